Background: an optimization exercise with open tools, aiming at a short achievable clock period and few clock cycles. Do not read the settings as production practice. In this exercise RTL edits were held to simulation tests only and were not proved equivalent to the original. Runs are listed by start time; runs that overlapped did not see each other's results, and the first one shown may already differ from the original design. Some runs may be left out. An edit can pass the tests and still lose a function that they never use. Power figures rest on the tool's default switching activity, not on a simulated workload.

===== config.mk =====
export PLATFORM = sky130hd
export DESIGN_NAME = vcpu_core
export DESIGN_NICKNAME = vcpu_core
export VERILOG_FILES = /design/flow/design.v
export SDC_FILE = /design/flow/constraint.sdc
export NUM_CORES = 4
export LEC_CHECK = 0
export CAP_MARGIN = 20
export CORE_MARGIN = 2
export CORE_UTILIZATION = 40
export SLEW_MARGIN = 20

===== constraint.sdc =====
create_clock -name core_clock -period 12.0 [get_ports {clk}]
set_input_delay 2.4000 -clock core_clock [delete_from_list [all_inputs] [get_ports {clk}]]
set_output_delay 2.4000 -clock core_clock [all_outputs]
set_load 0.01 [all_outputs]

===== design.v =====
module vcpu_core (
    input  wire        clk,
    input  wire        rst,
    input  wire [31:0] prog_len,
    input  wire        terminate,
    output reg         imem_req,
    output reg  [31:0] imem_addr,
    input  wire        imem_ack,
    input  wire [31:0] imem_rdata,
    output reg         dmem_req,
    output reg         dmem_we,
    output reg  [1:0]  dmem_size,
    output reg  [31:0] dmem_addr,
    output reg  [31:0] dmem_wdata,
    input  wire        dmem_ack,
    input  wire        dmem_err,
    input  wire [31:0] dmem_rdata,
    output reg         retire_valid,
    output reg  [31:0] retire_pc,
    output reg  [4:0]  retire_rd,
    output reg  [31:0] retire_wdata,
    output reg         stopped,
    output reg  [3:0]  exit_code,
    output reg  [31:0] pc
);
    localparam [3:0] EX_HALTED     = 4'd1,
                     EX_TERMINATED = 4'd2,
                     EX_DIVZERO    = 4'd3,
                     EX_BADMEM     = 4'd4,
                     EX_BADALIGN   = 4'd5,
                     EX_BADJUMP    = 4'd6,
                     EX_INVALID    = 4'd7,
                     EX_BADPC      = 4'd8;
    localparam [2:0] S_FETCH = 3'd0,
                     S_EXEC  = 3'd1,
                     S_MEM   = 3'd2,
                     S_DIV   = 3'd3,
                     S_STOP  = 3'd4;
    reg [2:0]  state;
    reg [31:0] ir;
    reg [31:0] rf [1:31];
    reg        rf_we;
    reg [4:0]  rf_wa;
    reg [31:0] rf_wd;
    integer i;
    always @(posedge clk) begin
        if (rst) begin
            for (i = 1; i < 32; i = i + 1)
                rf[i] <= 32'd0;
        end else if (rf_we && rf_wa != 5'd0) begin
            rf[rf_wa] <= rf_wd;
        end
    end
    wire [5:0]  opcode = ir[31:26];
    wire [4:0]  f_rd   = ir[25:21];
    wire [4:0]  f_rs1  = ir[20:16];
    wire [4:0]  f_rs2  = ir[15:11];
    wire [10:0] funct  = ir[10:0];
    wire [15:0] imm16  = ir[15:0];
    wire [25:0] imm26  = ir[25:0];
    wire [31:0] imm_sext = {{16{imm16[15]}}, imm16};
    wire [31:0] imm_zext = {16'd0, imm16};
    wire [31:0] x_rd  = (f_rd  == 5'd0) ? 32'd0 : rf[f_rd];
    wire [31:0] x_rs1 = (f_rs1 == 5'd0) ? 32'd0 : rf[f_rs1];
    wire [31:0] x_rs2 = (f_rs2 == 5'd0) ? 32'd0 : rf[f_rs2];
    wire [32:0] pc_plus4_n = {1'b0, pc} + 33'd4;
    wire [31:0] pc_plus4   = pc + 32'd4;
    wire        fetch_ok   = pc_plus4_n <= {1'b0, prog_len};
    wire [31:0] next_pc    = (pc_plus4_n >= {1'b0, prog_len}) ? 32'd0 : pc_plus4;
    wire [31:0] br_target = pc + {imm_sext[29:0], 2'b00};
    wire [31:0] j_target  = {{4{imm26[25]}}, imm26, 2'b00};
    wire [31:0] sh_src   = x_rs1;
    wire        r_form   = (opcode == 6'h00);
    wire [4:0]  sh_amt   = r_form ? x_rs2[4:0] : imm16[4:0];
    wire [31:0] alu_b    = x_rs2;
    reg  [31:0] r_result;
    reg         r_valid;
    always @(*) begin
        r_valid  = 1'b1;
        r_result = 32'd0;
        case (funct)
            11'h000: r_result = x_rs1 + alu_b;
            11'h001: r_result = x_rs1 - alu_b;
            11'h002: r_result = x_rs1 * alu_b;
            11'h008: r_result = x_rs1 & alu_b;
            11'h009: r_result = x_rs1 | alu_b;
            11'h00A: r_result = x_rs1 ^ alu_b;
            11'h00B: r_result = ~(x_rs1 | alu_b);
            11'h00C: r_result = {31'd0, $signed(x_rs1) < $signed(alu_b)};
            11'h00D: r_result = {31'd0, x_rs1 < alu_b};
            11'h010: r_result = sh_src << sh_amt;
            11'h011: r_result = sh_src >> sh_amt;
            11'h012: r_result = $signed(sh_src) >>> sh_amt;
            11'h004, 11'h005, 11'h006, 11'h007, 11'h018: r_result = 32'd0;
            default: r_valid = 1'b0;
        endcase
    end
    reg [31:0] i_result;
    always @(*) begin
        case (opcode)
            6'h01:   i_result = x_rs1 + imm_sext;
            6'h02:   i_result = {31'd0, $signed(x_rs1) < $signed(imm_sext)};
            6'h03:   i_result = {31'd0, x_rs1 < imm_sext};
            6'h04:   i_result = x_rs1 & imm_zext;
            6'h05:   i_result = x_rs1 | imm_zext;
            6'h06:   i_result = x_rs1 ^ imm_zext;
            6'h07:   i_result = {imm16, 16'd0};
            6'h08:   i_result = sh_src << sh_amt;
            6'h09:   i_result = sh_src >> sh_amt;
            6'h0A:   i_result = $signed(sh_src) >>> sh_amt;
            default: i_result = 32'd0;
        endcase
    end
    reg br_taken;
    always @(*) begin
        case (opcode)
            6'h20:   br_taken = (x_rd == x_rs1);
            6'h21:   br_taken = (x_rd != x_rs1);
            6'h22:   br_taken = ($signed(x_rd) <  $signed(x_rs1));
            6'h23:   br_taken = ($signed(x_rd) >= $signed(x_rs1));
            6'h24:   br_taken = (x_rd <  x_rs1);
            6'h25:   br_taken = (x_rd >= x_rs1);
            default: br_taken = 1'b0;
        endcase
    end
    wire is_alu_i  = (opcode >= 6'h01 && opcode <= 6'h0A);
    wire is_load   = (opcode == 6'h10 || opcode == 6'h11 || opcode == 6'h12 ||
                      opcode == 6'h14 || opcode == 6'h15);
    wire is_store  = (opcode == 6'h18 || opcode == 6'h19 || opcode == 6'h1A);
    wire is_branch = (opcode >= 6'h20 && opcode <= 6'h25);
    wire is_div    = r_form && (funct >= 11'h004 && funct <= 11'h007);
    wire is_jalr   = r_form && (funct == 11'h018);
    wire [31:0] ea = x_rs1 + imm_sext;
    reg [4:0]  mem_rd;
    reg [2:0]  mem_op;    
    reg [31:0] div_q;
    reg [32:0] div_r;
    reg [31:0] div_b;
    reg [5:0]  div_cnt;
    reg        div_negq;
    reg        div_negr;
    reg        div_rem;
    reg [4:0]  div_rd;
    wire [32:0] div_shift = {div_r[31:0], div_q[31]};
    wire [32:0] div_sub   = div_shift - {1'b0, div_b};
    wire        div_ge    = !div_sub[32];
    wire        dv_signed = !funct[0];
    wire        dv_nega   = dv_signed && x_rs1[31];
    wire        dv_negb   = dv_signed && alu_b[31];
    wire [31:0] dv_abs_a  = dv_nega ? (32'd0 - x_rs1) : x_rs1;
    wire [31:0] dv_abs_b  = dv_negb ? (32'd0 - alu_b) : alu_b;
    wire [31:0] div_q_final = div_negq ? (32'd0 - div_q) : div_q;
    wire [31:0] div_r_final = div_negr ? (32'd0 - div_r[31:0]) : div_r[31:0];
    reg [31:0] load_val;
    always @(*) begin
        case (mem_op)
            3'd0:    load_val = {{24{dmem_rdata[7]}},  dmem_rdata[7:0]};
            3'd1:    load_val = {{16{dmem_rdata[15]}}, dmem_rdata[15:0]};
            3'd4:    load_val = {24'd0, dmem_rdata[7:0]};
            3'd5:    load_val = {16'd0, dmem_rdata[15:0]};
            default: load_val = dmem_rdata;
        endcase
    end
    always @(posedge clk) begin
        rf_we        <= 1'b0;
        retire_valid <= 1'b0;
        if (rst) begin
            state        <= S_FETCH;
            pc           <= 32'd0;
            ir           <= 32'd0;
            stopped      <= 1'b0;
            exit_code    <= 4'd0;
            imem_req     <= 1'b0;
            imem_addr    <= 32'd0;
            dmem_req     <= 1'b0;
            dmem_we      <= 1'b0;
            dmem_size    <= 2'd0;
            dmem_addr    <= 32'd0;
            dmem_wdata   <= 32'd0;
            retire_pc    <= 32'd0;
            retire_rd    <= 5'd0;
            retire_wdata <= 32'd0;
            rf_wa        <= 5'd0;
            rf_wd        <= 32'd0;
            mem_rd       <= 5'd0;
            mem_op       <= 3'd0;
            div_q        <= 32'd0;
            div_r        <= 33'd0;
            div_b        <= 32'd0;
            div_cnt      <= 6'd0;
            div_negq     <= 1'b0;
            div_negr     <= 1'b0;
            div_rem      <= 1'b0;
            div_rd       <= 5'd0;
        end else begin
            case (state)
            S_FETCH: begin
                if (terminate) begin
                    imem_req  <= 1'b0;
                    stopped   <= 1'b1;
                    exit_code <= EX_TERMINATED;
                    state     <= S_STOP;
                end else if (!fetch_ok) begin
                    imem_req  <= 1'b0;
                    stopped   <= 1'b1;
                    exit_code <= EX_BADPC;
                    state     <= S_STOP;
                end else if (imem_req && imem_ack) begin
                    imem_req <= 1'b0;
                    ir       <= imem_rdata;
                    state    <= S_EXEC;
                end else begin
                    imem_req  <= 1'b1;
                    imem_addr <= pc;
                end
            end
            S_EXEC: begin
                retire_pc <= pc;
                retire_rd <= 5'd0;
                state     <= S_FETCH;
                if (r_form && !r_valid) begin
                    retire_valid <= 1'b1;
                    stopped      <= 1'b1;
                    exit_code    <= EX_INVALID;
                    state        <= S_STOP;
                end else if (is_div) begin
                    if (alu_b == 32'd0) begin
                        retire_valid <= 1'b1;
                        stopped      <= 1'b1;
                        exit_code    <= EX_DIVZERO;
                        state        <= S_STOP;
                    end else begin
                        div_q    <= dv_abs_a;
                        div_r    <= 33'd0;
                        div_b    <= dv_abs_b;
                        div_cnt  <= 6'd32;
                        div_negq <= dv_nega ^ dv_negb;
                        div_negr <= dv_nega;
                        div_rem  <= funct[1];
                        div_rd   <= f_rd;
                        state    <= S_DIV;
                    end
                end else if (is_jalr) begin
                    rf_we        <= 1'b1;
                    rf_wa        <= f_rd;
                    rf_wd        <= pc_plus4;
                    retire_valid <= 1'b1;
                    retire_rd    <= f_rd;
                    retire_wdata <= pc_plus4;
                    if (x_rs1[1:0] != 2'b00) begin
                        stopped   <= 1'b1;
                        exit_code <= EX_BADALIGN;
                        state     <= S_STOP;
                    end else if (x_rs1 >= prog_len) begin
                        stopped   <= 1'b1;
                        exit_code <= EX_BADJUMP;
                        state     <= S_STOP;
                    end else begin
                        pc <= x_rs1;
                    end
                end else if (r_form) begin
                    rf_we        <= 1'b1;
                    rf_wa        <= f_rd;
                    rf_wd        <= r_result;
                    retire_valid <= 1'b1;
                    retire_rd    <= f_rd;
                    retire_wdata <= r_result;
                    pc           <= next_pc;
                end else if (is_alu_i) begin
                    rf_we        <= 1'b1;
                    rf_wa        <= f_rd;
                    rf_wd        <= i_result;
                    retire_valid <= 1'b1;
                    retire_rd    <= f_rd;
                    retire_wdata <= i_result;
                    pc           <= next_pc;
                end else if (is_load || is_store) begin
                    dmem_req   <= 1'b1;
                    dmem_we    <= is_store;
                    dmem_size  <= (opcode[1:0] == 2'd2) ? 2'd2 :
                                  (opcode[0] ? 2'd1 : 2'd0);
                    dmem_addr  <= ea;
                    dmem_wdata <= x_rd;
                    mem_rd     <= is_store ? 5'd0 : f_rd;
                    mem_op     <= opcode[2:0];
                    state      <= S_MEM;
                end else if (is_branch) begin
                    retire_valid <= 1'b1;
                    if (!br_taken) begin
                        pc <= next_pc;
                    end else if (br_target >= prog_len) begin
                        stopped   <= 1'b1;
                        exit_code <= EX_BADJUMP;
                        state     <= S_STOP;
                    end else begin
                        pc <= br_target;
                    end
                end else if (opcode == 6'h30 || opcode == 6'h31) begin
                    retire_valid <= 1'b1;
                    if (opcode[0]) begin
                        rf_we        <= 1'b1;
                        rf_wa        <= 5'd31;
                        rf_wd        <= pc_plus4;
                        retire_rd    <= 5'd31;
                        retire_wdata <= pc_plus4;
                    end
                    if (j_target >= prog_len) begin
                        stopped   <= 1'b1;
                        exit_code <= EX_BADJUMP;
                        state     <= S_STOP;
                    end else begin
                        pc <= j_target;
                    end
                end else if (opcode == 6'h3F) begin
                    retire_valid <= 1'b1;
                    stopped      <= 1'b1;
                    exit_code    <= EX_HALTED;
                    state        <= S_STOP;
                end else begin
                    retire_valid <= 1'b1;
                    stopped      <= 1'b1;
                    exit_code    <= EX_INVALID;
                    state        <= S_STOP;
                end
            end
            S_MEM: begin
                if (dmem_req && dmem_ack) begin
                    dmem_req     <= 1'b0;
                    dmem_we      <= 1'b0;
                    retire_valid <= 1'b1;
                    retire_pc    <= pc;
                    if (dmem_err) begin
                        retire_rd <= 5'd0;
                        stopped   <= 1'b1;
                        exit_code <= EX_BADMEM;
                        state     <= S_STOP;
                    end else begin
                        rf_we        <= 1'b1;
                        rf_wa        <= mem_rd;
                        rf_wd        <= load_val;
                        retire_rd    <= mem_rd;
                        retire_wdata <= load_val;
                        pc           <= next_pc;
                        state        <= S_FETCH;
                    end
                end
            end
            S_DIV: begin
                if (div_cnt != 6'd0) begin
                    div_cnt <= div_cnt - 6'd1;
                    div_q   <= {div_q[30:0], div_ge};
                    div_r   <= div_ge ? div_sub : div_shift;
                end else begin
                    rf_we        <= 1'b1;
                    rf_wa        <= div_rd;
                    rf_wd        <= div_rem ? div_r_final : div_q_final;
                    retire_valid <= 1'b1;
                    retire_pc    <= pc;
                    retire_rd    <= div_rd;
                    retire_wdata <= div_rem ? div_r_final : div_q_final;
                    pc           <= next_pc;
                    state        <= S_FETCH;
                end
            end
            default: begin
                imem_req <= 1'b0;
                dmem_req <= 1'b0;
            end
            endcase
        end
    end
endmodule

===== run.sh =====
#!/bin/bash
# synth_recipe.tcl (not shown) runs the flow's synth.tcl, then flattens the netlist and writes it again
# the make line also repeats each setting of config.mk as NAME=value (left out here)
make -C /OpenROAD-flow-scripts/flow DESIGN_CONFIG=/design/flow/config.mk WORK_HOME=/design/flow/orfs CLKGATE_MAP_FILE= SYNTH_SCRIPT=/design/flow/synth_recipe.tcl finish

==> run notes, run 1 <==
setup slack, reg-to-reg 0.90 ns; DRT Wirelength 595000 um; critical path class flop to flop; CTS tree built; register area share after synthesis 32.9%; clk buf depth 4; f_max 90.1 MHz; RSZ-0062 raised after global routing false; Worst EP required 12.79 ns; total congestion overflow 0; Inserted Clock Buffers 166; Main synth FF type edfxtp_1; Clk Latency, worst-skew pair 0.92 ns; FF+latch count, synth 1406; Setup TNS Final 0 ns; Syn. warnings 1; Root Buffer Master clkbuf_16; R2R Path End rf_wd[28]$_SDFFE_PP0P_; depth of the worst register-to-register path 26; Leak 49.3 nW; Slew @ Worst Pin 1.38 ns; met2 wire len 255000 um; DRT iter0 DRCs 16.4k; Worst-path clk slew 0.06 ns; crit path DAT 11.89 ns; Max Used Layer met5; hold path endpoint mem_rd[1]$_SDFFE_PP0P_; post-CTS setup buffer count 0; Routed Antenna Nets 0; FFs w/ async S/R, synth 0%; pwr/cell area 107 nW/um^2; Mapped Cells 11.0k; min Tclk post-route 11.10 ns; Yosys top cell area share 26.4%; drt drc 0; I/O pin cnt 310; Mapped Area 117000 um^2; number of buffers inserted by hold repair at cts 0; Crit Path Max Fanout 36; vias after detailed routing 102k; Final Max Tran Viols 0; WL/cell 39.2 um; Worst setup SP type flop; final worst setup slack 0.905 ns; global-route wire length before repair 811000 um; hold crit path type flop to flop; DR pass1 iterations 6; row cnt 198; Final #Nets 12.2k; EDFF count, synth 1024; Synth area leader edfxtp_1; initial core utilization 40.1%; hpwl dp 427000 um; count leader, synth and2_1; PortBufs 309; fill count 26.9k; met3 wire len 75600 um; dpl ws 1.17 ns; Distinct cells, synth 103; final hold viol count 0; hold path cells 2; vias in the first global route 99.1k; area grow syn2layout 12.2%; GRT Util Overall 39.5%; Core ar. 291000 um^2; antenna violations before repair 54; cts repair resizes 0; Syn Area/Cell 10.6 um^2; largest net degree at the start of global routing 147; H-tree depth 4; Layout Skew 0.0753 ns; GP Congestion 1.06; max cap viols 0; CTS Sinks 1406; status no timing/DRC/antenna violations; vias per cell 6.73; maximum vdd drop 0.000138 V; die area 296000 um^2; Hold Startpoint mem_rd[1]$_SDFFE_PP0P_; commonest cells in the netlist 1036 x and2_1, 1024 x edfxtp_1, 989 x nor2_1; final setup violation count 0; fraction of layout cells with a size suffix above 1 16.6%; relative slew slack 7.04%; Worst setup EP type flop; Synth area leaders edfxtp_1 26%, mux4_2 18%, fa_1 7.1%, dfxtp_1 6.6%, ha_1 5.6%; Die W 544 um; WL met1 208000 um; DIE HEIGHT 544 um; crit share post-route 92.5%
==> per-layer routing <==
| metal | global-route usage (%) | up-vias |
|---|---|---|
| met5 | 0 | - |
| met4 | 31.1 | 26 |
| met3 | 12.2 | 2236 |
| met2 | 58.4 | 8401 |
| met1 | 47.8 | 51300 |
| li1 | - | 40300 |
==> critical path, cell delays in order (launching register included) <==
cell and delay [ns]:
dfxtp_4 0.91, buf_12 0.34, mux4_2 0.54, mux4_2 0.53
a22oi_2 0.75, clkinv_1 0.66, ha_1 0.55, fa_1 0.54
inv_1 0.05, fa_1 0.46, fa_1 0.48, fa_1 0.55
inv_1 0.06, fa_1 0.60, fa_1 0.45, fa_1 0.40
fa_1 0.43, ha_1 0.37, a211o_1 0.31, nand3_1 0.29
nand2_1 0.11, a21oi_1 0.15, nand3_1 0.25, a221oi_1 0.56
o211a_1 0.24, a211oi_1 0.05, o22a_1 0.20
==> flip-flops by register name, indices dropped and copies added, names as in the netlist, 6 cells and up, named ones only <==
name        cells
rf           1024
div_b          32
div_q          32
div_r          32
dmem_addr      32
dmem_wdata     32
imem_addr      32
ir             32
pc             32
retire_pc      32
rf_wd          32
div_cnt         6
==> cell families after synthesis <==
logic type                 synth area share [%]
muxes                                      20.2
buffers and inverters                      5.59
AOI/OAI and AO/OA                          11.3
adders and majority gates                  12.7
other                                   0.00321
xor gates and xnor gates                   2.40
DFF                                        32.9
and+or+nand+nor                            14.9
==> power breakdown <==
group	internal (W)	switching, W	leakage (nW)	total [W]
sequential	0.00537	0.000190	13.7	0.00556
combinational	0.00105	0.00227	33.1	0.00332
clock	0.00290	0.00226	2.56	0.00515
==> worst max path at each step <==
stage | startpoint | end | slack (ns) | cells past startpoint
2_1_floorplan | flop | rf_wd[28]$_SDFFE_PP0P_ | 2.59 | 37
3_3_place_gp | flop | rf_wd[28]$_SDFFE_PP0P_ | 1.07 | 33
3_5_place_dp | flop | rf_wd[28]$_SDFFE_PP0P_ | 1.17 | 31
4_1_cts | flop | rf_wd[28]$_SDFFE_PP0P_ | 1.12 | 31
5_1_grt | flop | rf_wd[28]$_SDFFE_PP0P_ | 0.48 | 31
6_report | flop | rf_wd[28]$_SDFFE_PP0P_ | 0.90 | 26
==> final cells by class <==
| cell class | instances | area (um^2) | share of cell area, % |
|---|---|---|---|
| multi-input combinational | 8030 | 72500 | 55.4 |
| sequential | 1406 | 38400 | 29.4 |
| timing repair buffer | 781 | 6910 | 5.28 |
| tap | 3900 | 4880 | 3.73 |
| clock buffer | 214 | 4510 | 3.45 |
| inverter | 737 | 2770 | 2.12 |
| clock inverter | 81 | 764 | 0.584 |
| antenna | 37 | 92.6 | 0.0707 |
==> cell usage in the layout, fill, tap and decap left out, types with 83 or more instances in the layout <==
cell type	instances
a211oi_1	135
a21o_1	135
a21oi_1	553
and2_1	1036
buf_4	450
clkbuf_16	171
clkdlybuf4s50_1	308
dfxtp_1	366
edfxtp_1	1024
fa_1	413
ha_1	522
inv_1	707
mux2i_1	269
mux4_2	909
nand2_1	893
nand3_1	117
nor2_1	948
nor3_1	122
o21ai_0	343
xnor2_1	214
xor2_1	83
==> per-stage QoR <==
step / cells / utilization [%] / instance area (um^2) / total power [W] / hold WS, ns
6_report: 15200 / 45.0 / 131000 / 0.0140 / 0.453
2_1_floorplan: 11000 / - / 117000 / 0.00730 / 0.427
3_5_place_dp: 14900 / 43.2 / 125000 / 0.00880 / 0.442
3_3_place_gp: 14900 / 43.2 / 125000 / 0.00877 / 0.433
5_1_grt: 15200 / 45.0 / 131000 / 0.0143 / 0.468
4_1_cts: 15100 / 45.0 / 131000 / 0.0139 / 0.451
Testbench counts, summed over its fixed seeds: cycles 102,988.
==> inputs of run 2 (changes only) <==
==> design.v (replaced) <==
module vcpu_core (
    input  wire        clk,
    input  wire        rst,
    input  wire [31:0] prog_len,
    input  wire        terminate,
    output wire        imem_req,
    output wire [31:0] imem_addr,
    input  wire        imem_ack,
    input  wire [31:0] imem_rdata,
    output wire        dmem_req,
    output wire        dmem_we,
    output wire [1:0]  dmem_size,
    output wire [31:0] dmem_addr,
    output wire [31:0] dmem_wdata,
    input  wire        dmem_ack,
    input  wire        dmem_err,
    input  wire [31:0] dmem_rdata,
    output reg         retire_valid,
    output reg  [31:0] retire_pc,
    output reg  [4:0]  retire_rd,
    output reg  [31:0] retire_wdata,
    output reg         stopped,
    output reg  [3:0]  exit_code,
    output reg  [31:0] pc
);
    localparam [3:0] EX_HALTED     = 4'd1,
                     EX_TERMINATED = 4'd2,
                     EX_DIVZERO    = 4'd3,
                     EX_BADMEM     = 4'd4,
                     EX_BADALIGN   = 4'd5,
                     EX_BADJUMP    = 4'd6,
                     EX_INVALID    = 4'd7,
                     EX_BADPC      = 4'd8;
    reg [31:0] L;
    reg        term_r;
    reg        init;        
    always @(posedge clk) begin
        L      <= prog_len;
        term_r <= terminate & ~rst;
        init   <= rst;
    end
    wire        hold_M, hold_E, hold_D;
    wire        redirect;
    wire [31:0] redirect_pc;
    reg         retry_v;
    reg [31:0] rf [1:31];
    reg        w_we;
    reg [4:0]  w_rd;
    reg [31:0] w_res;
    integer i;
    always @(posedge clk) begin
        if (rst) begin
            for (i = 1; i < 32; i = i + 1)
                rf[i] <= 32'd0;
        end else if (w_we) begin
            rf[w_rd] <= w_res;
        end
    end
    reg        btb_v   [0:31];
    reg [24:0] btb_tag [0:31];
    reg [31:0] btb_tgt [0:31];
    reg [1:0]  btb_ctr [0:31];
    reg  [31:0] pc_f;
    reg         fr_v;           
    reg  [31:0] fr_pc;
    wire [4:0]  f_idx  = pc_f[6:2];
    wire        f_hit  = btb_v[f_idx] && (btb_tag[f_idx] == pc_f[31:7]) && btb_ctr[f_idx][1];
    wire [31:0] f_next = f_hit ? btb_tgt[f_idx] : pc_f + 32'd4;
    wire [31:0] f_pc   = fr_v ? fr_pc : pc_f;
    wire [31:0] f_pred = fr_v ? pc_f  : f_next;
    assign imem_req  = ~stopped;
    assign imem_addr = f_pc;
    always @(posedge clk) begin
        if (rst) begin
            pc_f <= 32'd0;
            fr_v <= 1'b0;
        end else if (!stopped) begin
            if (redirect) begin
                pc_f <= redirect_pc;
                fr_v <= 1'b0;
            end else if (!hold_D) begin
                if (fr_v) begin
                    if (imem_ack) fr_v <= 1'b0;
                end else begin
                    pc_f  <= f_next;
                    fr_pc <= pc_f;
                    fr_v  <= ~imem_ack;
                end
            end
        end
    end
    reg         d_v;
    reg  [31:0] d_ir;
    reg  [31:0] d_pc;
    reg  [31:0] d_pred;
    always @(posedge clk) begin
        if (rst) begin
            d_v <= 1'b0;
        end else if (!stopped) begin
            if (redirect) begin
                d_v <= 1'b0;
            end else if (!hold_D) begin
                d_v    <= imem_ack;
                d_ir   <= imem_rdata;
                d_pc   <= f_pc;
                d_pred <= f_pred;
            end
        end
    end
    wire [5:0]  d_op  = d_ir[31:26];
    wire [4:0]  d_frd = d_ir[25:21];
    wire [4:0]  d_frs = d_ir[20:16];
    wire [4:0]  d_frt = d_ir[15:11];
    wire [10:0] d_fn  = d_ir[10:0];
    wire [15:0] d_i16 = d_ir[15:0];
    wire        d_r   = (d_op == 6'h00);
    wire d_add  = d_r && d_fn == 11'h000;
    wire d_sub  = d_r && d_fn == 11'h001;
    wire d_mul  = d_r && d_fn == 11'h002;
    wire d_div  = d_r && (d_fn == 11'h004 || d_fn == 11'h005 || d_fn == 11'h006 || d_fn == 11'h007);
    wire d_and  = d_r && d_fn == 11'h008;
    wire d_or   = d_r && d_fn == 11'h009;
    wire d_xor  = d_r && d_fn == 11'h00A;
    wire d_nor  = d_r && d_fn == 11'h00B;
    wire d_slt  = d_r && d_fn == 11'h00C;
    wire d_sltu = d_r && d_fn == 11'h00D;
    wire d_sll  = d_r && d_fn == 11'h010;
    wire d_srl  = d_r && d_fn == 11'h011;
    wire d_sra  = d_r && d_fn == 11'h012;
    wire d_jr   = d_r && d_fn == 11'h018;
    wire d_rval = d_add | d_sub | d_mul | d_div | d_and | d_or | d_xor | d_nor |
                  d_slt | d_sltu | d_sll | d_srl | d_sra | d_jr;
    wire d_addi  = d_op == 6'h01;
    wire d_slti  = d_op == 6'h02;
    wire d_sltiu = d_op == 6'h03;
    wire d_andi  = d_op == 6'h04;
    wire d_ori   = d_op == 6'h05;
    wire d_xori  = d_op == 6'h06;
    wire d_lui   = d_op == 6'h07;
    wire d_slli  = d_op == 6'h08;
    wire d_srli  = d_op == 6'h09;
    wire d_srai  = d_op == 6'h0A;
    wire d_ialu  = d_op >= 6'h01 && d_op <= 6'h0A;
    wire d_load  = d_op == 6'h10 || d_op == 6'h11 || d_op == 6'h12 || d_op == 6'h14 || d_op == 6'h15;
    wire d_store = d_op == 6'h18 || d_op == 6'h19 || d_op == 6'h1A;
    wire d_br    = d_op >= 6'h20 && d_op <= 6'h25;
    wire d_j     = d_op == 6'h30 || d_op == 6'h31;
    wire d_jal   = d_op == 6'h31;
    wire d_halt  = d_op == 6'h3F;
    wire d_inv   = d_r ? !d_rval : !(d_ialu | d_load | d_store | d_br | d_j | d_halt);
    wire [4:0]  d_ra  = d_frs;
    wire [4:0]  d_rb  = d_r ? d_frt : d_frd;
    wire        d_useA = (d_r && d_rval) || (d_ialu && !d_lui) || d_load || d_store || d_br;
    wire        d_useB = (d_r && d_rval && !d_jr) || d_store || d_br;
    wire [31:0] rf_a = (d_ra == 5'd0) ? 32'd0 : rf[d_ra];
    wire [31:0] rf_b = (d_rb == 5'd0) ? 32'd0 : rf[d_rb];
    wire [31:0] d_a  = (w_we && w_rd == d_ra) ? w_res : rf_a;
    wire [31:0] d_b  = (w_we && w_rd == d_rb) ? w_res : rf_b;
    wire        d_wr   = (d_r && d_rval) || d_ialu || d_load || d_jal;
    wire [4:0]  d_dst  = d_jal ? 5'd31 : d_frd;
    wire        d_we   = d_wr && (d_dst != 5'd0);
    wire [31:0] d_sext = {{16{d_i16[15]}}, d_i16};
    wire [31:0] d_zext = {16'd0, d_i16};
    wire [31:0] d_imm  = d_lui ? {d_i16, 16'd0} :
                         (d_andi | d_ori | d_xori) ? d_zext : d_sext;
    wire        d_use_imm = !d_r;
    wire [32:0] d_p4   = {1'b0, d_pc} + 33'd4;
    wire [32:0] d_p8   = {1'b0, d_pc} + 33'd8;
    wire        L_lt4  = (L < 32'd4);
    wire        d_wrap = d_p4 >= {1'b0, L};
    wire [31:0] d_seq  = d_wrap ? 32'd0 : d_p4[31:0];
    wire        d_seq_bad = d_wrap ? L_lt4 : (d_p8 > {1'b0, L});
    wire [31:0] d_btgt = d_pc + {d_sext[29:0], 2'b00};
    wire [31:0] d_jtgt = {{4{d_ir[25]}}, d_ir[25:0], 2'b00};
    wire [31:0] d_tgt  = d_j ? d_jtgt : d_btgt;
    wire        d_tgt_ge  = d_tgt >= L;
    wire        d_tgt_bad = ({1'b0, d_tgt} + 33'd4) > {1'b0, L};
    reg         e_v;
    reg  [31:0] e_pc;
    reg  [4:0]  e_ra, e_rb, e_rd;
    reg         e_useA, e_useB, e_we;
    reg  [31:0] e_a, e_b, e_imm;
    reg         e_use_imm;
    reg         e_s_add, e_s_sub, e_s_and, e_s_or, e_s_xor, e_s_nor, e_s_slt, e_s_sltu;
    reg         e_s_sll, e_s_srl, e_s_sra, e_s_imm, e_s_link;
    reg         e_div, e_mul, e_load, e_store, e_br, e_j, e_jr, e_halt, e_inv;
    reg  [2:0]  e_brc;
    reg  [2:0]  e_ldop;
    reg  [31:0] e_seq, e_link, e_tgt, e_pred;
    reg         e_seq_bad, e_tgt_ge, e_tgt_bad, e_ne_seq, e_ne_tgt;
    reg         e_dsigned, e_rem, e_hit;
    reg         dc_v;
    reg  [31:0] dc_a, dc_b, dc_q, dc_r;
    reg         dc_s;
    reg         m_v, m_we;
    reg  [4:0]  m_rd;
    reg         r_we;
    reg  [4:0]  r_rd;
    wire d_pend_a = (e_v && e_we && e_rd == d_ra) || (m_v && m_we && m_rd == d_ra) ||
                    (retry_v && r_we && r_rd == d_ra);
    wire d_pend_b = (e_v && e_we && e_rd == d_rb) || (m_v && m_we && m_rd == d_rb) ||
                    (retry_v && r_we && r_rd == d_rb);
    wire d_dsigned = !d_fn[0];
    wire d_hit = dc_v && !d_pend_a && !d_pend_b && (dc_a == d_a) && (dc_b == d_b) &&
                 ((dc_s == d_dsigned) || (!d_a[31] && !d_b[31]));
    reg         m_load, m_mul;
    reg  [31:0] m_res;
    wire a_hitM = m_v && m_we && (m_rd == e_ra);
    wire b_hitM = m_v && m_we && (m_rd == e_rb);
    wire a_hitW = w_we && (w_rd == e_ra);
    wire b_hitW = w_we && (w_rd == e_rb);
    wire m_late = m_load | m_mul;
    wire [31:0] a_byp = a_hitM ? m_res : a_hitW ? w_res : e_a;
    wire [31:0] b_byp = b_hitM ? m_res : b_hitW ? w_res : e_b;
    wire dep_stall = (e_useA && a_hitM && m_late) || (e_useB && b_hitM && m_late);
    wire [31:0] bop   = e_use_imm ? e_imm : b_byp;
    wire [4:0]  shamt = bop[4:0];
    wire [31:0] r_add = a_byp + bop;
    wire [31:0] r_sub = a_byp - bop;
    wire [31:0] r_sll = a_byp << shamt;
    wire [31:0] r_srl = a_byp >> shamt;
    wire [31:0] r_sra = $signed(a_byp) >>> shamt;
    wire        r_lt  = $signed(a_byp) < $signed(bop);
    wire        r_ltu = a_byp < bop;
    wire [31:0] e_res_alu =
        ({32{e_s_add}}  & r_add) |
        ({32{e_s_sub}}  & r_sub) |
        ({32{e_s_and}}  & (a_byp & bop)) |
        ({32{e_s_or}}   & (a_byp | bop)) |
        ({32{e_s_xor}}  & (a_byp ^ bop)) |
        ({32{e_s_nor}}  & ~(a_byp | bop)) |
        ({32{e_s_slt}}  & {31'd0, r_lt}) |
        ({32{e_s_sltu}} & {31'd0, r_ltu}) |
        ({32{e_s_sll}}  & r_sll) |
        ({32{e_s_srl}}  & r_srl) |
        ({32{e_s_sra}}  & r_sra) |
        ({32{e_s_imm}}  & e_imm) |
        ({32{e_s_link}} & e_link) |
        ({32{e_div}}    & (e_rem ? dc_r : dc_q));
    wire br_eq  = (b_byp == a_byp);
    wire br_lt  = $signed(b_byp) < $signed(a_byp);
    wire br_ltu = b_byp < a_byp;
    reg  br_c;
    always @(*) begin
        case (e_brc)
            3'd0:    br_c = br_eq;
            3'd1:    br_c = !br_eq;
            3'd2:    br_c = br_lt;
            3'd3:    br_c = !br_lt;
            3'd4:    br_c = br_ltu;
            default: br_c = !br_ltu;
        endcase
    end
    wire        e_taken  = e_j | (e_br & br_c);
    wire [32:0] jr_p4    = {1'b0, a_byp} + 33'd4;
    wire        jr_align = a_byp[1:0] != 2'b00;
    wire        jr_ge    = a_byp >= L;
    wire        jr_bad   = jr_p4 > {1'b0, L};
    wire [31:0] e_npc    = e_jr ? a_byp : e_taken ? e_tgt : e_seq;
    wire        e_npc_bad = e_jr ? jr_bad : e_taken ? e_tgt_bad : e_seq_bad;
    wire        e_mispred = e_jr ? (a_byp != e_pred) : e_taken ? e_ne_tgt : e_ne_seq;
    wire [3:0]  e_fault_nodiv =
        e_inv  ? EX_INVALID :
        e_halt ? EX_HALTED :
        (e_jr && jr_align) ? EX_BADALIGN :
        (e_jr && jr_ge) ? EX_BADJUMP :
        (e_taken && e_tgt_ge) ? EX_BADJUMP : 4'd0;
    wire [31:0] e_ea = a_byp + e_imm;
    function [63:0] csa;    
        input [31:0] x, y, z;
        reg   [31:0] c;
        begin
            c   = (x & y) | (x & z) | (y & z);
            csa = {c[30:0], 1'b0, x ^ y ^ z};
        end
    endfunction
    reg [543:0] ppv;        
    reg [15:0]  bt_one, bt_two, bt_neg;
    reg [31:0]  bt_mag;
    integer k;
    always @(*) begin
        ppv = 544'd0;
        for (k = 0; k < 16; k = k + 1) begin
            bt_one[k] = b_byp[2*k] ^ ((k == 0) ? 1'b0 : b_byp[2*k-1]);
            bt_two[k] = ( b_byp[2*k+1] & ~b_byp[2*k] & ~((k == 0) ? 1'b0 : b_byp[2*k-1])) |
                        (~b_byp[2*k+1] &  b_byp[2*k] &  ((k == 0) ? 1'b0 : b_byp[2*k-1]));
            bt_neg[k] = b_byp[2*k+1] & ~(b_byp[2*k] & ((k == 0) ? 1'b0 : b_byp[2*k-1]));
            bt_mag = bt_one[k] ? a_byp : bt_two[k] ? {a_byp[30:0], 1'b0} : 32'd0;
            ppv[32*k +: 32] = (bt_neg[k] ? ~bt_mag : bt_mag) << (2*k);
            ppv[512 + 2*k]  = bt_neg[k];
        end
    end
    wire [31:0] pp0  = ppv[ 31:  0], pp1  = ppv[ 63: 32], pp2  = ppv[ 95: 64], pp3  = ppv[127: 96];
    wire [31:0] pp4  = ppv[159:128], pp5  = ppv[191:160], pp6  = ppv[223:192], pp7  = ppv[255:224];
    wire [31:0] pp8  = ppv[287:256], pp9  = ppv[319:288], pp10 = ppv[351:320], pp11 = ppv[383:352];
    wire [31:0] pp12 = ppv[415:384], pp13 = ppv[447:416], pp14 = ppv[479:448], pp15 = ppv[511:480];
    wire [31:0] pp16 = ppv[543:512];
    wire [63:0] l1_0 = csa(pp0,  pp1,  pp2);
    wire [63:0] l1_1 = csa(pp3,  pp4,  pp5);
    wire [63:0] l1_2 = csa(pp6,  pp7,  pp8);
    wire [63:0] l1_3 = csa(pp9,  pp10, pp11);
    wire [63:0] l1_4 = csa(pp12, pp13, pp14);
    wire [63:0] l2_0 = csa(l1_0[31:0], l1_0[63:32], l1_1[31:0]);
    wire [63:0] l2_1 = csa(l1_1[63:32], l1_2[31:0], l1_2[63:32]);
    wire [63:0] l2_2 = csa(l1_3[31:0], l1_3[63:32], l1_4[31:0]);
    wire [63:0] l2_3 = csa(l1_4[63:32], pp15, pp16);
    wire [63:0] l3_0 = csa(l2_0[31:0], l2_0[63:32], l2_1[31:0]);
    wire [63:0] l3_1 = csa(l2_1[63:32], l2_2[31:0], l2_2[63:32]);
    localparam [2:0] DV_IDLE = 3'd0, DV_NORM = 3'd1, DV_SHIFT = 3'd2,
                     DV_ITER = 3'd3, DV_FIX = 3'd4, DV_FIN = 3'd5;
    reg  [2:0]  dv_st;
    reg  [31:0] dv_ra, dv_rb;        
    reg         dv_s;                
    reg  [31:0] dv_a, dv_b;          
    reg         dv_nq, dv_nr, dv_dz;
    reg  [33:0] dv_b3;               
    reg  [4:0]  dv_k;
    reg  [33:0] dv_d, dv_d3;         
    reg  [31:0] dv_r, dv_q;
    reg  [3:0]  dv_cnt;
    function [5:0] clz32;
        input [31:0] x;
        integer n;
        begin
            clz32 = 6'd32;
            for (n = 0; n < 32; n = n + 1)
                if (x[n]) clz32 = 6'd31 - n[5:0];
        end
    endfunction
    wire [5:0]  dv_ca = clz32(dv_a);
    wire [5:0]  dv_cb = clz32(dv_b);
    wire        dv_lt = dv_a < dv_b;
    wire [5:0]  dv_kk = dv_cb - dv_ca;
    wire [34:0] dv_t1 = {3'd0, dv_r} - {1'b0, dv_d};
    wire [34:0] dv_t2 = {3'd0, dv_r} - {dv_d, 1'b0};
    wire [34:0] dv_t3 = {3'd0, dv_r} - {1'b0, dv_d3};
    wire e_div_ready = e_hit | (dv_st == DV_FIN);
    wire e_div_start = e_v & e_div & !e_hit & (dv_st == DV_IDLE) & !dep_stall & !hold_M;
    always @(posedge clk) begin
        if (rst) begin
            dv_st <= DV_IDLE;
            dc_v  <= 1'b0;
        end else if (!stopped) begin
            case (dv_st)
            DV_IDLE: if (e_div_start) begin
                dv_ra <= a_byp;
                dv_rb <= b_byp;
                dv_s  <= e_dsigned;
                dv_a  <= (e_dsigned & a_byp[31]) ? 32'd0 - a_byp : a_byp;
                dv_b  <= (e_dsigned & b_byp[31]) ? 32'd0 - b_byp : b_byp;
                dv_nq <= e_dsigned & (a_byp[31] ^ b_byp[31]);
                dv_nr <= e_dsigned & a_byp[31];
                dv_st <= DV_NORM;
            end
            DV_NORM: begin
                dv_dz <= (dv_b == 32'd0);
                dv_b3 <= {2'b00, dv_b} + {1'b0, dv_b, 1'b0};
                dv_k  <= dv_kk[4:0];
                dv_r  <= dv_a;
                dv_q  <= 32'd0;
                if (dv_b == 32'd0)
                    dv_st <= DV_FIN;
                else if (dv_lt)
                    dv_st <= DV_FIX;
                else
                    dv_st <= DV_SHIFT;
            end
            DV_SHIFT: begin
                dv_d   <= {2'b00, dv_b} << {dv_k[4:1], 1'b0};
                dv_d3  <= dv_b3 << {dv_k[4:1], 1'b0};
                dv_cnt <= dv_k[4:1];
                dv_st  <= DV_ITER;
            end
            DV_ITER: begin
                if (!dv_t3[34]) begin
                    dv_r <= dv_t3[31:0];
                    dv_q <= {dv_q[29:0], 2'd3};
                end else if (!dv_t2[34]) begin
                    dv_r <= dv_t2[31:0];
                    dv_q <= {dv_q[29:0], 2'd2};
                end else if (!dv_t1[34]) begin
                    dv_r <= dv_t1[31:0];
                    dv_q <= {dv_q[29:0], 2'd1};
                end else begin
                    dv_q <= {dv_q[29:0], 2'd0};
                end
                dv_d   <= dv_d  >> 2;
                dv_d3  <= dv_d3 >> 2;
                dv_cnt <= dv_cnt - 4'd1;
                if (dv_cnt == 4'd0)
                    dv_st <= DV_FIX;
            end
            DV_FIX: begin
                dc_v  <= 1'b1;
                dc_a  <= dv_ra;
                dc_b  <= dv_rb;
                dc_s  <= dv_s;
                dc_q  <= dv_nq ? 32'd0 - dv_q : dv_q;
                dc_r  <= dv_nr ? 32'd0 - dv_r : dv_r;
                dv_st <= DV_FIN;
            end
            default: begin    
                if (!hold_M)
                    dv_st <= DV_IDLE;
            end
            endcase
        end
    end
    wire e_divz = e_div & !e_hit & dv_dz;
    wire e_wait = e_v & (dep_stall | (e_div & !e_div_ready));
    assign hold_M = retry_v;
    assign hold_E = hold_M | e_wait;
    assign hold_D = hold_E;
    wire   e_go   = e_v & !hold_E;
    assign redirect    = e_go & e_mispred & !stopped;
    assign redirect_pc = e_npc;
    always @(posedge clk) begin
        if (rst) begin
            e_v <= 1'b0;
        end else if (!stopped) begin
            if (!hold_E) begin
                e_v       <= d_v & !redirect;
                e_pc      <= d_pc;
                e_ra      <= d_ra;
                e_rb      <= d_rb;
                e_rd      <= d_dst;
                e_useA    <= d_useA;
                e_useB    <= d_useB;
                e_we      <= d_we;
                e_a       <= d_a;
                e_b       <= d_b;
                e_imm     <= d_imm;
                e_use_imm <= d_use_imm;
                e_s_add   <= d_add | d_addi;
                e_s_sub   <= d_sub;
                e_s_and   <= d_and | d_andi;
                e_s_or    <= d_or  | d_ori;
                e_s_xor   <= d_xor | d_xori;
                e_s_nor   <= d_nor;
                e_s_slt   <= d_slt | d_slti;
                e_s_sltu  <= d_sltu | d_sltiu;
                e_s_sll   <= d_sll | d_slli;
                e_s_srl   <= d_srl | d_srli;
                e_s_sra   <= d_sra | d_srai;
                e_s_imm   <= d_lui;
                e_s_link  <= d_jr | d_jal;
                e_div     <= d_div;
                e_mul     <= d_mul;
                e_load    <= d_load;
                e_store   <= d_store;
                e_br      <= d_br;
                e_brc     <= d_op[2:0];
                e_j       <= d_j;
                e_jr      <= d_jr;
                e_halt    <= d_halt;
                e_inv     <= d_inv;
                e_ldop    <= d_op[2:0];
                e_seq     <= d_seq;
                e_seq_bad <= d_seq_bad;
                e_link    <= d_p4[31:0];
                e_tgt     <= d_tgt;
                e_tgt_ge  <= d_tgt_ge;
                e_tgt_bad <= d_tgt_bad;
                e_pred    <= d_pred;
                e_ne_seq  <= d_pred != d_seq;
                e_ne_tgt  <= d_pred != d_tgt;
                e_dsigned <= d_dsigned;
                e_rem     <= d_fn[1];
                e_hit     <= d_hit;
            end else begin
                e_a <= a_byp;
                e_b <= b_byp;
            end
        end
    end
    wire [4:0] u_idx = e_pc[6:2];
    wire       u_hit = btb_v[u_idx] && (btb_tag[u_idx] == e_pc[31:7]);
    wire [1:0] u_ctr = btb_ctr[u_idx];
    always @(posedge clk) begin
        if (rst) begin
            for (i = 0; i < 32; i = i + 1)
                btb_v[i] <= 1'b0;
        end else if (e_go && !stopped && (e_br || e_j || e_jr)) begin
            if (e_br) begin
                if (u_hit) begin
                    btb_tgt[u_idx] <= e_tgt;
                    if (br_c && u_ctr != 2'd3) btb_ctr[u_idx] <= u_ctr + 2'd1;
                    if (!br_c && u_ctr != 2'd0) btb_ctr[u_idx] <= u_ctr - 2'd1;
                end else if (br_c) begin
                    btb_v[u_idx]   <= 1'b1;
                    btb_tag[u_idx] <= e_pc[31:7];
                    btb_tgt[u_idx] <= e_tgt;
                    btb_ctr[u_idx] <= 2'd2;
                end
            end else begin
                btb_v[u_idx]   <= 1'b1;
                btb_tag[u_idx] <= e_pc[31:7];
                btb_tgt[u_idx] <= e_npc;
                btb_ctr[u_idx] <= 2'd3;
            end
        end
    end
    reg  [31:0] m_pc, m_npc;
    reg         m_npc_bad;
    reg  [3:0]  m_fault;
    reg         m_mem;
    reg  [2:0]  m_ldop;
    reg  [31:0] m_addr, m_wdata;
    reg  [1:0]  m_size;
    reg         m_wen;
    reg  [31:0] m_p0, m_p1, m_p2, m_p3, m_p4, m_p5;
    always @(posedge clk) begin
        if (rst) begin
            m_v <= 1'b0;
        end else if (!stopped && !hold_M) begin
            m_v       <= e_go;
            m_pc      <= e_pc;
            m_npc     <= e_npc;
            m_npc_bad <= e_npc_bad;
            m_fault   <= e_divz ? EX_DIVZERO : e_fault_nodiv;
            m_we      <= e_we & !e_divz;
            m_rd      <= e_rd;
            m_res     <= e_res_alu;
            m_load    <= e_load;
            m_mul     <= e_mul;
            m_mem     <= e_load | e_store;
            m_ldop    <= e_ldop;
            m_addr    <= e_ea;
            m_wdata   <= b_byp;
            m_size    <= (e_ldop[1:0] == 2'd2) ? 2'd2 : (e_ldop[0] ? 2'd1 : 2'd0);
            m_wen     <= e_store;
            m_p0      <= l3_0[31:0];
            m_p1      <= l3_0[63:32];
            m_p2      <= l3_1[31:0];
            m_p3      <= l3_1[63:32];
            m_p4      <= l2_3[31:0];
            m_p5      <= l2_3[63:32];
        end
    end
    wire [63:0] l4_0 = csa(m_p0, m_p1, m_p2);
    wire [63:0] l4_1 = csa(m_p3, m_p4, m_p5);
    wire [63:0] l5_0 = csa(l4_0[31:0], l4_0[63:32], l4_1[31:0]);
    wire [63:0] l6_0 = csa(l5_0[31:0], l5_0[63:32], l4_1[63:32]);
    wire [31:0] mul_res = l6_0[31:0] + l6_0[63:32];
    reg  [31:0] r_pc, r_npc;
    reg         r_npc_bad;
    reg  [2:0]  r_ldop;
    reg         r_load;
    reg  [31:0] r_addr, r_wdata;
    reg  [1:0]  r_size;
    reg         r_wen;
    wire        ok     = !stopped & !term_r & !init;
    wire        c_v    = retry_v | m_v;
    wire        c_mem  = retry_v | (m_v & m_mem);
    wire        commit = ok & c_v & (!c_mem | dmem_ack);
    wire        c_err  = c_mem & dmem_err;
    wire [31:0] c_pc   = retry_v ? r_pc      : m_pc;
    wire [31:0] c_npc  = retry_v ? r_npc     : m_npc;
    wire        c_nbad = retry_v ? r_npc_bad : m_npc_bad;
    wire [3:0]  c_fault = retry_v ? 4'd0     : m_fault;
    wire        c_we   = retry_v ? r_we      : m_we;
    wire [4:0]  c_rd   = retry_v ? r_rd      : m_rd;
    wire        c_load = retry_v ? r_load    : m_load;
    wire [2:0]  c_ldop = retry_v ? r_ldop    : m_ldop;
    assign dmem_req   = ok & c_mem;
    assign dmem_we    = retry_v ? r_wen   : m_wen;
    assign dmem_size  = retry_v ? r_size  : m_size;
    assign dmem_addr  = retry_v ? r_addr  : m_addr;
    assign dmem_wdata = retry_v ? r_wdata : m_wdata;
    reg [31:0] ld_val;
    always @(*) begin
        case (c_ldop)
            3'd0:    ld_val = {{24{dmem_rdata[7]}},  dmem_rdata[7:0]};
            3'd1:    ld_val = {{16{dmem_rdata[15]}}, dmem_rdata[15:0]};
            3'd4:    ld_val = {24'd0, dmem_rdata[7:0]};
            3'd5:    ld_val = {16'd0, dmem_rdata[15:0]};
            default: ld_val = dmem_rdata;
        endcase
    end
    wire [31:0] c_val = c_load ? ld_val : (m_mul ? mul_res : m_res);
    wire        c_static = (c_fault != 4'd0);
    wire        c_stop   = c_static | c_err | c_nbad;
    wire [3:0]  c_code   = c_static ? c_fault : c_err ? EX_BADMEM : EX_BADPC;
    reg         lc_v;
    reg  [31:0] lc_npc, arch_npc;
    wire [31:0] arch_cur = lc_v ? lc_npc : arch_npc;
    always @(posedge clk) begin
        if (rst) begin
            retry_v <= 1'b0;
        end else if (!stopped) begin
            if (!retry_v) begin
                r_pc      <= m_pc;
                r_npc     <= m_npc;
                r_npc_bad <= m_npc_bad;
                r_ldop    <= m_ldop;
                r_load    <= m_load;
                r_we      <= m_we;
                r_rd      <= m_rd;
                r_addr    <= m_addr;
                r_wdata   <= m_wdata;
                r_size    <= m_size;
                r_wen     <= m_wen;
            end
            retry_v <= ok & c_mem & !dmem_ack;
        end
    end
    always @(posedge clk) begin
        if (rst) begin
            retire_valid <= 1'b0;
            retire_pc    <= 32'd0;
            retire_rd    <= 5'd0;
            retire_wdata <= 32'd0;
            stopped      <= 1'b0;
            exit_code    <= 4'd0;
            pc           <= 32'd0;
            w_we         <= 1'b0;
            lc_v         <= 1'b0;
            arch_npc     <= 32'd0;
        end else if (!stopped) begin
            retire_valid <= commit;
            retire_pc    <= c_pc;
            retire_rd    <= (c_we & !c_err) ? c_rd : 5'd0;
            retire_wdata <= c_val;
            w_we         <= commit & c_we & !c_err;
            w_rd         <= c_rd;
            w_res        <= c_val;
            lc_v         <= commit;
            lc_npc       <= c_npc;
            if (lc_v) arch_npc <= lc_npc;
            if (init) begin
                stopped   <= L_lt4;
                exit_code <= EX_BADPC;
                pc        <= 32'd0;
            end else if (term_r) begin
                stopped   <= 1'b1;
                exit_code <= EX_TERMINATED;
                pc        <= arch_cur;
            end else begin
                stopped   <= commit & c_stop;
                exit_code <= c_code;
                pc        <= (c_static | c_err) ? c_pc : c_npc;
            end
        end else begin
            retire_valid <= 1'b0;
            w_we         <= 1'b0;
        end
    end
endmodule
==> run 2 against run 1 <==
Still clean. Die area increased by 110%. Non-clock buffer count grew 157. Combinational power increased to 5.9 times the previous value. Via count increased by 75%. First-iteration DRC count increased by 66%. Sequential share of layout area increased by 19 points. Synthesized cell count increased by 71%. Utilization up 0.22 points. Critical path type unchanged. Largest cell class is now registers. Largest power group unchanged.
==> run notes, run 2 <==
Mapped Cells 18.9k (+71%); total congestion overflow 0 (unchanged); Worst-path clk slew 0.07 ns (about the same); Clock Power Share 28.0% (-8.7 points); critical path class flop to flop; GP Congestion 1.03 (-2.6%); vias per cell 6.50 (-3.5%); final hold viol count 0 (unchanged); Syn Area/Cell 12.9 um^2 (+21%); most common cell after layout, fill and taps aside edfxtp_1; maximum vdd drop 0.000497 V (+260%); area grow syn2layout 12.5%; clk buf depth 4 (unchanged); Leak 94.1 nW (+91%); Worst EP required 12.96 ns (+0.17 ns); Slew @ Worst Pin 1.40 ns (+0.0227 ns); CTS Sinks 4474 (+220%); most frequent cells in the layout 4211 x edfxtp_1, 1530 x nand2_1, 1128 x mux4_2; Yosys top cell area share 52.2% (+26 points); cts repair resizes 0 (unchanged); drt drc 0 (unchanged); I/O pin cnt 310 (unchanged); vias in the first global route 169k (+71%); PortBufs 309 (unchanged); final setup violation count 0 (unchanged); global-route wire length before repair 1410000 um (+73%); dpl cells 26.5k (+78%); Final Max Tran Viols 0 (unchanged); FFs w/ async S/R, synth 0% (unchanged); Psw 0.0204 W (+330%); Mapped Area 242000 um^2 (+110%); Largest regs btb_tgt (1024), rf (1024), btb_tag (800); number of buffers inserted by hold repair at cts 0 (unchanged); Die W 783 um (+44%); Synth area leaders edfxtp_1 52%, mux4_2 10%, ha_1 3.6%, mux2i_1 2.7%, nand2_1 2.4%; Main synth FF type edfxtp_1; Worst setup SP type flop; Switching Share 37.3% (+3.7 points); antenna violations before repair 165 (+210%); DRT iter0 DRCs 27.1k (+66%); H-tree depth 5 (+1); Clk Latency, worst-skew pair 1.10 ns (+0.18 ns); row cnt 285 (+44%); FF+latch count, synth 4474 (+220%); Routed Antenna Nets 0 (unchanged); GRT Util Overall 32.6% (-6.9 points); Setup TNS Final 0 ns (unchanged); Syn. warnings 1 (unchanged); die area 612000 um^2 (+110%); commonest cells in the netlist 4211 x edfxtp_1, 1534 x nand2_1, 1128 x mux4_2; EDFF count, synth 4211 (+310%); relative slew slack 5.87% (-1.2 points); Crit Path Max Fanout 35 (-2.8%); pwr/cell area 200 nW/um^2 (+87%); Distinct cells, synth 111 (+7.8%); post-CTS setup buffer count 0 (unchanged); sequential fraction of design power 36.4% (-3.2 points); Final #Nets 19.9k (+64%); DRT Wirelength 1030000 um (+73%); Root Buffer Master clkbuf_16; Core ar. 603000 um^2 (+110%); vias after detailed routing 179k (+75%); status no timing/DRC/antenna violations; DR pass1 iterations 7 (+1); hpwl dp 721000 um (+69%); RSZ-0062 raised after global routing false; Layout Skew 0.0919 ns (+0.0165 ns); max cap viols 0 (unchanged); WL/cell 37.5 um (-4.2%); count leader, synth edfxtp_1; fraction of layout cells with a size suffix above 1 16.2% (-0.41 points); Synth area leader edfxtp_1; internal power 0.0342 W (+270%); register area share after synthesis 54.3% (+21 points); Final Non-Filler Cells 27.5k (+81%); fill count 54.3k (+100%); CTS tree built; crit share post-route 75.5% (-17 points); Worst setup EP type flop; Inserted Clock Buffers 482 (+190%); f_max 110 MHz (+23%); largest net degree at the start of global routing 131 (-11%); power share of the combinational group 35.6% (+12 points); crit path DAT 10.02 ns (-1.87 ns); initial core utilization 40.2% (+0.067 points); min Tclk post-route 9.06 ns (-2.04 ns); DIE HEIGHT 783 um (+44%); hold crit path type flop to flop
-- run 2: cell types whose count changed in the layout (fill, tap and decap cells not counted), sizes merged, moves of 344 or more --
cell    delta
and2     -658
clkbuf   +397
edfxtp  +3187
mux2i    +384
nand2    +642
nor3     +734
o21ai    +344
xnor2    +399
-- run 2: path summary, 6_finish.rpt --
check                                    startpoint  cells past startpoint  slack, ns                 end
worst max-delay path              r_rd[2]$_DFFE_PP_                     23       2.94                flop
worst min-delay path            dv_rb[15]$_DFFE_PP_                      0       0.38  dc_b[15]$_DFFE_PP_
worst max register to register    r_rd[2]$_DFFE_PP_                     23       2.94                flop
worst min register to register  dv_rb[15]$_DFFE_PP_                      0       0.38  dc_b[15]$_DFFE_PP_
-- run 2: layout make-up --
cell class | count | area [um^2] | area share (%)
clock buffer | 611 | 12900 | 4.74
tap | 8036 | 10100 | 3.68
timing repair buffer | 938 | 8190 | 3.00
clock inverter | 293 | 2970 | 1.09
inverter | 680 | 2600 | 0.953
multi-input combinational | 12300 | 104000 | 38.1
antenna | 138 | 345 | 0.127
sequential | 4474 | 132000 | 48.3
-- run 2: per-layer routing --
layer  vias up  track usage (%)  share of wire [%]
met4        46             19.8                7.3
li1      72300                -                  -
met3      2511             7.94                 11
met1     91400             43.0                 38
met2     12400             48.8                 44
met5         -                0              0.034
-- run 2: power by group through the flow --
stage / Sequential (W) / Clock [W] / Combinational, W
2_1_floorplan: 0.0195 / 0 / 0.0117
4_1_cts: 0.0198 / 0.0154 / 0.0192
3_3_place_gp: 0.0201 / 0 / 0.0190
3_5_place_dp: 0.0201 / 0 / 0.0191
6_report: 0.0199 / 0.0153 / 0.0195
5_1_grt: 0.0199 / 0.0160 / 0.0207
-- run 2: through the flow --
stage | cell area, um^2 | util (%) | worst slack [ns] | power (W) | hold slack [ns]
CTS | 272000 | 45.2 | 3.26 | 0.0544 | 0.393
floorplan | 242000 | - | 1.19 | 0.0312 | 0.400
finish | 273000 | 45.3 | 2.94 | 0.0546 | 0.378
detailed placement | 257000 | 42.6 | 3.27 | 0.0392 | 0.405
global route | 273000 | 45.2 | 2.81 | 0.0565 | 0.383
global placement | 256000 | 42.5 | 3.31 | 0.0391 | 0.401
-- run 2: logic make-up after synthesis --
logic type / after synthesis / share of synthesized area, %
buf+inv: 2057 / 3.38
xor+xnor: 950 / 3.43
fa+ha+maj: 906 / 5.32
mux: 2076 / 14.5
simple gates: 5032 / 9.85
flops: 4474 / 54.3
compound gates: 3367 / 9.15
-- run 2: critical path: stages, from the launching register on --
cell and delay, ns:
edfxtp_1 0.63, xor2_1 0.27, nor4_1 0.36, and2_1 0.68, buf_4 0.37, nand2_1 0.13
a31oi_4 0.23, buf_4 0.36, inv_1 0.36, ha_1 0.44, nand4_1 0.14, nor4_1 0.52
nor2_1 0.11, a31o_2 0.26, and3_1 0.17, o21ai_0 0.60, a21oi_1 0.27, a21oi_4 0.23
buf_4 0.60, mux2i_1 0.37, a211oi_4 0.18, nor2_4 0.85, buf_12 0.31, mux2_2 0.36
Testbench counts for the RTL of run 2, summed over its fixed seeds: cycles 34,478.
==> inputs of run 3 (changes only) <==
==> design.v (replaced) <==
module vcpu_core (
    input  wire        clk,
    input  wire        rst,
    input  wire [31:0] prog_len,
    input  wire        terminate,
    output reg         imem_req,
    output reg  [31:0] imem_addr,
    input  wire        imem_ack,
    input  wire [31:0] imem_rdata,
    output reg         dmem_req,
    output reg         dmem_we,
    output reg  [1:0]  dmem_size,
    output reg  [31:0] dmem_addr,
    output reg  [31:0] dmem_wdata,
    input  wire        dmem_ack,
    input  wire        dmem_err,
    input  wire [31:0] dmem_rdata,
    output reg         retire_valid,
    output reg  [31:0] retire_pc,
    output reg  [4:0]  retire_rd,
    output reg  [31:0] retire_wdata,
    output reg         stopped,
    output reg  [3:0]  exit_code,
    output reg  [31:0] pc
);
    localparam [3:0] EX_HALTED     = 4'd1,
                     EX_TERMINATED = 4'd2,
                     EX_DIVZERO    = 4'd3,
                     EX_BADMEM     = 4'd4,
                     EX_BADALIGN   = 4'd5,
                     EX_BADJUMP    = 4'd6,
                     EX_INVALID    = 4'd7,
                     EX_BADPC      = 4'd8;
    function [32:0] ksadd;
        input [31:0] a, b;
        input        cin;
        reg   [31:0] g, p, gg, pp;
        integer s, n;
        begin
            g = a & b;
            p = a ^ b;
            gg = g;
            gg[0] = g[0] | (p[0] & cin);
            pp = p;
            for (s = 1; s < 32; s = s * 2)
                for (n = 31; n >= s; n = n - 1) begin
                    gg[n] = gg[n] | (pp[n] & gg[n-s]);
                    pp[n] = pp[n] & pp[n-s];
                end
            ksadd = {gg[31], p ^ {gg[30:0], cin}};
        end
    endfunction
    function kscarry;
        input [31:0] a, b;
        input        cin;
        reg   [32:0] r;
        begin
            r = ksadd(a, b, cin);
            kscarry = r[32];
        end
    endfunction
    function [35:0] ks36;
        input [35:0] a, b;
        input        cin;
        reg   [35:0] g, p, gg, pp;
        integer s, n;
        begin
            g = a & b;
            p = a ^ b;
            gg = g;
            gg[0] = g[0] | (p[0] & cin);
            pp = p;
            for (s = 1; s < 36; s = s * 2)
                for (n = 35; n >= s; n = n - 1) begin
                    gg[n] = gg[n] | (pp[n] & gg[n-s]);
                    pp[n] = pp[n] & pp[n-s];
                end
            ks36 = p ^ {gg[34:0], cin};
        end
    endfunction
    function [63:0] csa;    
        input [31:0] x, y, z;
        reg   [31:0] c;
        begin
            c   = (x & y) | (x & z) | (y & z);
            csa = {c[30:0], 1'b0, x ^ y ^ z};
        end
    endfunction
    function [5:0] clz32;
        input [31:0] x;
        integer n;
        begin
            clz32 = 6'd32;
            for (n = 0; n < 32; n = n + 1)
                if (x[n]) clz32 = 6'd31 - n[5:0];
        end
    endfunction
    reg [31:0] L, Lm4;
    reg        term_r;
    reg        init;        
    always @(posedge clk) begin
        L      <= prog_len;
        Lm4    <= L - 32'd4;
        term_r <= terminate & ~rst;
        init   <= rst;
    end
    wire L_lt4 = (L[31:2] == 30'd0);
    wire        hold_M, hold_E, hold_D;
    wire        redirect;
    wire [31:0] redirect_pc;
    wire        stop_now;
    reg [31:0] rf [1:31];
    reg        w_we;
    reg [4:0]  w_rd;
    reg [31:0] w_res;
    integer i;
    always @(posedge clk) begin
        if (rst) begin
            for (i = 1; i < 32; i = i + 1)
                rf[i] <= 32'd0;
        end else if (w_we) begin
            rf[w_rd] <= w_res;
        end
    end
    reg        btb_v   [0:15];
    reg [7:0]  btb_tag [0:15];
    reg [31:0] btb_tgt [0:15];
    reg [1:0]  btb_ctr [0:15];
    wire [3:0]  f_idx  = imem_addr[5:2];
    wire        f_hit  = btb_v[f_idx] && (btb_tag[f_idx] == imem_addr[13:6]) && btb_ctr[f_idx][1];
    wire [31:0] f_seq  = {imem_addr[31:2] + 30'd1, imem_addr[1:0]};
    wire [31:0] f_next = f_hit ? btb_tgt[f_idx] : f_seq;
    wire        f_take = imem_ack & ~hold_D;
    always @(posedge clk) begin
        if (rst) begin
            imem_addr <= 32'd0;
            imem_req  <= 1'b1;
        end else if (!stopped) begin
            imem_req <= ~stop_now;
            if (redirect)
                imem_addr <= redirect_pc;
            else if (f_take)
                imem_addr <= f_next;
        end
    end
    reg         d_v;
    reg  [31:0] d_ir;
    reg  [31:0] d_pc;
    reg  [31:0] d_pred;
    reg  [4:0]  d_rbi;           
    reg  [31:0] d_aoh, d_boh;    
    wire [4:0]  f_rbi = (imem_rdata[31:26] == 6'h00) ? imem_rdata[15:11] : imem_rdata[25:21];
    always @(posedge clk) begin
        if (rst) begin
            d_v <= 1'b0;
        end else if (!stopped) begin
            if (redirect) begin
                d_v <= 1'b0;
            end else if (!hold_D) begin
                d_v    <= imem_ack;
                d_ir   <= imem_rdata;
                d_pc   <= imem_addr;
                d_pred <= f_next;
                d_rbi  <= f_rbi;
                d_aoh  <= 32'd1 << imem_rdata[20:16];
                d_boh  <= 32'd1 << f_rbi;
            end
        end
    end
    wire [5:0]  d_op  = d_ir[31:26];
    wire [4:0]  d_frd = d_ir[25:21];
    wire [4:0]  d_frs = d_ir[20:16];
    wire [4:0]  d_frt = d_ir[15:11];
    wire [10:0] d_fn  = d_ir[10:0];
    wire [15:0] d_i16 = d_ir[15:0];
    wire        d_r   = (d_op == 6'h00);
    wire d_add  = d_r && d_fn == 11'h000;
    wire d_sub  = d_r && d_fn == 11'h001;
    wire d_mul  = d_r && d_fn == 11'h002;
    wire d_div  = d_r && (d_fn == 11'h004 || d_fn == 11'h005 || d_fn == 11'h006 || d_fn == 11'h007);
    wire d_and  = d_r && d_fn == 11'h008;
    wire d_or   = d_r && d_fn == 11'h009;
    wire d_xor  = d_r && d_fn == 11'h00A;
    wire d_nor  = d_r && d_fn == 11'h00B;
    wire d_slt  = d_r && d_fn == 11'h00C;
    wire d_sltu = d_r && d_fn == 11'h00D;
    wire d_sll  = d_r && d_fn == 11'h010;
    wire d_srl  = d_r && d_fn == 11'h011;
    wire d_sra  = d_r && d_fn == 11'h012;
    wire d_jr   = d_r && d_fn == 11'h018;
    wire d_rval = d_add | d_sub | d_mul | d_div | d_and | d_or | d_xor | d_nor |
                  d_slt | d_sltu | d_sll | d_srl | d_sra | d_jr;
    wire d_addi  = d_op == 6'h01;
    wire d_slti  = d_op == 6'h02;
    wire d_sltiu = d_op == 6'h03;
    wire d_andi  = d_op == 6'h04;
    wire d_ori   = d_op == 6'h05;
    wire d_xori  = d_op == 6'h06;
    wire d_lui   = d_op == 6'h07;
    wire d_slli  = d_op == 6'h08;
    wire d_srli  = d_op == 6'h09;
    wire d_srai  = d_op == 6'h0A;
    wire d_ialu  = d_op >= 6'h01 && d_op <= 6'h0A;
    wire d_load  = d_op == 6'h10 || d_op == 6'h11 || d_op == 6'h12 || d_op == 6'h14 || d_op == 6'h15;
    wire d_store = d_op == 6'h18 || d_op == 6'h19 || d_op == 6'h1A;
    wire d_br    = d_op >= 6'h20 && d_op <= 6'h25;
    wire d_j     = d_op == 6'h30 || d_op == 6'h31;
    wire d_jal   = d_op == 6'h31;
    wire d_halt  = d_op == 6'h3F;
    wire d_inv   = d_r ? !d_rval : !(d_ialu | d_load | d_store | d_br | d_j | d_halt);
    wire [4:0]  d_ra  = d_frs;
    wire [4:0]  d_rb  = d_rbi;
    wire        d_useA = (d_r && d_rval) || (d_ialu && !d_lui) || d_store || d_br;
    wire        d_useB = (d_r && d_rval && !d_jr) || d_store || d_br;
    reg  [31:0] rf_a, rf_b;
    always @(*) begin
        rf_a = 32'd0;
        rf_b = 32'd0;
        for (i = 1; i < 32; i = i + 1) begin
            rf_a = rf_a | ({32{d_aoh[i]}} & rf[i]);
            rf_b = rf_b | ({32{d_boh[i]}} & rf[i]);
        end
    end
    wire [31:0] d_a  = (w_we && w_rd == d_ra) ? w_res : rf_a;
    wire [31:0] d_b  = (w_we && w_rd == d_rb) ? w_res : rf_b;
    wire        d_wr   = (d_r && d_rval) || d_ialu || d_load || d_jal;
    wire [4:0]  d_dst  = d_jal ? 5'd31 : d_frd;
    wire        d_we   = d_wr && (d_dst != 5'd0);
    wire [31:0] d_sext = {{16{d_i16[15]}}, d_i16};
    wire [31:0] d_zext = {16'd0, d_i16};
    wire [31:0] d_imm  = d_lui ? {d_i16, 16'd0} :
                         (d_andi | d_ori | d_xori) ? d_zext : d_sext;
    wire        d_wrap = d_pc >= Lm4;                        
    wire [31:0] d_p4   = {d_pc[31:2] + 30'd1, d_pc[1:0]};
    wire [31:0] d_seq  = d_wrap ? 32'd0 : d_p4;
    wire        d_seq_bad = d_wrap ? L_lt4 : (d_p4 > Lm4);   
    wire [32:0] d_bsum = ksadd(d_pc, {d_sext[29:0], 2'b00}, 1'b0);
    wire [31:0] d_jtgt = {{4{d_ir[25]}}, d_ir[25:0], 2'b00};
    wire [31:0] d_tgt  = d_j ? d_jtgt : d_bsum[31:0];
    wire        m_ready = !(m_mul | (m_load & !m_ld_done));
    wire        d_fMa   = m_v & m_we & (m_rd == d_ra);
    wire [31:0] d_base  = d_fMa ? m_res : d_a;
    wire [32:0] d_easum = ksadd(d_base, d_sext, 1'b0);
    wire [1:0]  d_size  = (d_op[1:0] == 2'd2) ? 2'd2 : (d_op[0] ? 2'd1 : 2'd0);
    reg         e_v;
    reg  [31:0] e_pc;
    reg  [4:0]  e_ra, e_rb, e_rd;
    reg         e_useA, e_useB, e_we;
    reg  [31:0] e_a, e_b, e_imm;
    reg         e_use_imm;
    reg         e_sMa, e_sWa, e_sRa;            
    reg         e_sMb, e_sWb, e_sRb;            
    reg         e_oMb, e_oWb, e_oRb;            
    reg         e_s_add, e_s_sub, e_s_and, e_s_or, e_s_xor, e_s_nor, e_s_slt, e_s_sltu;
    reg         e_s_sll, e_s_srl, e_s_sra, e_s_imm, e_s_link;
    reg         e_div, e_mul, e_load, e_store, e_br, e_j, e_jr, e_halt, e_inv;
    reg  [2:0]  e_brc;
    reg  [2:0]  e_ldop;
    reg  [31:0] e_seq, e_link, e_tgt, e_pred;
    reg         e_seq_bad, e_ne_seq, e_ne_tgt;
    reg         e_dsigned, e_rem, e_nopend;
    reg         m_v, m_we, m_load, m_mul;
    reg         m_ld_done, m_lerr;       
    reg         e_onbus;                 
    reg  [31:0] e_addr;                  
    reg  [4:0]  m_rd;
    reg  [31:0] m_res;
    wire [31:0] a_byp = ({32{e_sMa}} & m_res) | ({32{e_sWa}} & w_res) | ({32{e_sRa}} & e_a);
    wire [31:0] b_byp = ({32{e_sMb}} & m_res) | ({32{e_sWb}} & w_res) | ({32{e_sRb}} & e_b);
    wire        m_late = m_mul | (m_load & !m_ld_done);
    wire dep_stall = m_late & ((e_useA & e_sMa) | (e_useB & e_sMb));
    wire [31:0] bop   = ({32{e_oMb}} & m_res) | ({32{e_oWb}} & w_res) | ({32{e_oRb}} & e_b) |
                        ({32{e_use_imm}} & e_imm);
    wire [4:0]  shamt = bop[4:0];
    wire [32:0] r_add = ksadd(a_byp, bop, 1'b0);
    wire [32:0] r_sub = ksadd(a_byp, ~bop, 1'b1);
    wire        r_ltu = !r_sub[32];
    wire        r_lt  = (a_byp[31] ^ bop[31]) ? a_byp[31] : r_ltu;
    wire [31:0] r_sll = a_byp << shamt;
    wire [31:0] r_srl = a_byp >> shamt;
    wire [31:0] r_sra = $signed(a_byp) >>> shamt;
    wire [31:0] div_res;
    reg         dc_v;
    reg  [31:0] dc_a, dc_b, dc_q, dc_r;
    reg         dc_s;
    wire [31:0] res_early =
        ({32{e_s_and}}  & (a_byp & bop)) |
        ({32{e_s_or}}   & (a_byp | bop)) |
        ({32{e_s_xor}}  & (a_byp ^ bop)) |
        ({32{e_s_nor}}  & ~(a_byp | bop)) |
        ({32{e_s_imm}}  & e_imm) |
        ({32{e_s_link}} & e_link);
    wire [31:0] res_sum = ({32{e_s_add | e_s_sub}} & (e_s_sub ? r_sub[31:0] : r_add[31:0]));
    wire [31:0] res_sh  = ({32{e_s_sll}} & r_sll) | ({32{e_s_srl}} & r_srl) | ({32{e_s_sra}} & r_sra);
    wire        res_lt  = (e_s_slt & r_lt) | (e_s_sltu & r_ltu);
    wire [31:0] e_res_alu = res_sum | res_sh | {res_early[31:1], res_early[0] | res_lt} |
                            ({32{e_div}} & div_res);
    wire br_eq  = (b_byp == a_byp);
    wire br_ltu = !kscarry(b_byp, ~a_byp, 1'b1);
    wire br_lt  = (b_byp[31] ^ a_byp[31]) ? b_byp[31] : br_ltu;
    reg  br_c;
    always @(*) begin
        case (e_brc)
            3'd0:    br_c = br_eq;
            3'd1:    br_c = !br_eq;
            3'd2:    br_c = br_lt;
            3'd3:    br_c = !br_lt;
            3'd4:    br_c = br_ltu;
            default: br_c = !br_ltu;
        endcase
    end
    wire        e_taken   = e_j | (e_br & br_c);
    wire        tgt_ge    = e_tgt >= L;
    wire        tgt_bad   = e_tgt > Lm4;
    wire        jr_align  = a_byp[1:0] != 2'b00;
    wire        jr_ge     = a_byp >= L;
    wire        jr_bad    = a_byp > Lm4;
    wire        br_tk     = e_br & br_c;
    wire [31:0] npc_nb    = e_jr ? a_byp : e_j ? e_tgt : e_seq;
    wire        bad_nb    = e_jr ? jr_bad : e_j ? tgt_bad : e_seq_bad;
    wire        mis_nb    = e_jr ? (a_byp != e_pred) : e_j ? e_ne_tgt : e_ne_seq;
    wire [31:0] e_npc     = br_tk ? e_tgt : npc_nb;
    wire        e_npc_bad = br_tk ? tgt_bad : bad_nb;
    wire        e_mispred = br_tk ? e_ne_tgt : mis_nb;
    wire [3:0]  fault_nb =
        e_inv  ? EX_INVALID :
        e_halt ? EX_HALTED :
        (e_jr && jr_align) ? EX_BADALIGN :
        (e_jr && jr_ge) ? EX_BADJUMP :
        (e_j && tgt_ge) ? EX_BADJUMP : 4'd0;
    wire [3:0]  e_fault_nodiv = (br_tk && tgt_ge) ? EX_BADJUMP : fault_nb;
    wire [32:0] e_ea = ksadd(a_byp, e_imm, 1'b0);
    reg [543:0] ppv;        
    reg [15:0]  bt_one, bt_two, bt_neg;
    reg [31:0]  bt_mag;
    integer k;
    always @(*) begin
        ppv = 544'd0;
        for (k = 0; k < 16; k = k + 1) begin
            bt_one[k] = b_byp[2*k] ^ ((k == 0) ? 1'b0 : b_byp[2*k-1]);
            bt_two[k] = ( b_byp[2*k+1] & ~b_byp[2*k] & ~((k == 0) ? 1'b0 : b_byp[2*k-1])) |
                        (~b_byp[2*k+1] &  b_byp[2*k] &  ((k == 0) ? 1'b0 : b_byp[2*k-1]));
            bt_neg[k] = b_byp[2*k+1] & ~(b_byp[2*k] & ((k == 0) ? 1'b0 : b_byp[2*k-1]));
            bt_mag = bt_one[k] ? a_byp : bt_two[k] ? {a_byp[30:0], 1'b0} : 32'd0;
            ppv[32*k +: 32] = (bt_neg[k] ? ~bt_mag : bt_mag) << (2*k);
            ppv[512 + 2*k]  = bt_neg[k];
        end
    end
    wire [31:0] pp0  = ppv[ 31:  0], pp1  = ppv[ 63: 32], pp2  = ppv[ 95: 64], pp3  = ppv[127: 96];
    wire [31:0] pp4  = ppv[159:128], pp5  = ppv[191:160], pp6  = ppv[223:192], pp7  = ppv[255:224];
    wire [31:0] pp8  = ppv[287:256], pp9  = ppv[319:288], pp10 = ppv[351:320], pp11 = ppv[383:352];
    wire [31:0] pp12 = ppv[415:384], pp13 = ppv[447:416], pp14 = ppv[479:448], pp15 = ppv[511:480];
    wire [31:0] pp16 = ppv[543:512];
    wire [63:0] l1_0 = csa(pp0,  pp1,  pp2);
    wire [63:0] l1_1 = csa(pp3,  pp4,  pp5);
    wire [63:0] l1_2 = csa(pp6,  pp7,  pp8);
    wire [63:0] l1_3 = csa(pp9,  pp10, pp11);
    wire [63:0] l1_4 = csa(pp12, pp13, pp14);
    wire [63:0] l2_0 = csa(l1_0[31:0], l1_0[63:32], l1_1[31:0]);
    wire [63:0] l2_1 = csa(l1_1[63:32], l1_2[31:0], l1_2[63:32]);
    wire [63:0] l2_2 = csa(l1_3[31:0], l1_3[63:32], l1_4[31:0]);
    wire [63:0] l2_3 = csa(l1_4[63:32], pp15, pp16);
    wire [63:0] l3_0 = csa(l2_0[31:0], l2_0[63:32], l2_1[31:0]);
    wire [63:0] l3_1 = csa(l2_1[63:32], l2_2[31:0], l2_2[63:32]);
    localparam [1:0] DV_IDLE = 2'd0, DV_NORM = 2'd1, DV_ITER = 2'd2, DV_FIN = 2'd3;
    reg  [1:0]  dv_st;
    reg  [31:0] dv_ra, dv_rb;        
    reg         dv_s;                
    reg  [31:0] dv_a, dv_b;          
    reg         dv_nq, dv_nr, dv_dz;
    reg  [33:0] dv_d, dv_d3;         
    reg  [31:0] dv_r, dv_q;
    reg  [3:0]  dv_cnt;
    wire [5:0]  dv_ca = clz32(dv_a);
    wire [5:0]  dv_cb = clz32(dv_b);
    wire        dv_lt = dv_a < dv_b;
    wire [5:0]  dv_kk = dv_cb - dv_ca;
    wire [4:0]  dv_sh = {dv_kk[4:1], 1'b0};
    wire [33:0] dv_b3 = {2'b00, dv_b} + {1'b0, dv_b, 1'b0};
    wire [35:0] dv_t1 = ks36({4'd0, dv_r}, ~{2'd0, dv_d}, 1'b1);
    wire [35:0] dv_t2 = ks36({4'd0, dv_r}, ~{1'd0, dv_d, 1'b0}, 1'b1);
    wire [35:0] dv_t3 = ks36({4'd0, dv_r}, ~{2'd0, dv_d3}, 1'b1);
    wire [31:0] dv_qf = dv_nq ? 32'd0 - dv_q : dv_q;
    wire [31:0] dv_rf = dv_nr ? 32'd0 - dv_r : dv_r;
    wire e_hit = e_nopend & dc_v & (e_a == dc_a) & (e_b == dc_b) &
                 ((dc_s == e_dsigned) | (!e_a[31] & !e_b[31]));
    wire e_div_ready = e_hit | (dv_st == DV_FIN);
    wire e_div_start = e_v & e_div & !e_hit & (dv_st == DV_IDLE) & !dep_stall & !hold_M;
    assign div_res = e_hit ? (e_rem ? dc_r : dc_q) : (e_rem ? dv_rf : dv_qf);
    always @(posedge clk) begin
        if (rst) begin
            dv_st <= DV_IDLE;
            dc_v  <= 1'b0;
        end else if (!stopped) begin
            case (dv_st)
            DV_IDLE: if (e_div_start) begin
                dv_ra <= a_byp;
                dv_rb <= b_byp;
                dv_s  <= e_dsigned;
                dv_a  <= (e_dsigned & a_byp[31]) ? 32'd0 - a_byp : a_byp;
                dv_b  <= (e_dsigned & b_byp[31]) ? 32'd0 - b_byp : b_byp;
                dv_nq <= e_dsigned & (a_byp[31] ^ b_byp[31]);
                dv_nr <= e_dsigned & a_byp[31];
                dv_st <= DV_NORM;
            end
            DV_NORM: begin
                dv_dz  <= (dv_b == 32'd0);
                dv_r   <= dv_a;
                dv_q   <= 32'd0;
                dv_d   <= {2'b00, dv_b} << dv_sh;
                dv_d3  <= dv_b3 << dv_sh;
                dv_cnt <= dv_kk[4:1];
                if (dv_b == 32'd0 || dv_lt)
                    dv_st <= DV_FIN;
                else
                    dv_st <= DV_ITER;
            end
            DV_ITER: begin
                if (!dv_t3[35]) begin
                    dv_r <= dv_t3[31:0];
                    dv_q <= {dv_q[29:0], 2'd3};
                end else if (!dv_t2[35]) begin
                    dv_r <= dv_t2[31:0];
                    dv_q <= {dv_q[29:0], 2'd2};
                end else if (!dv_t1[35]) begin
                    dv_r <= dv_t1[31:0];
                    dv_q <= {dv_q[29:0], 2'd1};
                end else begin
                    dv_q <= {dv_q[29:0], 2'd0};
                end
                dv_d   <= dv_d >> 2;
                dv_d3  <= dv_d3 >> 2;
                dv_cnt <= dv_cnt - 4'd1;
                if (dv_cnt == 4'd0)
                    dv_st <= DV_FIN;
            end
            default: begin    
                if (!dv_dz) begin
                    dc_v <= 1'b1;
                    dc_a <= dv_ra;
                    dc_b <= dv_rb;
                    dc_s <= dv_s;
                    dc_q <= dv_qf;
                    dc_r <= dv_rf;
                end
                if (!hold_M)
                    dv_st <= DV_IDLE;
            end
            endcase
        end
    end
    wire e_divz = e_div & !e_hit & dv_dz;
    reg         m_mem;
    wire e_wait = e_v & (dep_stall | (e_div & !e_div_ready));
    wire   m_needs = m_v & m_mem & !m_ld_done;      
    assign hold_M = m_needs & !dmem_ack;
    assign hold_E = hold_M | e_wait;
    wire   d_agi  = d_v & d_load & ((e_v & e_we & (e_rd == d_ra)) | (d_fMa & !m_ready));
    assign hold_D = hold_E | d_agi;
    wire   e_go   = e_v & !hold_E;
    wire [1:0]  e_size   = (e_ldop[1:0] == 2'd2) ? 2'd2 : (e_ldop[0] ? 2'd1 : 2'd0);
    wire        e_ld_got = e_onbus & dmem_ack;
    wire        m_needs_n = hold_M | (e_go & (e_store | (e_load & !e_ld_got)));
    wire        e_ld_n    = hold_E ? (e_v & e_load & !e_ld_got) : (d_v & d_load & !redirect & !d_agi);
    assign redirect    = e_go & e_mispred;
    assign redirect_pc = e_npc;
    wire d_sMa = e_v & e_we & (e_rd == d_ra);
    wire d_sMb = e_v & e_we & (e_rd == d_rb);
    wire d_sWa = m_v & m_we & (m_rd == d_ra);
    wire d_sWb = m_v & m_we & (m_rd == d_rb);
    always @(posedge clk) begin
        if (rst) begin
            e_v <= 1'b0;
        end else if (!stopped) begin
            if (!hold_E) begin
                e_v       <= d_v & !redirect & !d_agi;
                e_addr    <= d_easum[31:0];
                e_pc      <= d_pc;
                e_ra      <= d_ra;
                e_rb      <= d_rb;
                e_rd      <= d_dst;
                e_useA    <= d_useA;
                e_useB    <= d_useB;
                e_we      <= d_we;
                e_a       <= d_a;
                e_b       <= d_b;
                e_sMa     <= d_sMa;
                e_sMb     <= d_sMb;
                e_sWa     <= d_sWa & !d_sMa;
                e_sWb     <= d_sWb & !d_sMb;
                e_sRa     <= !d_sMa & !d_sWa;
                e_sRb     <= !d_sMb & !d_sWb;
                e_oMb     <= d_r & d_sMb;
                e_oWb     <= d_r & d_sWb & !d_sMb;
                e_oRb     <= d_r & !d_sMb & !d_sWb;
                e_imm     <= d_imm;
                e_use_imm <= !d_r;
                e_s_add   <= d_add | d_addi;
                e_s_sub   <= d_sub;
                e_s_and   <= d_and | d_andi;
                e_s_or    <= d_or  | d_ori;
                e_s_xor   <= d_xor | d_xori;
                e_s_nor   <= d_nor;
                e_s_slt   <= d_slt | d_slti;
                e_s_sltu  <= d_sltu | d_sltiu;
                e_s_sll   <= d_sll | d_slli;
                e_s_srl   <= d_srl | d_srli;
                e_s_sra   <= d_sra | d_srai;
                e_s_imm   <= d_lui;
                e_s_link  <= d_jr | d_jal;
                e_div     <= d_div;
                e_mul     <= d_mul;
                e_load    <= d_load;
                e_store   <= d_store;
                e_br      <= d_br;
                e_brc     <= d_op[2:0];
                e_j       <= d_j;
                e_jr      <= d_jr;
                e_halt    <= d_halt;
                e_inv     <= d_inv;
                e_ldop    <= d_op[2:0];
                e_seq     <= d_seq;
                e_seq_bad <= d_seq_bad;
                e_link    <= d_p4;
                e_tgt     <= d_tgt;
                e_pred    <= d_pred;
                e_ne_seq  <= d_pred != d_seq;
                e_ne_tgt  <= d_pred != d_tgt;
                e_dsigned <= !d_fn[0];
                e_rem     <= d_fn[1];
                e_nopend  <= !d_sMa & !d_sMb & !d_sWa & !d_sWb;
            end else begin
                e_a <= a_byp;
                e_b <= b_byp;
                e_sRa <= !e_sMa;
                e_sRb <= !e_sMb;
                e_oRb <= !e_use_imm & !e_sMb;
                if (hold_M) begin
                    e_sWa <= 1'b0;
                    e_sWb <= 1'b0;
                    e_oWb <= 1'b0;
                end else begin
                    e_sMa <= 1'b0;
                    e_sMb <= 1'b0;
                    e_oMb <= 1'b0;
                    e_sWa <= e_sMa;
                    e_sWb <= e_sMb;
                    e_oWb <= e_oMb;
                end
            end
        end
    end
    reg        bu_v, bu_br, bu_tk;
    reg [3:0]  bu_idx;
    reg [7:0]  bu_tag;
    reg [31:0] bu_tgt;
    always @(posedge clk) begin
        if (rst) begin
            bu_v <= 1'b0;
        end else begin
            bu_v   <= e_go & !stopped & (e_br | e_j | e_jr);
            bu_br  <= e_br;
            bu_tk  <= br_c;
            bu_idx <= e_pc[5:2];
            bu_tag <= e_pc[13:6];
            bu_tgt <= e_npc;
        end
    end
    wire       u_hit = btb_v[bu_idx] && (btb_tag[bu_idx] == bu_tag);
    wire [1:0] u_ctr = btb_ctr[bu_idx];
    always @(posedge clk) begin
        if (rst) begin
            for (i = 0; i < 16; i = i + 1)
                btb_v[i] <= 1'b0;
        end else if (bu_v) begin
            if (bu_br) begin
                if (u_hit) begin
                    if (bu_tk) btb_tgt[bu_idx] <= bu_tgt;
                    if (bu_tk && u_ctr != 2'd3) btb_ctr[bu_idx] <= u_ctr + 2'd1;
                    if (!bu_tk && u_ctr != 2'd0) btb_ctr[bu_idx] <= u_ctr - 2'd1;
                end else if (bu_tk) begin
                    btb_v[bu_idx]   <= 1'b1;
                    btb_tag[bu_idx] <= bu_tag;
                    btb_tgt[bu_idx] <= bu_tgt;
                    btb_ctr[bu_idx] <= 2'd2;
                end
            end else begin
                btb_v[bu_idx]   <= 1'b1;
                btb_tag[bu_idx] <= bu_tag;
                btb_tgt[bu_idx] <= bu_tgt;
                btb_ctr[bu_idx] <= 2'd3;
            end
        end
    end
    reg [31:0] ld_ext;       
    always @(*) begin
        case (e_ldop)
            3'd0:    ld_ext = {{24{dmem_rdata[7]}},  dmem_rdata[7:0]};
            3'd1:    ld_ext = {{16{dmem_rdata[15]}}, dmem_rdata[15:0]};
            3'd4:    ld_ext = {24'd0, dmem_rdata[7:0]};
            3'd5:    ld_ext = {16'd0, dmem_rdata[15:0]};
            default: ld_ext = dmem_rdata;
        endcase
    end
    reg  [31:0] m_pc, m_npc;
    reg         m_npc_bad;
    reg  [3:0]  m_fault;
    reg  [2:0]  m_ldop;
    reg  [31:0] m_p0, m_p1, m_p2, m_p3, m_p4, m_p5;
    always @(posedge clk) begin
        if (rst) begin
            m_v <= 1'b0;
        end else if (!stopped && !hold_M) begin
            m_v       <= e_go;
            m_pc      <= e_pc;
            m_npc     <= e_npc;
            m_npc_bad <= e_npc_bad;
            m_fault   <= e_divz ? EX_DIVZERO : e_fault_nodiv;
            m_we      <= e_we & !e_divz;
            m_rd      <= e_rd;
            m_res     <= e_load ? ld_ext : e_res_alu;
            m_ld_done <= e_load & e_ld_got;
            m_lerr    <= dmem_err;
            m_load    <= e_load;
            m_mul     <= e_mul;
            m_mem     <= e_load | e_store;
            m_ldop    <= e_ldop;
            m_p0      <= l3_0[31:0];
            m_p1      <= l3_0[63:32];
            m_p2      <= l3_1[31:0];
            m_p3      <= l3_1[63:32];
            m_p4      <= l2_3[31:0];
            m_p5      <= l2_3[63:32];
        end
    end
    wire [63:0] l4_0 = csa(m_p0, m_p1, m_p2);
    wire [63:0] l4_1 = csa(m_p3, m_p4, m_p5);
    wire [63:0] l5_0 = csa(l4_0[31:0], l4_0[63:32], l4_1[31:0]);
    wire [63:0] l6_0 = csa(l5_0[31:0], l5_0[63:32], l4_1[63:32]);
    wire [32:0] mul_sum = ksadd(l6_0[31:0], l6_0[63:32], 1'b0);
    wire        ok     = !stopped & !term_r & !init;
    wire        commit = ok & m_v & (!m_needs | dmem_ack);
    wire        c_err  = m_needs ? dmem_err : (m_ld_done & m_lerr);
    reg [31:0] ld_val;
    always @(*) begin
        case (m_ldop)
            3'd0:    ld_val = {{24{dmem_rdata[7]}},  dmem_rdata[7:0]};
            3'd1:    ld_val = {{16{dmem_rdata[15]}}, dmem_rdata[15:0]};
            3'd4:    ld_val = {24'd0, dmem_rdata[7:0]};
            3'd5:    ld_val = {16'd0, dmem_rdata[15:0]};
            default: ld_val = dmem_rdata;
        endcase
    end
    wire [31:0] c_val = (m_load & !m_ld_done) ? ld_val : (m_mul ? mul_sum[31:0] : m_res);
    wire        c_static = (m_fault != 4'd0);
    wire        c_stop   = c_static | c_err | m_npc_bad;
    wire [3:0]  c_code   = c_static ? m_fault : c_err ? EX_BADMEM : EX_BADPC;
    reg  [31:0] arch_npc;      
    assign stop_now = init ? L_lt4 : (term_r | (commit & c_stop));
    always @(posedge clk) begin
        if (rst) begin
            dmem_req <= 1'b0;
            e_onbus  <= 1'b0;
        end else if (!stopped) begin
            dmem_req <= !stop_now & !terminate & (m_needs_n | e_ld_n);
            e_onbus  <= !m_needs_n & e_ld_n;
            if (hold_M) begin
            end else if (m_needs_n) begin
                dmem_addr  <= e_store ? e_ea[31:0] : e_addr;
                dmem_wdata <= b_byp;
                dmem_size  <= e_size;
                dmem_we    <= e_store;
            end else if (e_ld_n) begin
                dmem_addr  <= hold_E ? e_addr : d_easum[31:0];
                dmem_size  <= hold_E ? e_size : d_size;
                dmem_we    <= 1'b0;
            end
        end
    end
    always @(posedge clk) begin
        if (rst) begin
            retire_valid <= 1'b0;
            retire_pc    <= 32'd0;
            retire_rd    <= 5'd0;
            retire_wdata <= 32'd0;
            stopped      <= 1'b0;
            exit_code    <= 4'd0;
            pc           <= 32'd0;
            w_we         <= 1'b0;
            arch_npc     <= 32'd0;
        end else if (!stopped) begin
            retire_valid <= commit;
            retire_pc    <= m_pc;
            retire_rd    <= (m_we & !c_err) ? m_rd : 5'd0;
            retire_wdata <= c_val;
            w_we         <= commit & m_we & !c_err;
            w_rd         <= m_rd;
            w_res        <= c_val;
            if (commit) arch_npc <= m_npc;
            stopped      <= stop_now;
            if (init) begin
                exit_code <= EX_BADPC;
                pc        <= 32'd0;
            end else if (term_r) begin
                exit_code <= EX_TERMINATED;
                pc        <= arch_npc;
            end else begin
                exit_code <= c_code;
                pc        <= (c_static | c_err) ? m_pc : m_npc;
            end
        end else begin
            retire_valid <= 1'b0;
            w_we         <= 1'b0;
        end
    end
endmodule
==> flow/run.sh (new file) <==
#!/bin/bash
set -euo pipefail
MARGIN=${MARGIN:-7.5}
bash standard.sh SETUP_SLACK_MARGIN=$MARGIN finish > standard_flow.log 2>&1
==> standard.sh (new file) <==
#!/bin/bash
# synth_recipe.tcl (not shown) runs the flow's synth.tcl, then flattens the netlist and writes it again
# the make line also repeats each setting of config.mk as NAME=value (left out here)
make -C /OpenROAD-flow-scripts/flow DESIGN_CONFIG=/design/flow/config.mk WORK_HOME=/design/flow/orfs CLKGATE_MAP_FILE= SYNTH_SCRIPT=/design/flow/synth_recipe.tcl "${@:-finish}"
--- a/config.mk
+++ b/config.mk
@@ -6,4 +6,5 @@
 export NUM_CORES = 4
 export LEC_CHECK = 0
+export ABC_CLOCK_PERIOD_IN_PS = 4000
 export CAP_MARGIN = 20
 export CORE_MARGIN = 2
removed: run.sh
==> run 3 against run 2 <==
Now fails the layout checks on antenna violations. Critical path depth grew 3. Sequential power shrank 28%. Utilization grew 3.9 points. Sequential share of layout area shrank 6.2 points. Clock power shrank 24%. Critical path type unchanged.
==> run notes, run 3 <==
status complete, but fails checks; Failed Checks antenna violations; drt drc 0 (unchanged); max reg flops 992; Worst EP required 12.72 ns (-0.24 ns); most common cell after layout, fill and taps aside edfxtp_1; final setup violation count 0 (unchanged); Main synth FF type edfxtp_1; initial core utilization 40.2% (about the same); DRT iter0 DRCs 31.0k (+14%); Syn. warnings 1 (unchanged); Crit Path Max Fanout 6 (-83%); final hold viol count 0 (unchanged); row cnt 247 (-13%); count leader, synth edfxtp_1; vias in the first global route 145k (-15%); f_max 173 MHz (+57%); Worst setup SP type flop; Synth area leader edfxtp_1; setup slack, reg-to-reg 6.23 ns (+3.29 ns); Core ar. 453000 um^2 (-25%); Mapped Area 182000 um^2 (-25%); Yosys top cell area share 48.3% (-3.8 points); H-tree depth 5 (unchanged); number of buffers inserted by hold repair at cts 0 (unchanged); DRT Wirelength 953000 um (-7.7%); GRT Util Overall 39.6% (+6.9 points); Top reg by flops rf; EDFF count, synth 2933 (-30%); Worst-path clk slew 0.06 ns (about the same); Syn Area/Cell 11.5 um^2 (-10%); DIE HEIGHT 679 um (-13%); hpwl dp 603000 um (-16%); global-route wire length before repair 1260000 um (-11%); Hold Startpoint L[1]$_DFF_P_; area grow syn2layout 22.1%; Inserted Clock Buffers 360 (-25%); Hold Slack 0.389 ns (+0.0116 ns); crit share post-route 48.1% (-27 points); Post-DP Area 194000 um^2 (-24%); Largest regs rf (992), btb_tgt (512), btb_tag (128); final instance area 223000 um^2 (-18%); CTS tree built; Distinct cells, synth 101 (-9.0%); Die W 679 um (-13%); maximum vdd drop 0.000659 V (+32%); I/O pin cnt 310 (unchanged); hold crit path type flop to flop; Layout Skew 0.0984 ns (+0.00652 ns); WL met1 332000 um (-15%); PortBufs 309 (unchanged); max cap viols 0 (unchanged); crit path DAT 6.49 ns (-3.53 ns); clk buf depth 4 (unchanged); Worst setup EP type flop; antenna violations before repair 137 (-17%); WL/cell 41.3 um (+10%); GP Congestion 1.05 (+1.4%); Leak 81.4 nW (-13%); met2 wire len 380000 um (-16%); Setup TNS Final 0 ns (unchanged); Max Used Layer met5; met3 wire len 144000 um (+23%); Clk Latency, worst-skew pair 1.03 ns (-0.07 ns); Final Total Pwr 0.0444 W (-19%); Root Buffer Master clkbuf_16; register area share after synthesis 51.3% (-3.0 points); min Tclk post-route 5.77 ns (-3.29 ns); Critical path origin e_sMb$_SDFFCE_PP0P_; relative slew slack 6.71% (+0.83 points); Synth area leaders edfxtp_1 48%, ha_1 5.1%, and2_1 3.7%, mux4_2 3.5%, dfxtp_1 3.0%; Final Max Tran Viols 0 (unchanged); fill count 40.0k (-26%); total congestion overflow 0 (unchanged); DR pass1 iterations 14 (+7); pwr/cell area 200 nW/um^2 (-0.24%); FFs w/ async S/R, synth 0% (unchanged); Routed Antenna Nets 1 (+1); Final #Nets 17.6k (-11%); CTS Sinks 3205 (-28%); die area 461000 um^2 (-25%); fraction of layout cells with a size suffix above 1 19.4% (+3.2 points); commonest cells in the netlist 2933 x edfxtp_1, 1081 x and2_1, 971 x nand2_1; Mapped Cells 15.8k (-16%); FF+latch count, synth 3205 (-28%); RSZ-0062 raised after global routing true; critical path class flop to flop; largest net degree at the start of global routing 136 (+3.8%); most frequent cells in the layout 2933 x edfxtp_1, 1076 x and2_1, 868 x nand2_1; Reg2Reg Launch Point e_sMb$_SDFFCE_PP0P_; Slew @ Worst Pin 1.40 ns (-0.00308 ns); vias per cell 6.90 (+6.2%); vias after detailed routing 159k (-11%)
-- run 3: cell types whose count changed in the layout (fill, tap and decap cells not counted), moves of 262 or more --
| cell | change |
|---|---|
| nand2_1 | -662 |
| and2_1 | +697 |
| nor3_1 | -668 |
| a221oi_1 | +262 |
| edfxtp_1 | -1278 |
| mux4_2 | -842 |
| mux2i_1 | -342 |
| a22o_1 | +318 |
-- run 3: area by class of cell --
type	instances	area [um^2]	share of cell area, %
Clock buffer	444	9610	4.32
Clock inverter	224	2560	1.15
Antenna cell	188	470	0.211
Timing Repair Buffer	1511	16500	7.40
Inverter	661	2620	1.18
Multi-Input combinational cell	10900	89800	40.3
Tap cell	5976	7480	3.36
Sequential cell	3205	93600	42.1
-- run 3: final timing paths --
path | endpoint | cells past startpoint
worst max register to register | d_ir[11]$_DFFE_PP_ | 26
worst max-delay path | d_ir[11]$_DFFE_PP_ | 26
worst min-delay path | Lm4[1]$_DFF_P_ | 0
worst min register to register | Lm4[1]$_DFF_P_ | 0
-- run 3: power breakdown --
group          internal (W)  switching [W]
sequential           0.0133       0.000928
clock               0.00663        0.00501
combinational       0.00646         0.0121
total                0.0264         0.0180
-- run 3: cell families after synthesis --
| family | share of synthesized area [%] |
|---|---|
| and+or+nand+nor | 12.1 |
| AOI/OAI and AO/OA | 15.4 |
| DFF | 51.3 |
| buffers and inverters | 3.67 |
| adders and majority gates | 7.34 |
| xor gates and xnor gates | 4.37 |
| muxes | 5.80 |
-- run 3: critical path, stage by stage, from the launching register on --
cell	delay, ns
edfxtp_1	0.38
buf_6	0.17
buf_12	0.16
a222oi_1	0.35
buf_4	0.25
clkinvlp_4	0.18
ha_4	0.30
nand2_2	0.08
nor4_4	0.30
buf_4	0.19
o211ai_1	0.16
nand3_1	0.18
nor3_4	0.07
buf_12	0.15
buf_12	0.12
a31o_4	0.27
or2_4	0.26
buf_12	0.13
o21ai_4	0.17
mux2_8	0.41
buf_6	0.13
buf_6	0.12
nor3_4	0.22
buf_6	0.20
buf_12	0.14
clkbuf_16	0.16
buf_16	0.14
-- run 3: through the flow --
step / util [%] / setup slack (ns) / std cells
after floorplan: - / 3.49 / 15800
after global placement: 42.8 / 3.68 / 21500
after detailed placement: 42.8 / 3.50 / 21500
after CTS: 47.8 / 6.54 / 22700
after global routing: 49.1 / 6.30 / 23000
final: 49.1 / 6.23 / 23100
-- run 3: layer usage --
metal | track usage (%) | up-vias
met3 | 15.1 | 4074
met4 | 30.3 | 60
met1 | 49.5 | 78300
met5 | 0.333 | -
li1 | - | 61900
met2 | 54.9 | 14900
-- run 3: repair_timing --
item,in CTS,in global routing
gates cloned,61,41
pin swaps,298,289
endpoints found under the setup margin,1858,1162
gates resized for setup,1386,632
setup buffers,399,173
Testbench counts for the RTL of run 3, summed over its fixed seeds: cycles 32,326.

[static timing again, ports no longer ideal]
The flow's constraints put no driver on any port. The routed layouts listed below were extracted and timed again, unchanged, in two steps. Step 1, drivers: a clkbuf_16 drives clk and a buf_2 each remaining input, both assumed. Step 2 adds t to the input delays and takes it off the output delays; t is the mean of the earliest and latest rising clock arrival at the registers after step 1. Input paths then give back, and output paths get back, about the clock's delay inside the block. a / b / c = no drivers / after step 1 / after step 2; a / b = the first two.
run | t, ns | setup slack, ns | hold WS [ns] | worst setup path after step 2
run 1 | 0.998 | 0.905 / 0.905 / 0.905 | 0.453 / 0.453 / 0.453 | register to register
run 2 | 1.191 | 2.943 / 2.943 / 2.943 | 0.378 / 0.378 / 0.378 | register to register
run 3 | 1.115 | 6.234 / 6.234 / 5.607 | 0.389 / 0.389 / 0.389 | input to register
The setup slack of run 3, which loses most, moves by 0.000 ns with the drivers and by -0.627 ns with both steps.
